Background: an optimization exercise with open tools, aiming at small area and few clock cycles. Do not read the settings as production practice. Where RTL was checked, it was by simulation tests only, not by an equivalence proof against the original. Runs are listed by start time; runs that overlapped did not see each other's results, and the first one shown may already differ from the original design. Some runs may be left out. An edit can pass the tests and still lose a function that they never use. Only the layout flow was run in runs 4 and 6; the RTL was not checked for function there. Power figures rest on the tool's default switching activity, not on a simulated workload.

==> flow/design.v <==
module xbee_codec (
    input  wire        clk,
    input  wire        rst,           
    input  wire        t_valid,
    input  wire [31:0] t_word,
    output wire        t_ready,
    input  wire        h_valid,
    input  wire [31:0] h_word,
    output wire        h_ready,
    output reg         txo_valid,
    output reg  [7:0]  txo_byte,
    output reg         evt_valid,
    output reg  [35:0] evt_data,
    output reg         disp_valid,
    output reg  [39:0] disp_rec,
    output reg         rxd_valid,
    output reg         rxd_first,
    output reg  [7:0]  rxd_byte,
    output reg         csro_valid,
    output reg  [15:0] csro_data
);
    localparam [2:0] S_IDLE = 3'd0, S_SEEK = 3'd1, S_LEN_HI = 3'd2, S_LEN_LO = 3'd3,
                     S_PAYLOAD = 3'd4, S_CHECKSUM = 3'd5, S_DISPATCH = 3'd6, S_STOPPED = 3'd7;
    localparam [2:0] K_GENERIC = 3'd0, K_DATA = 3'd1, K_IO = 3'd2, K_MODEM = 3'd3, K_DISC = 3'd4;
    localparam [3:0] E_INVDELIM = 4'd1, E_INCOMPLETE = 4'd2, E_CKSUM = 4'd3,
                     E_MALFORMED = 4'd4, E_CONNLOST = 4'd5;
    reg        ctrl_esc, ctrl_rsync;
    reg        st_txerr, st_badcmd, st_connlost;
    reg [2:0]  rx_state;
    reg        rx_lesc, rx_lrsync, rx_epend;
    reg [15:0] rx_len, rx_cnt;
    reg [7:0]  rx_sum;
    reg [7:0]  rx_d0, rx_d1, rx_d2, rx_d3;    
    reg        tx_state, tx_lesc;
    reg [15:0] tx_rem;
    reg [7:0]  tx_sum;
    reg [7:0]  drec_ft;
    reg [2:0]  drec_kind;
    reg        drec_known, drec_fidv;
    reg [7:0]  drec_fid;
    reg [15:0] drec_len;
    reg [15:0] cnt_frames, cnt_invdelim, cnt_incomplete, cnt_cksum, cnt_malformed;
    reg [47:0] txq_data;
    reg [2:0]  txq_cnt;
    reg        connlost_pend;
    wire busy = (txq_cnt != 3'd0) || connlost_pend;
    assign h_ready = !busy;
    assign t_ready = !busy && !h_valid && (rx_state != S_DISPATCH);
    wire h_fire = h_valid && h_ready;
    wire t_fire = t_valid && t_ready;
    wire [3:0]  h_op   = h_word[31:28];
    wire        h_nop   = (h_word == 32'h0000_0000);
    wire        h_ack   = (h_word[31:1] == 31'h1800_0000);
    wire        h_txs   = (h_op == 4'h4) && (h_word[27:16] == 12'h000);
    wire        h_txd   = (h_op == 4'h5) && (h_word[27:8] == 20'h00000);
    wire        h_csrw  = (h_op == 4'h6) && (h_word[27:24] == 4'h0);
    wire        h_csrr  = (h_op == 4'h7) && (h_word[27:24] == 4'h0) && (h_word[15:0] == 16'h0000);
    wire        h_start = (h_word == 32'h8000_0000);
    wire        h_sreset= (h_word == 32'h9000_0000);
    wire        h_rsvd  = !(h_nop || h_ack || h_txs || h_txd || h_csrw || h_csrr || h_start || h_sreset);
    wire [7:0]  h_addr  = h_word[23:16];
    wire        t_nop   = (t_word == 32'h0000_0000);
    wire        t_byte  = (t_word[31:8] == 24'h100000);
    wire        t_close = (t_word == 32'h2000_0000);
    wire        t_rsvd  = !(t_nop || t_byte || t_close);
    wire [7:0]  t_b     = t_word[7:0];
    function [16:0] esc_byte;    
        input [7:0] b;
        input       e;
        begin
            if (e && (b == 8'h7E || b == 8'h7D || b == 8'h11 || b == 8'h13))
                esc_byte = {1'b1, 8'h7D, b ^ 8'h20};
            else
                esc_byte = {1'b0, b, 8'h00};
        end
    endfunction
    function [12:0] ft_info;     
        input [7:0] ft;
        begin
            case (ft)
                8'h00: ft_info = {1'b1, K_GENERIC, 1'b1, 8'd11};
                8'h01: ft_info = {1'b1, K_GENERIC, 1'b1, 8'd5};
                8'h08: ft_info = {1'b1, K_GENERIC, 1'b1, 8'd4};
                8'h09: ft_info = {1'b1, K_GENERIC, 1'b1, 8'd4};
                8'h10: ft_info = {1'b1, K_GENERIC, 1'b1, 8'd14};
                8'h11: ft_info = {1'b1, K_GENERIC, 1'b1, 8'd20};
                8'h17: ft_info = {1'b1, K_GENERIC, 1'b1, 8'd15};
                8'h2D: ft_info = {1'b1, K_GENERIC, 1'b1, 8'd3};
                8'h80: ft_info = {1'b1, K_DATA,    1'b0, 8'd11};
                8'h81: ft_info = {1'b1, K_DATA,    1'b0, 8'd5};
                8'h82: ft_info = {1'b1, K_IO,      1'b0, 8'd11};
                8'h83: ft_info = {1'b1, K_IO,      1'b0, 8'd5};
                8'h88: ft_info = {1'b1, K_GENERIC, 1'b1, 8'd5};
                8'h89: ft_info = {1'b1, K_GENERIC, 1'b1, 8'd3};
                8'h8A: ft_info = {1'b1, K_MODEM,   1'b0, 8'd2};
                8'h8B: ft_info = {1'b1, K_GENERIC, 1'b1, 8'd7};
                8'h90: ft_info = {1'b1, K_DATA,    1'b0, 8'd12};
                8'h91: ft_info = {1'b1, K_DATA,    1'b0, 8'd18};
                8'h92: ft_info = {1'b1, K_IO,      1'b0, 8'd12};
                8'h97: ft_info = {1'b1, K_GENERIC, 1'b1, 8'd15};
                8'hAD: ft_info = {1'b1, K_GENERIC, 1'b0, 8'd2};
                8'hFF: ft_info = {1'b1, K_GENERIC, 1'b0, 8'd1};
                default: ft_info = {1'b0, K_GENERIC, 1'b0, 8'd0};
            endcase
        end
    endfunction
    wire rx_body = (rx_state == S_LEN_HI) || (rx_state == S_LEN_LO) ||
                   (rx_state == S_PAYLOAD) || (rx_state == S_CHECKSUM);
    wire [7:0] rx_v = (rx_lesc && rx_epend) ? (t_b ^ 8'h20) : t_b;
    wire [12:0] cls_info   = ft_info(rx_d0);
    wire        cls_known  = cls_info[12];
    wire [2:0]  cls_class  = cls_info[11:9];
    wire        cls_hasfid = cls_info[8];
    wire [7:0]  cls_minlen = cls_info[7:0];
    wire        cls_disc   = (rx_d0 == 8'h88) && (rx_len >= 16'd4) &&
                             (rx_d2 == 8'h4E) && (rx_d3 == 8'h44);
    wire [2:0]  cls_kind   = cls_disc ? K_DISC : cls_class;
    wire        cls_fidv   = cls_known && cls_hasfid && (rx_len >= 16'd2);
    wire        cls_malformed = (rx_len == 16'd0) ||
                                (cls_known && (rx_len < {8'h00, cls_minlen}));
    wire [16:0] esc_lhi  = esc_byte(h_word[15:8], ctrl_esc);
    wire [16:0] esc_llo  = esc_byte(h_word[7:0],  ctrl_esc);
    wire [16:0] esc_dat  = esc_byte(h_word[7:0],  tx_lesc);
    wire [7:0]  tx_sum_n = tx_sum + h_word[7:0];
    wire [15:0] tx_rem_n = tx_rem - 16'd1;
    wire [16:0] esc_ck   = esc_byte(8'hFF - tx_sum_n, tx_lesc);
    reg [15:0] csr_rdata;
    reg        csr_rvalid;
    always @(*) begin
        csr_rvalid = 1'b1;
        case (h_addr)
            8'h00: csr_rdata = {14'h0, ctrl_rsync, ctrl_esc};
            8'h01: csr_rdata = {6'h0, tx_lesc, rx_lesc, st_connlost, st_badcmd, st_txerr,
                                tx_state, rx_epend, rx_state};
            8'h02: csr_rdata = rx_len;
            8'h03: csr_rdata = rx_cnt;
            8'h04: csr_rdata = {8'h00, rx_sum};
            8'h05: csr_rdata = tx_rem;
            8'h06: csr_rdata = {8'h00, tx_sum};
            8'h07: csr_rdata = {3'h0, drec_fidv, drec_known, drec_kind, drec_ft};
            8'h08: csr_rdata = {8'h00, drec_fid};
            8'h09: csr_rdata = drec_len;
            8'h10: csr_rdata = cnt_frames;
            8'h11: csr_rdata = cnt_invdelim;
            8'h12: csr_rdata = cnt_incomplete;
            8'h13: csr_rdata = cnt_cksum;
            8'h14: csr_rdata = cnt_malformed;
            default: begin
                csr_rdata  = 16'h0000;
                csr_rvalid = 1'b0;
            end
        endcase
    end
    reg [47:0] hdr_q, dat_q;
    reg [2:0]  hdr_n, dat_n;
    always @(*) begin
        hdr_q = {8'h7E, 40'h0};
        hdr_n = 3'd1;
        hdr_q = hdr_q | ({esc_lhi[15:0], 32'h0} >> (8 * hdr_n));
        hdr_n = hdr_n + (esc_lhi[16] ? 3'd2 : 3'd1);
        hdr_q = hdr_q | ({esc_llo[15:0], 32'h0} >> (8 * hdr_n));
        hdr_n = hdr_n + (esc_llo[16] ? 3'd2 : 3'd1);
        if (h_word[15:0] == 16'h0000) begin
            hdr_q = hdr_q | ({8'hFF, 40'h0} >> (8 * hdr_n));
            hdr_n = hdr_n + 3'd1;
        end
        dat_q = {esc_dat[15:0], 32'h0};
        dat_n = esc_dat[16] ? 3'd2 : 3'd1;
        if (tx_rem_n == 16'h0000) begin
            dat_q = dat_q | ({esc_ck[15:0], 32'h0} >> (8 * dat_n));
            dat_n = dat_n + (esc_ck[16] ? 3'd2 : 3'd1);
        end
    end
    task reset_state;
        begin
            ctrl_esc <= 1'b0; ctrl_rsync <= 1'b0;
            st_txerr <= 1'b0; st_badcmd <= 1'b0; st_connlost <= 1'b0;
            rx_state <= S_IDLE; rx_lesc <= 1'b0; rx_lrsync <= 1'b0; rx_epend <= 1'b0;
            rx_len <= 16'h0; rx_cnt <= 16'h0; rx_sum <= 8'h0;
            rx_d0 <= 8'h0; rx_d1 <= 8'h0; rx_d2 <= 8'h0; rx_d3 <= 8'h0;
            tx_state <= 1'b0; tx_lesc <= 1'b0; tx_rem <= 16'h0; tx_sum <= 8'h0;
            drec_ft <= 8'h0; drec_kind <= K_GENERIC; drec_known <= 1'b0; drec_fidv <= 1'b0;
            drec_fid <= 8'h0; drec_len <= 16'h0;
            cnt_frames <= 16'h0; cnt_invdelim <= 16'h0; cnt_incomplete <= 16'h0;
            cnt_cksum <= 16'h0; cnt_malformed <= 16'h0;
            txq_data <= 48'h0; txq_cnt <= 3'd0;
            connlost_pend <= 1'b0;
        end
    endtask
    task open_frame;
        begin
            rx_lesc   <= ctrl_esc;
            rx_lrsync <= ctrl_rsync;
            rx_len    <= 16'h0;
            rx_cnt    <= 16'h0;
            rx_sum    <= 8'h0;
            rx_epend  <= 1'b0;
            rx_state  <= S_LEN_HI;
        end
    endtask
    always @(posedge clk) begin
        txo_valid  <= 1'b0;
        evt_valid  <= 1'b0;
        disp_valid <= 1'b0;
        rxd_valid  <= 1'b0;
        csro_valid <= 1'b0;
        if (rst) begin
            reset_state;
            txo_byte  <= 8'h0;
            evt_data  <= 36'h0;
            disp_rec  <= 40'h0;
            rxd_first <= 1'b0;
            rxd_byte  <= 8'h0;
            csro_data <= 16'h0;
        end else begin
            if (txq_cnt != 3'd0) begin
                txo_valid <= 1'b1;
                txo_byte  <= txq_data[47:40];
                txq_data  <= {txq_data[39:0], 8'h00};
                txq_cnt   <= txq_cnt - 3'd1;
            end
            if (connlost_pend) begin
                evt_valid     <= 1'b1;
                evt_data      <= {E_CONNLOST, 32'h0};
                connlost_pend <= 1'b0;
            end
            if (h_fire) begin
                if (h_rsvd) begin
                    st_badcmd <= 1'b1;
                end else if (h_ack) begin
                    if (rx_state != S_DISPATCH) begin
                        st_badcmd <= 1'b1;
                    end else begin
                        disp_valid <= 1'b1;
                        disp_rec   <= {1'b1, h_word[0],
                                       (!h_word[0]) || (drec_kind == K_DATA),
                                       drec_fidv, drec_known, drec_kind,
                                       drec_ft, drec_fid, drec_len};
                        rx_state   <= S_SEEK;
                    end
                end else if (h_txs) begin
                    if (tx_state) begin
                        st_txerr <= 1'b1;
                    end else begin
                        txq_data <= hdr_q;
                        txq_cnt  <= hdr_n;
                        tx_lesc  <= ctrl_esc;
                        tx_sum   <= 8'h00;
                        tx_rem   <= h_word[15:0];
                        tx_state <= (h_word[15:0] != 16'h0000);
                    end
                end else if (h_txd) begin
                    if (!tx_state) begin
                        st_txerr <= 1'b1;
                    end else begin
                        if (tx_rem_n == 16'h0000)
                            tx_state <= 1'b0;
                        txq_data <= dat_q;
                        txq_cnt  <= dat_n;
                        tx_sum   <= tx_sum_n;
                        tx_rem   <= tx_rem_n;
                    end
                end else if (h_csrw) begin
                    if (h_addr == 8'h00) begin
                        ctrl_esc   <= h_word[0];
                        ctrl_rsync <= h_word[1];
                    end else if (h_addr == 8'h01) begin
                        if (h_word[5]) st_txerr    <= 1'b0;
                        if (h_word[6]) st_badcmd   <= 1'b0;
                        if (h_word[7]) st_connlost <= 1'b0;
                    end else begin
                        st_badcmd <= 1'b1;
                    end
                end else if (h_csrr) begin
                    csro_valid <= 1'b1;
                    csro_data  <= csr_rdata;
                    if (!csr_rvalid) st_badcmd <= 1'b1;
                end else if (h_start) begin
                    if (rx_state == S_IDLE || rx_state == S_STOPPED) begin
                        rx_len   <= 16'h0;
                        rx_cnt   <= 16'h0;
                        rx_sum   <= 8'h0;
                        rx_epend <= 1'b0;
                        rx_state <= S_SEEK;
                    end
                end else if (h_sreset) begin
                    reset_state;
                end
            end
            if (t_fire) begin
                if (t_rsvd) begin
                    st_badcmd <= 1'b1;
                end else if (t_close) begin
                    if (rx_body) begin
                        evt_valid     <= 1'b1;
                        evt_data      <= {E_INCOMPLETE, 27'h0, 1'b0, rx_epend, rx_state};
                        cnt_incomplete <= cnt_incomplete + 16'd1;
                        rx_epend      <= 1'b0;
                        connlost_pend <= 1'b1;
                        st_connlost   <= 1'b1;
                        rx_state      <= S_STOPPED;
                    end else if (rx_state == S_IDLE || rx_state == S_SEEK) begin
                        evt_valid   <= 1'b1;
                        evt_data    <= {E_CONNLOST, 32'h0};
                        st_connlost <= 1'b1;
                        rx_state    <= S_STOPPED;
                    end
                end else if (t_byte) begin
                    if (rx_state == S_SEEK) begin
                        if (t_b == 8'h7E) begin
                            open_frame;
                        end else begin
                            evt_valid    <= 1'b1;
                            evt_data     <= {E_INVDELIM, 24'h0, t_b};
                            cnt_invdelim <= cnt_invdelim + 16'd1;
                        end
                    end else if (rx_body) begin
                        if (rx_lesc && rx_lrsync && t_b == 8'h7E) begin
                            evt_valid      <= 1'b1;
                            evt_data       <= {E_INCOMPLETE, 27'h0, 1'b1, rx_epend, rx_state};
                            cnt_incomplete <= cnt_incomplete + 16'd1;
                            open_frame;
                        end else if (rx_lesc && !rx_epend && t_b == 8'h7D) begin
                            rx_epend <= 1'b1;
                        end else begin
                            rx_epend <= 1'b0;
                            case (rx_state)
                                S_LEN_HI: begin
                                    rx_len   <= {rx_v, 8'h00};
                                    rx_state <= S_LEN_LO;
                                end
                                S_LEN_LO: begin
                                    rx_len   <= {rx_len[15:8], rx_v};
                                    rx_state <= ({rx_len[15:8], rx_v} == 16'h0000) ? S_CHECKSUM
                                                                                   : S_PAYLOAD;
                                end
                                S_PAYLOAD: begin
                                    case (rx_cnt)
                                        16'd0: rx_d0 <= rx_v;
                                        16'd1: rx_d1 <= rx_v;
                                        16'd2: rx_d2 <= rx_v;
                                        16'd3: rx_d3 <= rx_v;
                                        default: ;
                                    endcase
                                    rxd_valid <= 1'b1;
                                    rxd_first <= (rx_cnt == 16'd0);
                                    rxd_byte  <= rx_v;
                                    rx_sum    <= rx_sum + rx_v;
                                    rx_cnt    <= rx_cnt + 16'd1;
                                    if (rx_cnt + 16'd1 == rx_len)
                                        rx_state <= S_CHECKSUM;
                                end
                                default: begin   
                                    if (rx_sum + rx_v == 8'hFF) begin
                                        if (cls_malformed) begin
                                            evt_valid     <= 1'b1;
                                            evt_data      <= {E_MALFORMED, 7'h0,
                                                              (rx_len != 16'h0),
                                                              (rx_len != 16'h0) ? rx_d0 : 8'h00,
                                                              rx_len};
                                            cnt_malformed <= cnt_malformed + 16'd1;
                                            rx_state      <= S_SEEK;
                                        end else begin
                                            drec_ft    <= rx_d0;
                                            drec_kind  <= cls_kind;
                                            drec_known <= cls_known;
                                            drec_fidv  <= cls_fidv;
                                            drec_fid   <= cls_fidv ? rx_d1 : 8'h00;
                                            drec_len   <= rx_len;
                                            cnt_frames <= cnt_frames + 16'd1;
                                            disp_valid <= 1'b1;
                                            disp_rec   <= {3'b000, cls_fidv, cls_known, cls_kind,
                                                           rx_d0, cls_fidv ? rx_d1 : 8'h00, rx_len};
                                            rx_state   <= S_DISPATCH;
                                        end
                                    end else begin
                                        evt_valid <= 1'b1;
                                        evt_data  <= {E_CKSUM, rx_v, 8'hFF - rx_sum, rx_len};
                                        cnt_cksum <= cnt_cksum + 16'd1;
                                        rx_state  <= S_SEEK;
                                    end
                                end
                            endcase
                        end
                    end
                end
            end
        end
    end
endmodule
==> flow/run.sh <==
#!/bin/bash
# synth_recipe.tcl (not shown) runs the flow's synth.tcl, then flattens the netlist and writes it again
# the make line also repeats each setting of config.mk as NAME=value (left out here)
make -C /OpenROAD-flow-scripts/flow DESIGN_CONFIG=/design/flow/config.mk WORK_HOME=/design/flow/orfs CLKGATE_MAP_FILE= SYNTH_SCRIPT=/design/flow/synth_recipe.tcl finish
==> flow/config.mk <==
export PLATFORM = sky130hd
export DESIGN_NAME = xbee_codec
export DESIGN_NICKNAME = xbee_codec
export VERILOG_FILES = /design/flow/design.v
export SDC_FILE = /design/flow/constraint.sdc
export NUM_CORES = 4
export LEC_CHECK = 0
export CAP_MARGIN = 20
export CORE_MARGIN = 2
export CORE_UTILIZATION = 40
export SLEW_MARGIN = 20
==> flow/constraint.sdc <==
create_clock -name core_clock -period 10.0 [get_ports {clk}]
set_input_delay 2.0000 -clock core_clock [delete_from_list [all_inputs] [get_ports {clk}]]
set_output_delay 2.0000 -clock core_clock [all_outputs]
set_load 0.01 [all_outputs]
==> impl_metrics.env, run 1 <==
export IMPL_drc=0
export IMPL_dp_hpwl_microns=75600
export IMPL_vias=26050
export IMPL_power_density_mw_per_mm2=139
export IMPL_cts_root_buf="clkbuf_16"
export IMPL_wire_per_inst_microns=26.3
export IMPL_whs_endpoint="txq_data[7]"
export IMPL_numPortBuffers=183
export IMPL_syn_inst=3103
export IMPL_ys_ff_latch=392
export IMPL_hold_depth=2
export IMPL_hp_class="reg2reg"
export IMPL_core_area_sq_mm=0.0576
export IMPL_dp_cells=3886
export IMPL_use_met2_pct=49.4
export IMPL_wl_microns=104000
export IMPL_cts_buffer_depth=3
export IMPL_period_needed_ps=6430
export IMPL_setup_viol=0
export IMPL_met3_usage_pct=6.67
export IMPL_pre_cts_ws_ps=3110
export IMPL_hp_start="txq_data[7]"
export IMPL_async_flop_share_pct=0
export IMPL_finalWorstSetupSlack_ps=3570
export IMPL_clock_fmax_mhz=156
export IMPL_post_route_period_util_pct=64.3
export IMPL_ys_flop_type="dfxtp_1"
export IMPL_cts_tree="done"
export IMPL_synthToLayoutAreaGrowth_pct=17.8
export IMPL_grt_pass1_vias=23845
export IMPL_track_usage_pct=33.6
export IMPL_fin_skew_ps=37.0
export IMPL_rrSetupSlack_ps=4530
export IMPL_top_usage_layer="met2"
export IMPL_r2r_start="rx_state[2]"
export IMPL_insertion_delay_ps=620
export IMPL_drt_initial_drc_count=3202
export IMPL_gr_total_overflow=0
export IMPL_initial_utilization_pct=40.4
export IMPL_yosys_warnings=1
export IMPL_nets=3278
export IMPL_fp_row_count=88
export IMPL_p_leak_uw=0.00957
export IMPL_dr_pass1_iters=9
export IMPL_postCtsSetupBuffers=0
export IMPL_crit_fanout=41
export IMPL_worst_pin_slew_ps=1230
export IMPL_final_hold_viol_count=0
export IMPL_ctsHoldBuffers=0
export IMPL_clock_sinks=392
export IMPL_status="finished clean"
export IMPL_grt_max_degree=97
export IMPL_die_area_sq_mm=0.0601
export IMPL_cts_buffers=48
export IMPL_die_h_microns=245
export IMPL_path_class="in2reg"
export IMPL_endpoint_kind="flip-flop"
export IMPL_power_uw=3820
export IMPL_postRouteAntennaNets=0
export IMPL_cts_htree_levels=2
export IMPL_vdd_drop_max_mv=0.179
export IMPL_io_pins=184
export IMPL_gp_congestion=0.982
export IMPL_grt_pass1_wl_microns=154000
export IMPL_cts_resized_gates=0
export IMPL_antenna_found_initial=0
export IMPL_synth_edf_count=0
export IMPL_rr_worst_depth=10
export IMPL_ys_types=94
export IMPL_rsz0062_at_grt="false"
export IMPL_crit_arrival_ps=6890
export IMPL_grt_use_met1_pct=45.8
export IMPL_syn_nets=3210
export IMPL_final_cells=3971
export IMPL_fin_util_pct=47.6
export IMPL_r2r_end="disp_rec[9]"
export IMPL_drive_gt1_share_pct=6.77
export IMPL_vias_per_cell=6.56
export IMPL_setup_tns_ps=0
export IMPL_cp_data_required_time_ps=10460
export IMPL_maxCapViolCount=0
export IMPL_syn_avg_cell_area_sq_um=7.49
export IMPL_clkTransAtPathRegs_ps=60
export IMPL_ys_seq_area_share_pct=33.7
export IMPL_timing_final_max_slew_violations=0
export IMPL_slew_headroom_pct=17.8
export IMPL_syn_area_sq_mm=0.0233
export IMPL_fp_dieW_microns=245
export IMPL_critPathLaunchType="input port"
[placed cells by master (no fill, tap or decap), types with 13 or more instances in the layout]
cell type and n:
a31oi_1 36, mux2i_1 60, nor4_1 35, and3_1 50
nand3_1 160, nor3_1 86, a21oi_1 330, nand4b_1 13
nand2b_1 30, clkbuf_16 48, dfxtp_1 392, nor3b_1 22
o21ai_0 161, a22oi_1 52, nor2b_1 23, o22ai_1 17
and2_1 20, or3_1 40, or2_2 13, nand2_1 388
nand3b_1 36, o211ai_1 21, or4_1 14, clkinv_2 13
nand4_1 45, ha_1 37, xor2_1 18, a22o_1 44
a222oi_1 15, a211oi_1 60, clkdlybuf4s50_1 182, a21o_1 19
xnor2_1 25, a221oi_1 28, o31ai_1 13, buf_4 66
inv_1 47, nor2_1 303
[critical path: stages]
cell and delay (ps):
clkdlybuf4s50_1 980, ha_1 370, a211oi_1 660, o2111ai_1 210, nor4_1 490, and4_1 270
buf_4 280, o311a_4 310, nand2_2 540, buf_4 510, nor2_1 170, a211oi_1 70
[how the worst max path moves through the flow]
stage	from	to	slack [ps]	depth (start not counted)
4_1_cts	t_word[1]	disp_rec[9]	3740	12
3_5_place_dp	t_word[1]	disp_rec[7]	3110	12
5_1_grt	t_word[1]	disp_rec[11]	3310	11
6_report	t_word[1]	disp_rec[9]	3570	12
2_1_floorplan	h_word[0]	txq_cnt[0]	4760	15
3_3_place_gp	t_word[3]	drec_len[14]	3250	12
[where the power goes]
| group | internal, uW | total (uW) | leakage [uW] | switching [uW] |
|---|---|---|---|---|
| registers | 1570 | 1580 | 0.00316 | 5.73 |
| clock network | 1120 | 1870 | 0.000817 | 748 |
| logic | 108 | 370 | 0.00560 | 263 |
| total | 2800 | 3820 | 0.00957 | 1020 |
[registers in the layout (all words and copies together) (netlist names), 8 cells and up]
signal	cells
cnt_cksum	16
cnt_frames	16
cnt_incomplete	16
cnt_invdelim	16
cnt_malformed	16
csro_data	16
disp_rec	40
drec_fid	8
drec_ft	8
drec_len	16
evt_data	36
rx_cnt	16
rx_d0	8
rx_d1	8
rx_d2	8
rx_d3	8
rx_len	16
rx_sum	8
rxd_byte	8
tx_rem	16
tx_sum	8
txo_byte	8
txq_data	48
[routing by layer]
layer,vias to the layer above,routed length (microns),part of all wire [%]
met3,344,10300,9.9
met1,12527,43800,42
li1,11605,-,-
met4,0,6220,6.0
met2,1574,44000,42
met5,-,0,0
[through the flow]
stage / hold WS (ps) / area, sq um
after floorplan: 432 / 23300
after global placement: 442 / 25700
after detailed placement: 447 / 25700
after CTS: 454 / 27400
after global routing: 474 / 27400
final: 452 / 27400
[synthesized netlist by cell type, drive strengths merged, types with 10 or more instances]
master	count	area, sq um
a22oi	52	390
nor2	306	1150
a211oi	61	463
or3	40	250
a31oi	36	225
nand4	45	282
nor4	45	325
o211ai	22	170
clkbuf	188	706
xnor2	25	219
o21ai	166	831
inv	47	176
or2	13	81.3
nor2b	24	150
nand3	160	801
o22ai	17	106
dfxtp	392	7850
nand3b	36	270
mux2	10	113
a21o	19	143
a211o	11	96.3
nand2b	31	194
a222oi	15	150
buf	43	201
or4	14	105
a21oi	330	1650
o31ai	14	110
nand4b	13	114
nand2	390	1460
nor3	95	485
a221oi	28	245
a21boi	10	75.1
xor2	18	158
and3	50	313
nor3b	23	178
mux2i	60	601
and2	21	131
o21a	10	75.1
ha	37	463
a22o	44	385
[layout make-up]
type | instances | area (sq um)
multi-input cells | 2431 | 14400
clock inverters | 26 | 355
inverters | 49 | 184
diodes | 1 | 2.50
repair buffers | 249 | 2330
clock buffers | 58 | 1290
well taps | 765 | 957
fillers | 5695 | 30200
flip-flops and latches | 392 | 7850
[cells by family after synthesis]
logic type               after synthesis  share of synthesized area (%)
AO/OA/AOI/OAI                        942                           26.4
AND/OR/NAND/NOR                     1337                           28.3
multiplexers                          70                           3.07
buffers and inverters                280                           4.69
flip-flops                           392                           33.7
adder cells (fa/ha/maj)               39                           2.16
XOR/XNOR                              43                           1.62
Testbench counts, summed over its fixed seeds: cycles 15,651.
==> run 2, diff against run 1 <==
--- a/flow/design.v
+++ b/flow/design.v
@@ -9,11 +9,11 @@
     output wire        h_ready,
-    output reg         txo_valid,
-    output reg  [7:0]  txo_byte,
+    output wire        txo_valid,
+    output wire [7:0]  txo_byte,
     output reg         evt_valid,
-    output reg  [35:0] evt_data,
+    output wire [35:0] evt_data,
     output reg         disp_valid,
-    output reg  [39:0] disp_rec,
+    output wire [39:0] disp_rec,
     output reg         rxd_valid,
     output reg         rxd_first,
-    output reg  [7:0]  rxd_byte,
+    output wire [7:0]  rxd_byte,
     output reg         csro_valid,
@@ -24,4 +24,4 @@
     localparam [2:0] K_GENERIC = 3'd0, K_DATA = 3'd1, K_IO = 3'd2, K_MODEM = 3'd3, K_DISC = 3'd4;
-    localparam [3:0] E_INVDELIM = 4'd1, E_INCOMPLETE = 4'd2, E_CKSUM = 4'd3,
-                     E_MALFORMED = 4'd4, E_CONNLOST = 4'd5;
+    localparam [2:0] E_INVDELIM = 3'd1, E_INCOMPLETE = 3'd2, E_CKSUM = 3'd3,
+                     E_MALFORMED = 3'd4, E_CONNLOST = 3'd5;
     reg        ctrl_esc, ctrl_rsync;
@@ -32,3 +32,4 @@
     reg [7:0]  rx_sum;
-    reg [7:0]  rx_d0, rx_d1, rx_d2, rx_d3;    
+    reg [7:0]  rx_d0, rx_d1;     
+    reg        rx_disc;          
     reg        tx_state, tx_lesc;
@@ -41,11 +42,14 @@
     reg [15:0] drec_len;
-    reg [15:0] cnt_frames, cnt_invdelim, cnt_incomplete, cnt_cksum, cnt_malformed;
-    reg [47:0] txq_data;
-    reg [2:0]  txq_cnt;
+    reg [15:0] cnt [0:4];
+    wire [15:0] cnt_frames = cnt[0], cnt_invdelim = cnt[1], cnt_incomplete = cnt[2],
+                cnt_cksum = cnt[3], cnt_malformed = cnt[4];
+    reg [2:0]  evt_code;
+    reg [7:0]  ob;               
     reg        connlost_pend;
-    wire busy = (txq_cnt != 3'd0) || connlost_pend;
-    assign h_ready = !busy;
-    assign t_ready = !busy && !h_valid && (rx_state != S_DISPATCH);
-    wire h_fire = h_valid && h_ready;
-    wire t_fire = t_valid && t_ready;
+    reg        disp_w, disp_l, disp_dlv;
+    localparam [2:0] P_IDLE = 3'd0, P_SOF = 3'd1, P_LHI = 3'd2, P_LLO = 3'd3,
+                     P_DAT = 3'd4, P_CK = 3'd5;
+    reg [2:0]  tx_ph;
+    reg        tx_half;          
+    reg [7:0]  tx_b;             
     wire [3:0]  h_op   = h_word[31:28];
@@ -66,12 +70,26 @@
     wire [7:0]  t_b     = t_word[7:0];
-    function [16:0] esc_byte;    
-        input [7:0] b;
-        input       e;
-        begin
-            if (e && (b == 8'h7E || b == 8'h7D || b == 8'h11 || b == 8'h13))
-                esc_byte = {1'b1, 8'h7D, b ^ 8'h20};
-            else
-                esc_byte = {1'b0, b, 8'h00};
-        end
-    endfunction
+    wire [7:0]  tx_sum_n = tx_sum + h_word[7:0];
+    wire [15:0] tx_rem_n = tx_rem - 16'd1;
+    wire        tx_last  = (tx_rem_n == 16'h0000);
+    reg [7:0] tx_x;
+    always @(*) begin
+        case (tx_ph)
+            P_SOF:   tx_x = 8'h7E;
+            P_LHI:   tx_x = tx_rem[15:8];
+            P_LLO:   tx_x = tx_rem[7:0];
+            P_DAT:   tx_x = tx_b;
+            default: tx_x = ~tx_sum;
+        endcase
+    end
+    wire tx_esc = tx_lesc && (tx_ph != P_SOF) && (tx_ph != P_IDLE) &&
+                  (tx_x == 8'h7E || tx_x == 8'h7D || tx_x == 8'h11 || tx_x == 8'h13);
+    wire tx_split = tx_esc && !tx_half;                  
+    wire tx_ck    = (tx_ph == P_LLO || tx_ph == P_DAT) && (tx_rem == 16'h0000);
+    wire tx_free  = (tx_ph == P_IDLE) || (!tx_split && !tx_ck && tx_ph != P_SOF && tx_ph != P_LHI);
+    assign txo_valid = (tx_ph != P_IDLE);
+    assign txo_byte  = tx_split ? 8'h7D : (tx_esc ? (tx_x ^ 8'h20) : tx_x);
+    assign h_ready = tx_free || !(h_txs || h_txd || h_sreset);
+    assign t_ready = !h_valid && (rx_state != S_DISPATCH);
+    wire h_fire = h_valid && h_ready;
+    wire t_fire = t_valid && t_ready;
     function [12:0] ft_info;     
@@ -108,3 +126,4 @@
                    (rx_state == S_PAYLOAD) || (rx_state == S_CHECKSUM);
-    wire [7:0] rx_v = (rx_lesc && rx_epend) ? (t_b ^ 8'h20) : t_b;
+    wire [7:0]  rx_v       = (rx_lesc && rx_epend) ? (t_b ^ 8'h20) : t_b;
+    wire        rx_len_nz  = (rx_len != 16'h0000);
     wire [12:0] cls_info   = ft_info(rx_d0);
@@ -114,61 +133,80 @@
     wire [7:0]  cls_minlen = cls_info[7:0];
-    wire        cls_disc   = (rx_d0 == 8'h88) && (rx_len >= 16'd4) &&
-                             (rx_d2 == 8'h4E) && (rx_d3 == 8'h44);
+    wire        cls_disc   = (rx_d0 == 8'h88) && (rx_len >= 16'd4) && rx_disc;
     wire [2:0]  cls_kind   = cls_disc ? K_DISC : cls_class;
     wire        cls_fidv   = cls_known && cls_hasfid && (rx_len >= 16'd2);
-    wire        cls_malformed = (rx_len == 16'd0) ||
+    wire        cls_malformed = !rx_len_nz ||
                                 (cls_known && (rx_len < {8'h00, cls_minlen}));
-    wire [16:0] esc_lhi  = esc_byte(h_word[15:8], ctrl_esc);
-    wire [16:0] esc_llo  = esc_byte(h_word[7:0],  ctrl_esc);
-    wire [16:0] esc_dat  = esc_byte(h_word[7:0],  tx_lesc);
-    wire [7:0]  tx_sum_n = tx_sum + h_word[7:0];
-    wire [15:0] tx_rem_n = tx_rem - 16'd1;
-    wire [16:0] esc_ck   = esc_byte(8'hFF - tx_sum_n, tx_lesc);
-    reg [15:0] csr_rdata;
-    reg        csr_rvalid;
+    reg [4:0] h_sel;
     always @(*) begin
-        csr_rvalid = 1'b1;
         case (h_addr)
-            8'h00: csr_rdata = {14'h0, ctrl_rsync, ctrl_esc};
-            8'h01: csr_rdata = {6'h0, tx_lesc, rx_lesc, st_connlost, st_badcmd, st_txerr,
-                                tx_state, rx_epend, rx_state};
-            8'h02: csr_rdata = rx_len;
-            8'h03: csr_rdata = rx_cnt;
-            8'h04: csr_rdata = {8'h00, rx_sum};
-            8'h05: csr_rdata = tx_rem;
-            8'h06: csr_rdata = {8'h00, tx_sum};
-            8'h07: csr_rdata = {3'h0, drec_fidv, drec_known, drec_kind, drec_ft};
-            8'h08: csr_rdata = {8'h00, drec_fid};
-            8'h09: csr_rdata = drec_len;
-            8'h10: csr_rdata = cnt_frames;
-            8'h11: csr_rdata = cnt_invdelim;
-            8'h12: csr_rdata = cnt_incomplete;
-            8'h13: csr_rdata = cnt_cksum;
-            8'h14: csr_rdata = cnt_malformed;
-            default: begin
-                csr_rdata  = 16'h0000;
-                csr_rvalid = 1'b0;
-            end
+            8'h00: h_sel = 5'd1;
+            8'h01: h_sel = 5'd2;
+            8'h02: h_sel = 5'd3;
+            8'h03: h_sel = 5'd4;
+            8'h04: h_sel = 5'd5;
+            8'h05: h_sel = 5'd6;
+            8'h06: h_sel = 5'd7;
+            8'h07: h_sel = 5'd8;
+            8'h08: h_sel = 5'd9;
+            8'h09: h_sel = 5'd10;
+            8'h10: h_sel = 5'd16;
+            8'h11: h_sel = 5'd17;
+            8'h12: h_sel = 5'd18;
+            8'h13: h_sel = 5'd19;
+            8'h14: h_sel = 5'd20;
+            default: h_sel = 5'd0;
         endcase
     end
-    reg [47:0] hdr_q, dat_q;
-    reg [2:0]  hdr_n, dat_n;
+    wire ev3 = (evt_code == E_CKSUM);
+    wire ev4 = (evt_code == E_MALFORMED);
+    assign evt_data[35:32] = {1'b0, evt_code};
+    assign evt_data[31:25] = ev3 ? ob[7:1] : 7'h0;
+    assign evt_data[24]    = ev3 ? ob[0] : (ev4 && rx_len_nz);
+    assign evt_data[23:16] = ev3 ? ~rx_sum : (ev4 ? ob : 8'h00);
+    assign evt_data[15:8]  = (ev3 || ev4) ? rx_len[15:8] : 8'h00;
+    assign evt_data[7:0]   = (ev3 || ev4) ? rx_len[7:0] : ob;
+    assign disp_rec = {disp_dlv, disp_w, disp_l, drec_fidv, drec_known, drec_kind,
+                       drec_ft, drec_fid, drec_len};
+    assign rxd_byte = ob;
+    wire rx_resync = rx_lesc && rx_lrsync && (t_b == 8'h7E);
+    wire rx_escst  = rx_lesc && !rx_epend && (t_b == 8'h7D);
+    wire rx_ckok   = ((rx_sum + rx_v) == 8'hFF);
+    reg        c_inc;
+    reg [2:0]  c_idx;
     always @(*) begin
-        hdr_q = {8'h7E, 40'h0};
-        hdr_n = 3'd1;
-        hdr_q = hdr_q | ({esc_lhi[15:0], 32'h0} >> (8 * hdr_n));
-        hdr_n = hdr_n + (esc_lhi[16] ? 3'd2 : 3'd1);
-        hdr_q = hdr_q | ({esc_llo[15:0], 32'h0} >> (8 * hdr_n));
-        hdr_n = hdr_n + (esc_llo[16] ? 3'd2 : 3'd1);
-        if (h_word[15:0] == 16'h0000) begin
-            hdr_q = hdr_q | ({8'hFF, 40'h0} >> (8 * hdr_n));
-            hdr_n = hdr_n + 3'd1;
-        end
-        dat_q = {esc_dat[15:0], 32'h0};
-        dat_n = esc_dat[16] ? 3'd2 : 3'd1;
-        if (tx_rem_n == 16'h0000) begin
-            dat_q = dat_q | ({esc_ck[15:0], 32'h0} >> (8 * dat_n));
-            dat_n = dat_n + (esc_ck[16] ? 3'd2 : 3'd1);
+        c_inc = 1'b0;
+        c_idx = 3'd2;
+        if (t_fire && rx_body && (t_close || (t_byte && rx_resync))) begin
+            c_inc = 1'b1;                        
+        end else if (t_fire && t_byte && rx_state == S_SEEK && t_b != 8'h7E) begin
+            c_inc = 1'b1;                        
+            c_idx = 3'd1;
+        end else if (t_fire && t_byte && rx_state == S_CHECKSUM && !rx_escst) begin
+            c_inc = 1'b1;
+            c_idx = !rx_ckok ? 3'd3 : (cls_malformed ? 3'd4 : 3'd0);
         end
     end
+    wire [4:0] csr_sel = t_valid ? {2'b10, c_idx} : h_sel;
+    reg [15:0] csr_rdata;
+    always @(*) begin
+        case (csr_sel)
+            5'd1:  csr_rdata = {14'h0, ctrl_rsync, ctrl_esc};
+            5'd2:  csr_rdata = {6'h0, tx_lesc, rx_lesc, st_connlost, st_badcmd, st_txerr,
+                                tx_state, rx_epend, rx_state};
+            5'd3:  csr_rdata = rx_len;
+            5'd4:  csr_rdata = rx_cnt;
+            5'd5:  csr_rdata = {8'h00, rx_sum};
+            5'd6:  csr_rdata = tx_rem;
+            5'd7:  csr_rdata = {8'h00, tx_sum};
+            5'd8:  csr_rdata = {3'h0, drec_fidv, drec_known, drec_kind, drec_ft};
+            5'd9:  csr_rdata = {8'h00, drec_fid};
+            5'd10: csr_rdata = drec_len;
+            5'd16: csr_rdata = cnt_frames;
+            5'd17: csr_rdata = cnt_invdelim;
+            5'd18: csr_rdata = cnt_incomplete;
+            5'd19: csr_rdata = cnt_cksum;
+            5'd20: csr_rdata = cnt_malformed;
+            default: csr_rdata = 16'h0000;
+        endcase
+    end
     task reset_state;
@@ -179,3 +217,2 @@
             rx_len <= 16'h0; rx_cnt <= 16'h0; rx_sum <= 8'h0;
-            rx_d0 <= 8'h0; rx_d1 <= 8'h0; rx_d2 <= 8'h0; rx_d3 <= 8'h0;
             tx_state <= 1'b0; tx_lesc <= 1'b0; tx_rem <= 16'h0; tx_sum <= 8'h0;
@@ -183,6 +220,4 @@
             drec_fid <= 8'h0; drec_len <= 16'h0;
-            cnt_frames <= 16'h0; cnt_invdelim <= 16'h0; cnt_incomplete <= 16'h0;
-            cnt_cksum <= 16'h0; cnt_malformed <= 16'h0;
-            txq_data <= 48'h0; txq_cnt <= 3'd0;
-            connlost_pend <= 1'b0;
+            cnt[0] <= 16'h0; cnt[1] <= 16'h0; cnt[2] <= 16'h0;
+            cnt[3] <= 16'h0; cnt[4] <= 16'h0;
         end
@@ -201,3 +236,2 @@
     always @(posedge clk) begin
-        txo_valid  <= 1'b0;
         evt_valid  <= 1'b0;
@@ -208,14 +242,16 @@
             reset_state;
-            txo_byte  <= 8'h0;
-            evt_data  <= 36'h0;
-            disp_rec  <= 40'h0;
-            rxd_first <= 1'b0;
-            rxd_byte  <= 8'h0;
-            csro_data <= 16'h0;
+            tx_ph         <= P_IDLE;
+            tx_half       <= 1'b0;
+            connlost_pend <= 1'b0;
         end else begin
-            if (txq_cnt != 3'd0) begin
-                txo_valid <= 1'b1;
-                txo_byte  <= txq_data[47:40];
-                txq_data  <= {txq_data[39:0], 8'h00};
-                txq_cnt   <= txq_cnt - 3'd1;
+            if (tx_split) begin
+                tx_half <= 1'b1;
+            end else begin
+                tx_half <= 1'b0;
+                case (tx_ph)
+                    P_SOF:   tx_ph <= P_LHI;
+                    P_LHI:   tx_ph <= P_LLO;
+                    P_CK:    tx_ph <= P_IDLE;
+                    default: tx_ph <= tx_ck ? P_CK : P_IDLE;
+                endcase
             end
@@ -223,3 +259,4 @@
                 evt_valid     <= 1'b1;
-                evt_data      <= {E_CONNLOST, 32'h0};
+                evt_code      <= E_CONNLOST;
+                ob            <= 8'h00;
                 connlost_pend <= 1'b0;
@@ -234,6 +271,5 @@
                         disp_valid <= 1'b1;
-                        disp_rec   <= {1'b1, h_word[0],
-                                       (!h_word[0]) || (drec_kind == K_DATA),
-                                       drec_fidv, drec_known, drec_kind,
-                                       drec_ft, drec_fid, drec_len};
+                        disp_dlv   <= 1'b1;
+                        disp_w     <= h_word[0];
+                        disp_l     <= (!h_word[0]) || (drec_kind == K_DATA);
                         rx_state   <= S_SEEK;
@@ -244,4 +280,3 @@
                     end else begin
-                        txq_data <= hdr_q;
-                        txq_cnt  <= hdr_n;
+                        tx_ph    <= P_SOF;
                         tx_lesc  <= ctrl_esc;
@@ -255,6 +290,6 @@
                     end else begin
-                        if (tx_rem_n == 16'h0000)
+                        if (tx_last)
                             tx_state <= 1'b0;
-                        txq_data <= dat_q;
-                        txq_cnt  <= dat_n;
+                        tx_ph    <= P_DAT;
+                        tx_b     <= h_word[7:0];
                         tx_sum   <= tx_sum_n;
@@ -276,3 +311,3 @@
                     csro_data  <= csr_rdata;
-                    if (!csr_rvalid) st_badcmd <= 1'b1;
+                    if (h_sel == 5'd0) st_badcmd <= 1'b1;
                 end else if (h_start) begin
@@ -294,12 +329,13 @@
                     if (rx_body) begin
-                        evt_valid     <= 1'b1;
-                        evt_data      <= {E_INCOMPLETE, 27'h0, 1'b0, rx_epend, rx_state};
-                        cnt_incomplete <= cnt_incomplete + 16'd1;
-                        rx_epend      <= 1'b0;
-                        connlost_pend <= 1'b1;
-                        st_connlost   <= 1'b1;
-                        rx_state      <= S_STOPPED;
+                        evt_valid      <= 1'b1;
+                        evt_code       <= E_INCOMPLETE;
+                        ob             <= {3'b000, 1'b0, rx_epend, rx_state};
+                        rx_epend       <= 1'b0;
+                        connlost_pend  <= 1'b1;
+                        st_connlost    <= 1'b1;
+                        rx_state       <= S_STOPPED;
                     end else if (rx_state == S_IDLE || rx_state == S_SEEK) begin
                         evt_valid   <= 1'b1;
-                        evt_data    <= {E_CONNLOST, 32'h0};
+                        evt_code    <= E_CONNLOST;
+                        ob          <= 8'h00;
                         st_connlost <= 1'b1;
@@ -313,4 +349,4 @@
                             evt_valid    <= 1'b1;
-                            evt_data     <= {E_INVDELIM, 24'h0, t_b};
-                            cnt_invdelim <= cnt_invdelim + 16'd1;
+                            evt_code     <= E_INVDELIM;
+                            ob           <= t_b;
                         end
@@ -319,4 +355,4 @@
                             evt_valid      <= 1'b1;
-                            evt_data       <= {E_INCOMPLETE, 27'h0, 1'b1, rx_epend, rx_state};
-                            cnt_incomplete <= cnt_incomplete + 16'd1;
+                            evt_code       <= E_INCOMPLETE;
+                            ob             <= {3'b000, 1'b1, rx_epend, rx_state};
                             open_frame;
@@ -337,12 +373,9 @@
                                 S_PAYLOAD: begin
-                                    case (rx_cnt)
-                                        16'd0: rx_d0 <= rx_v;
-                                        16'd1: rx_d1 <= rx_v;
-                                        16'd2: rx_d2 <= rx_v;
-                                        16'd3: rx_d3 <= rx_v;
-                                        default: ;
-                                    endcase
+                                    if (rx_cnt == 16'd0) rx_d0 <= rx_v;
+                                    if (rx_cnt == 16'd1) rx_d1 <= rx_v;
+                                    if (rx_cnt == 16'd2) rx_disc <= (rx_v == 8'h4E);
+                                    if (rx_cnt == 16'd3) rx_disc <= rx_disc && (rx_v == 8'h44);
                                     rxd_valid <= 1'b1;
                                     rxd_first <= (rx_cnt == 16'd0);
-                                    rxd_byte  <= rx_v;
+                                    ob        <= rx_v;
                                     rx_sum    <= rx_sum + rx_v;
@@ -356,7 +389,4 @@
                                             evt_valid     <= 1'b1;
-                                            evt_data      <= {E_MALFORMED, 7'h0,
-                                                              (rx_len != 16'h0),
-                                                              (rx_len != 16'h0) ? rx_d0 : 8'h00,
-                                                              rx_len};
-                                            cnt_malformed <= cnt_malformed + 16'd1;
+                                            evt_code      <= E_MALFORMED;
+                                            ob            <= rx_len_nz ? rx_d0 : 8'h00;
                                             rx_state      <= S_SEEK;
@@ -369,6 +399,6 @@
                                             drec_len   <= rx_len;
-                                            cnt_frames <= cnt_frames + 16'd1;
                                             disp_valid <= 1'b1;
-                                            disp_rec   <= {3'b000, cls_fidv, cls_known, cls_kind,
-                                                           rx_d0, cls_fidv ? rx_d1 : 8'h00, rx_len};
+                                            disp_dlv   <= 1'b0;
+                                            disp_w     <= 1'b0;
+                                            disp_l     <= 1'b0;
                                             rx_state   <= S_DISPATCH;
@@ -377,4 +407,4 @@
                                         evt_valid <= 1'b1;
-                                        evt_data  <= {E_CKSUM, rx_v, 8'hFF - rx_sum, rx_len};
-                                        cnt_cksum <= cnt_cksum + 16'd1;
+                                        evt_code  <= E_CKSUM;
+                                        ob        <= rx_v;
                                         rx_state  <= S_SEEK;
@@ -387,2 +417,4 @@
             end
+            if (c_inc)
+                cnt[c_idx] <= csr_rdata + 16'd1;
         end
==> run 2 against run 1 <==
Clock power fell by 32%. Fmax fell by 19%. Still clean on timing, DRC and antenna. Global-route usage rose by 0.21 points. Count of clock-buffer cells in the layout shrank 14. Critical path depth up 5. Non-clock buffer count down 11.
==> impl_metrics.env, run 2 <==
export IMPL_status="finished clean"
export IMPL_setup_tns_ps=0
export IMPL_ctsHoldBuffers=0
export IMPL_dp_hpwl_microns=55300
export IMPL_grt_max_degree=56
export IMPL_vias=17695
export IMPL_finalWorstSetupSlack_ps=2110
export IMPL_clock_fmax_mhz=127
export IMPL_vias_per_cell=6.55
export IMPL_endpoint_kind="flip-flop"
export IMPL_power_uw=2710
export IMPL_vdd_drop_max_mv=0.101
export IMPL_period_needed_ps=7890
export IMPL_p_comb_share_pct=10.1
export IMPL_dr_pass1_iters=6
export IMPL_slew_headroom_pct=23.4
export IMPL_final_hold_viol_count=0
export IMPL_intPower_uw=2020
export IMPL_cts_htree_levels=2
export IMPL_grt_pass1_wl_microns=111000
export IMPL_diodes=0
export IMPL_initial_utilization_pct=40.6
export IMPL_async_flop_share_pct=0
export IMPL_core_area_sq_mm=0.0409
export IMPL_grt_pass1_vias=16329
export IMPL_max_stage_delay_ps=950
export IMPL_ys_types=98
export IMPL_syn_nets=2105
export IMPL_synth_edf_count=136
export IMPL_synth_most_common_cell="nor2_1"
export IMPL_gp_congestion=0.976
export IMPL_worst_pin_slew_ps=1150
export IMPL_drc=0
export IMPL_insertion_delay_ps=560
export IMPL_nets=2243
export IMPL_synthTopCellsByArea="edfxtp_1 25%, dfxtp_1 15%, nor2_1 5.9%, a21oi_1 5.3%, nand2_1 3.9%"
export IMPL_crit_arrival_ps=8170
export IMPL_drive_gt1_share_pct=7.61
export IMPL_crit_fanout=19
export IMPL_postCtsSetupBuffers=0
export IMPL_numPortBuffers=182
export IMPL_io_pins=184
export IMPL_top_register="cnt"
export IMPL_route_met3_wl_microns=7370
export IMPL_cts_tree="done"
export IMPL_antenna_found_initial=2
export IMPL_clkTransAtPathRegs_ps=60
export IMPL_ys_ff_latch=259
export IMPL_switchingPower_uw=690
export IMPL_seqCellArea_sq_mm=0.00655
export IMPL_cp_data_required_time_ps=10280
export IMPL_postRouteAntennaNets=0
export IMPL_clock_sinks=259
export IMPL_clkPwrFrac_pct=47.2
export IMPL_final_fill_count=3975
export IMPL_fp_dieW_microns=208
export IMPL_critPathLaunchType="input port"
export IMPL_post_route_period_util_pct=78.9
export IMPL_setup_viol=0
export IMPL_cts_buffer_depth=3
export IMPL_die_area_sq_mm=0.0432
export IMPL_power_frac_seq_pct=42.7
export IMPL_track_usage_pct=33.8
export IMPL_yosys_area_top_type="edfxtp_1"
export IMPL_layout_common_cells="259 x nor2_1, 181 x clkdlybuf4s50_1, 177 x a21oi_1, 174 x nand2_1, 136 x edfxtp_1"
export IMPL_power_density_mw_per_mm2=134
export IMPL_hp_class="reg2reg"
export IMPL_multiInputGateArea_sq_mm=0.00940
export IMPL_netSwitchingFraction_pct=25.5
export IMPL_fp_row_count=74
export IMPL_fin_skew_ps=29.3
export IMPL_yosys_warnings=1
export IMPL_syn_area_sq_mm=0.0166
export IMPL_timing_final_max_slew_violations=0
export IMPL_wl_met1_microns=32000
export IMPL_wire_per_inst_microns=27.7
export IMPL_yosys_top_cells_count="260 x nor2_1, 177 x a21oi_1, 174 x nand2_1"
export IMPL_syn_avg_cell_area_sq_um=8.29
export IMPL_ys_seq_area_share_pct=39.4
export IMPL_drt_initial_drc_count=2119
export IMPL_ys_flop_type="edfxtp_1"
export IMPL_crit_path_top_delay_cell="clkdlybuf4s50_1"
export IMPL_gr_total_overflow=0
export IMPL_synthToLayoutAreaGrowth_pct=21.3
export IMPL_cts_root_buf="clkbuf_16"
export IMPL_top_layer_used="met5"
export IMPL_syn_inst=2006
export IMPL_wl_microns=74700
export IMPL_cts_buffers=34
export IMPL_final_common_cell="nor2_1"
export IMPL_maxCapViolCount=0
export IMPL_p_leak_uw=0.00682
export IMPL_largest_register_ffs=80
export IMPL_yosysTopAreaCellShare_pct=24.6
export IMPL_path_cells="clkdlybuf4s50_1 > ha_1 > a211oi_1 > o21bai_1 > a21oi_1 > xor2_1 > or4_1 > nand2_1 > nand3_1 > a21oi_1 > or4_1 > ha_1 > o41a_1 > nand4_2 > nor3_1 > xnor2_2 > nor2_1"
export IMPL_rsz0062_at_grt="false"
export IMPL_wl_met2_microns=32300
export IMPL_cts_resized_gates=0
export IMPL_die_h_microns=208
export IMPL_pre_cts_ws_ps=1680
export IMPL_path_class="in2reg"
[run 2: cell count changes in the layout (fill, tap and decap cells not counted), sizes merged, moves of 25 or more]
cell,before,now
dfxtp,392,123
nand2,390,174
a21oi,330,180
edfxtp,0,136
mux2i,60,7
o21ai,166,115
nand3,160,112
nor2,306,261
nand3b,36,4
a211oi,61,31
or3,40,12
a22o,44,19
[run 2: power by group through the flow]
stage	registers, uW	logic [uW]	clock network [uW]
4_1_cts	1160	270	1290
5_1_grt	1160	293	1330
6_report	1160	274	1280
3_5_place_dp	1180	269	0
3_3_place_gp	1180	268	0
2_1_floorplan	1170	151	0
[run 2: kinds of logic after synthesis]
logic type               count (synthesis)  share of synthesized area (%)
multiplexers                            16                           1.03
XOR/XNOR                                61                           3.53
other                                    1                         0.0226
AO/OA/AOI/OAI                          608                           24.1
adder cells (fa/ha/maj)                 31                           2.42
flip-flops                             259                           39.4
buffers and inverters                  180                           4.32
AND/OR/NAND/NOR                        850                           25.2
[run 2: layout make-up]
type / count / share of cell area (%)
clock buffer: 44 / 4.67
clock inverter: 16 / 0.999
inverter: 44 / 0.819
multi-input combinational: 1567 / 46.6
sequential: 259 / 32.5
tap: 532 / 3.30
timing repair buffer: 238 / 11.1
[run 2: through the flow]
stage               util [%]  std cells  area, sq um  hold WS [ps]
global placement        46.4       2639        19000           475
detailed placement      46.4       2640        19000           478
floorplan                  -       2006        16600           449
CTS                     49.2       2700        20100           492
global route            49.3       2700        20200           514
finish                  49.3       2700        20200           484
[run 2: path summary, 6_finish.rpt]
path / cells after the start / slack (ps) / to / startpoint
worst min-delay path: 2 / 480 / drec_fid[0] / rx_d1[0]
worst max register to register: 19 / 2760 / cnt[0][10] / rx_d0[5]
worst min register to register: 2 / 480 / drec_fid[0] / rx_d1[0]
worst max-delay path: 17 / 2110 / cnt[0][10] / t_word[1]
[run 2: critical path: cells and delay by family]
family	cells	cell delay, ps
buf+inv	1	950
simple gates	7	2740
xor+xnor	2	790
compound gates	5	960
fa+ha+maj	2	700
[run 2: routing by layer]
layer  global-route usage [%]  up-vias
li1                         -     7843
met5                        0        -
met4                     12.6        2
met2                     50.3     1034
met3                     6.64      161
met1                     48.3     8655
Testbench counts for the RTL of run 2, summed over its fixed seeds: cycles 12,356.
==> run 3, diff against run 2 <==
==> flow/flow/run.sh (new file) <==
#!/bin/bash
# Standard layout, with small port buffers and no CTS dummy loads.
cat standard.sh > standard_sh.txt
export BUFFER_PORTS_ARGS="-buffer_cell sky130_fd_sc_hd__buf_1"
export CTS_ARGS="-sink_clustering_enable -repair_clock_nets -dont_use_dummy_load"
bash standard.sh > standard.log 2>&1
==> flow/standard.sh (new file) <==
#!/bin/bash
# synth_recipe.tcl (not shown) runs the flow's synth.tcl, then flattens the netlist and writes it again
# the make line also repeats each setting of config.mk as NAME=value (left out here)
make -C /OpenROAD-flow-scripts/flow DESIGN_CONFIG=/design/flow/config.mk WORK_HOME=/design/flow/orfs CLKGATE_MAP_FILE= SYNTH_SCRIPT=/design/flow/synth_recipe.tcl "${@:-finish}"
--- a/flow/config.mk
+++ b/flow/config.mk
@@ -9,3 +9,3 @@
 export CORE_MARGIN = 2
-export CORE_UTILIZATION = 40
+export CORE_UTILIZATION = 65
 export SLEW_MARGIN = 20
removed: flow/run.sh
==> run 3 against run 2 <==
Still clean on timing, DRC and antenna. Clock power decreased by about 30%. Final area decreased by 9.7%. Count of clock-buffer cells in the layout is 16 lower. Combinational power is 14% lower. Largest power group is now registers. Highest routed layer is now met4.
==> impl_metrics.env, run 3 <==
export IMPL_status="finished clean"
export IMPL_path_class="in2reg"
export IMPL_layout_common_cells="259 x nor2_1, 181 x buf_1, 176 x a21oi_1, 174 x nand2_1, 136 x edfxtp_1"
export IMPL_nets=2218
export IMPL_synthToLayoutAreaGrowth_pct=9.46
export IMPL_rsz0062_at_grt="false"
export IMPL_cts_tree="done"
export IMPL_slew_headroom_pct=23.6
export IMPL_post_route_period_util_pct=76.6
export IMPL_yosysTopAreaCellShare_pct=24.6
export IMPL_postCtsSetupBuffers=0
export IMPL_fp_dieW_microns=164
export IMPL_yosys_top_cells_count="260 x nor2_1, 177 x a21oi_1, 174 x nand2_1"
export IMPL_crit_arrival_ps=7910
export IMPL_cts_root_buf="clkbuf_16"
export IMPL_syn_nets=2105
export IMPL_async_flop_share_pct=0
export IMPL_hold_depth=2
export IMPL_ys_seq_area_share_pct=39.4
export IMPL_r2r_end="cnt[0][6]"
export IMPL_track_usage_pct=48.3
export IMPL_final_common_cell="nor2_1"
export IMPL_initial_utilization_pct=66.2
export IMPL_dp_hpwl_microns=48300
export IMPL_yosys_area_top_type="edfxtp_1"
export IMPL_synth_most_common_cell="nor2_1"
export IMPL_cts_htree_levels=1
export IMPL_cts_buffer_depth=3
export IMPL_wl_microns=66800
export IMPL_drt_initial_drc_count=4061
export IMPL_largest_register_ffs=80
export IMPL_die_h_microns=164
export IMPL_drive_gt1_share_pct=6.05
export IMPL_die_area_sq_mm=0.0269
export IMPL_postRouteAntennaNets=0
export IMPL_synthTopCellsByArea="edfxtp_1 25%, dfxtp_1 15%, nor2_1 5.9%, a21oi_1 5.3%, nand2_1 3.9%"
export IMPL_p_leak_uw=0.00605
export IMPL_diodes=0
export IMPL_vias_per_cell=7.47
export IMPL_grt_max_degree=68
export IMPL_rrSetupSlack_ps=2840
export IMPL_critPathLaunchType="input port"
export IMPL_use_met2_pct=70.0
export IMPL_numPortBuffers=182
export IMPL_met3_usage_pct=13.0
export IMPL_dpl_instance_area_sq_mm=0.0175
export IMPL_clock_fmax_mhz=130
export IMPL_drc=0
export IMPL_clock_sinks=259
export IMPL_path_cells="buf_1 > ha_1 > a211oi_1 > o21bai_1 > a21oi_1 > xor2_1 > or4_1 > nand2_1 > nand3_1 > a21oi_1 > or4_1 > ha_1 > o41a_1 > nand4_2 > xor2_1 > nor2_1"
export IMPL_top_register="cnt"
export IMPL_syn_inst=2006
export IMPL_ctsHoldBuffers=0
export IMPL_fin_skew_ps=57.8
export IMPL_stdcell_area_sq_mm=0.0182
export IMPL_hp_class="reg2reg"
export IMPL_r2r_start="rx_d0[3]"
export IMPL_grt_pass1_wl_microns=98200
export IMPL_syn_avg_cell_area_sq_um=8.29
export IMPL_final_cells=2447
export IMPL_whs_endpoint="drec_len[5]"
export IMPL_period_needed_ps=7660
export IMPL_max_stage_delay_ps=750
export IMPL_gr_total_overflow=0
export IMPL_cp_data_required_time_ps=10250
export IMPL_finalWorstSetupSlack_ps=2340
export IMPL_dp_cells=2419
export IMPL_synth_edf_count=136
export IMPL_power_density_mw_per_mm2=126
export IMPL_setup_viol=0
export IMPL_endpoint_kind="flip-flop"
export IMPL_fp_row_count=58
export IMPL_syn_area_sq_mm=0.0166
export IMPL_maxCapViolCount=0
export IMPL_grt_use_met1_pct=65.3
export IMPL_io_pins=184
export IMPL_vdd_drop_max_mv=0.176
export IMPL_grt_pass1_vias=16406
export IMPL_hp_start="drec_len[5]"
export IMPL_yosys_warnings=1
export IMPL_ys_types=98
export IMPL_wire_per_inst_microns=27.3
export IMPL_timing_final_max_slew_violations=0
export IMPL_rr_worst_depth=18
export IMPL_core_area_sq_mm=0.0251
export IMPL_worst_pin_slew_ps=1140
export IMPL_ys_ff_latch=259
export IMPL_top_usage_layer="met2"
export IMPL_cts_resized_gates=0
export IMPL_insertion_delay_ps=580
export IMPL_setup_tns_ps=0
export IMPL_gp_congestion=1.05
export IMPL_crit_fanout=19
export IMPL_clkTransAtPathRegs_ps=60
export IMPL_cts_buffers=28
export IMPL_pre_cts_ws_ps=1960
export IMPL_final_hold_viol_count=0
export IMPL_antenna_found_initial=1
export IMPL_dr_pass1_iters=9
export IMPL_vias=18276
export IMPL_crit_path_top_delay_cell="or4_1"
export IMPL_ys_flop_type="edfxtp_1"
[run 3: changes by cell type in the layout (fill, tap and decap cells not counted), sizes merged]
cell / previous run / this run
clkinv: 11 / 1
clkdlybuf4s50: 181 / 0
bufinv: 4 / 0
clkbuf: 44 / 29
buf: 57 / 218
inv: 45 / 43
[run 3: layer usage]
layer	share of wire (%)	wire length [microns]
met1	36	24100
met3	16	10500
met5	0	0
met2	41	27100
met4	7.5	4980
[run 3: worst max-delay path by stage]
| stage | slack (ps) | end | from |
|---|---|---|---|
| after floorplan | 3390 | cnt[0][10] | t_word[5] |
| after global placement | 2160 | cnt[4][14] | t_word[22] |
| after detailed placement | 1960 | cnt[3][10] | t_word[0] |
| after CTS | 2520 | cnt[3][10] | t_word[0] |
| after global routing | 2000 | cnt[3][10] | t_word[0] |
| final | 2340 | cnt[0][6] | t_word[1] |
[run 3: through the flow]
| step | hold WS, ps | utilization, % | power [uW] |
|---|---|---|---|
| finish | 480 | 72.5 | 2290 |
| global route | 504 | 72.5 | 2320 |
| CTS | 482 | 72.4 | 2260 |
| detailed placement | 474 | 69.6 | 1400 |
| global placement | 462 | 69.6 | 1400 |
| floorplan | 449 | - | 1320 |
[run 3: layout make-up]
cell class | count | area, sq um
Timing Repair Buffer | 219 | 965
Inverter | 44 | 165
Multi-Input combinational cell | 1567 | 9410
Fill cell | 1946 | 6910
Clock buffer | 28 | 701
Tap cell | 330 | 413
Sequential cell | 259 | 6550
[run 3: power breakdown]
| group | total (uW) | switching (uW) | internal, uW |
|---|---|---|---|
| Combinational | 236 | 164 | 72.1 |
| Sequential | 1150 | 17.0 | 1140 |
| Clock | 897 | 410 | 487 |
[run 3: logic make-up (layout without fill, tap and decap cells)]
kind of cell / count (synthesis) / after routing / synth area share [%]
simple gates: 850 / 850 / 25.2
fa+ha+maj: 31 / 31 / 2.42
mux: 16 / 16 / 1.03
flops: 259 / 259 / 39.4
xor+xnor: 61 / 61 / 3.53
compound gates: 608 / 608 / 24.1
other cells: 1 / 1 / 0.0226
buf+inv: 180 / 291 / 4.32
[run 3: critical path: cells and delay by family]
kind	cells	cell delay (ps)
AO/OA/AOI/OAI	5	970
XOR/XNOR	2	920
adder cells (fa/ha/maj)	2	720
buffers and inverters	1	630
AND/OR/NAND/NOR	6	2650
==> run 4, diff against run 3 <==
--- a/flow/design.v
+++ b/flow/design.v
@@ -19,3 +19,3 @@
     output reg         csro_valid,
-    output reg  [15:0] csro_data
+    output wire [15:0] csro_data
 );
@@ -42,5 +42,3 @@
     reg [15:0] drec_len;
-    reg [15:0] cnt [0:4];
-    wire [15:0] cnt_frames = cnt[0], cnt_invdelim = cnt[1], cnt_incomplete = cnt[2],
-                cnt_cksum = cnt[3], cnt_malformed = cnt[4];
+    reg [15:0] cnt_frames, cnt_invdelim, cnt_incomplete, cnt_cksum, cnt_malformed;
     reg [2:0]  evt_code;
@@ -72,3 +70,3 @@
     wire [15:0] tx_rem_n = tx_rem - 16'd1;
-    wire        tx_last  = (tx_rem_n == 16'h0000);
+    wire        tx_last  = (tx_rem == 16'h0001);
     reg [7:0] tx_x;
@@ -86,3 +84,3 @@
     wire tx_split = tx_esc && !tx_half;                  
-    wire tx_ck    = (tx_ph == P_LLO || tx_ph == P_DAT) && (tx_rem == 16'h0000);
+    wire tx_ck    = (tx_ph == P_LLO || tx_ph == P_DAT) && !tx_state;
     wire tx_free  = (tx_ph == P_IDLE) || (!tx_split && !tx_ck && tx_ph != P_SOF && tx_ph != P_LHI);
@@ -188,3 +186,4 @@
     end
-    wire [4:0] csr_sel = t_valid ? {2'b10, c_idx} : h_sel;
+    reg [4:0]  csr_sel;
+    reg        c_pend;
     reg [15:0] csr_rdata;
@@ -211,2 +210,4 @@
     end
+    wire [15:0] cnt_inc = csr_rdata + 16'd1;
+    assign csro_data = csr_rdata;
     task reset_state;
@@ -220,4 +221,4 @@
             drec_fid <= 8'h0; drec_len <= 16'h0;
-            cnt[0] <= 16'h0; cnt[1] <= 16'h0; cnt[2] <= 16'h0;
-            cnt[3] <= 16'h0; cnt[4] <= 16'h0;
+            cnt_frames <= 16'h0; cnt_invdelim <= 16'h0; cnt_incomplete <= 16'h0;
+            cnt_cksum <= 16'h0; cnt_malformed <= 16'h0;
         end
@@ -237,2 +238,3 @@
         evt_valid  <= 1'b0;
+        c_pend     <= 1'b0;
         disp_valid <= 1'b0;
@@ -246,2 +248,15 @@
         end else begin
+            if (c_pend) begin
+                case (csr_sel[2:0])
+                    3'd0:    cnt_frames     <= cnt_inc;
+                    3'd1:    cnt_invdelim   <= cnt_inc;
+                    3'd2:    cnt_incomplete <= cnt_inc;
+                    3'd3:    cnt_cksum      <= cnt_inc;
+                    default: cnt_malformed  <= cnt_inc;
+                endcase
+            end
+            if (c_inc) begin
+                c_pend  <= 1'b1;
+                csr_sel <= {2'b10, c_idx};
+            end
             if (tx_split) begin
@@ -310,3 +325,3 @@
                     csro_valid <= 1'b1;
-                    csro_data  <= csr_rdata;
+                    csr_sel    <= h_sel;
                     if (h_sel == 5'd0) st_badcmd <= 1'b1;
@@ -417,4 +432,2 @@
             end
-            if (c_inc)
-                cnt[c_idx] <= csr_rdata + 16'd1;
         end
--- a/flow/config.mk
+++ b/flow/config.mk
@@ -10,2 +10,3 @@
 export CORE_UTILIZATION = 65
+export CTS_BUF_LIST = sky130_fd_sc_hd__clkbuf_4
 export SLEW_MARGIN = 20
==> run 4 against run 3 <==
Synthesized cell count rose by 11%. Total power fell by 12%. Sequential power fell by 9.6%. Cell count rose by 8.0%. Global-route usage fell by 0.31 points. Count of clock-buffer cells in the layout fell by 1. Sequential share of layout area fell by 6.3 points. Combinational power fell by 46%. Area after synthesis rose by 2.0%. Register-to-register slack improved by 1900 ps. First-iteration DRC count fell by 10%. Critical endpoint is now h_ready.
==> impl_metrics.env, run 4 <==
export IMPL_status="finished clean"
export IMPL_syn_avg_cell_area_sq_um=7.63
export IMPL_ys_types=110
export IMPL_endpoint_kind="output port"
export IMPL_core_area_sq_mm=0.0258
export IMPL_path_class="in2out"
export IMPL_grt_max_degree=82
export IMPL_synth_comb_area_leader="simple AND/OR/NAND/NOR gates"
export IMPL_crit_arrival_ps=4450
export IMPL_hp_class="reg2reg"
export IMPL_dp_cells=2612
export IMPL_power_density_mw_per_mm2=110
export IMPL_synth_edf_count=45
export IMPL_ys_ff_latch=249
export IMPL_timing_final_max_slew_violations=0
export IMPL_final_fill_count=2141
export IMPL_numPortBuffers=182
export IMPL_syn_area_sq_mm=0.0170
export IMPL_nets=2406
export IMPL_layout_common_cells="306 x nand2_1, 213 x a21oi_1, 204 x dfxtp_1, 187 x nor2_1, 181 x buf_1"
export IMPL_synth_compound_area_share_pct=25.2
export IMPL_ctsHoldBuffers=0
export IMPL_syn_inst=2221
export IMPL_synth_most_common_cell="nand2_1"
export IMPL_postRouteAntennaNets=0
export IMPL_grt_pass1_vias=17400
export IMPL_fp_row_count=59
export IMPL_wl_microns=68000
export IMPL_maxCapViolCount=0
export IMPL_drc=0
export IMPL_post_route_period_util_pct=64.5
export IMPL_initial_utilization_pct=65.6
export IMPL_cts_buffers=27
export IMPL_drt_initial_drc_count=3644
export IMPL_grt_pass1_wl_microns=100000
export IMPL_synth_area_mux_share_pct=2.02
export IMPL_cts_buffer_depth=3
export IMPL_multiInputGateArea_sq_mm=0.0106
export IMPL_cp_data_required_time_ps=8000
export IMPL_dpl_instance_area_sq_mm=0.0176
export IMPL_wire_per_inst_microns=25.7
export IMPL_stdcell_area_sq_mm=0.0183
export IMPL_ys_seq_area_share_pct=32.1
export IMPL_setup_viol=0
export IMPL_drive_gt1_share_pct=6.12
export IMPL_cts_root_buf="clkbuf_16"
export IMPL_crit_fanout=8
export IMPL_cts_htree_levels=1
export IMPL_postCtsSetupBuffers=0
export IMPL_insertion_delay_ps=570
export IMPL_die_h_microns=165
export IMPL_syn_nets=2320
export IMPL_antenna_found_initial=3
export IMPL_yosys_area_top_type="dfxtp_1"
export IMPL_fin_skew_ps=59.6
export IMPL_synthToLayoutAreaGrowth_pct=8.09
export IMPL_seqCellArea_sq_mm=0.00544
export IMPL_async_flop_share_pct=0
export IMPL_critPathLaunchType="input port"
export IMPL_ys_flop_type="dfxtp_1"
export IMPL_synthAdderAreaFrac_pct=2.38
export IMPL_final_common_cell="nand2_1"
export IMPL_gr_total_overflow=0
export IMPL_die_area_sq_mm=0.0274
export IMPL_synth_xor_area_share_pct=2.92
export IMPL_clkTransAtPathRegs_ps=50
export IMPL_vias=19211
export IMPL_cts_tree="done"
export IMPL_period_needed_ps=6450
export IMPL_vdd_drop_max_mv=0.140
export IMPL_synthSimpleGateAreaFrac_pct=29.7
export IMPL_yosys_warnings=1
export IMPL_p_leak_uw=0.00626
export IMPL_fin_util_pct=70.9
export IMPL_synthTopCellsByArea="dfxtp_1 24%, edfxtp_1 8.0%, nand2_1 6.8%, a21oi_1 6.3%, nor2_1 4.1%"
export IMPL_yosys_top_cells_count="306 x nand2_1, 213 x a21oi_1, 204 x dfxtp_1"
export IMPL_fp_dieW_microns=165
export IMPL_dp_hpwl_microns=48100
export IMPL_worst_pin_slew_ps=1160
export IMPL_yosysTopAreaCellShare_pct=24.1
export IMPL_clock_sinks=249
export IMPL_cts_resized_gates=0
export IMPL_final_cells=2642
export IMPL_final_hold_viol_count=0
export IMPL_vias_per_cell=7.27
export IMPL_io_pins=184
export IMPL_rsz0062_at_grt="false"
export IMPL_track_usage_pct=48.0
export IMPL_clock_fmax_mhz=155
export IMPL_dr_pass1_iters=7
export IMPL_setup_tns_ps=0
export IMPL_slew_headroom_pct=21.6
export IMPL_gp_congestion=1.05
[run 4: per-stage QoR]
stage / total power (uW) / hold WS (ps) / setup slack [ps]
finish: 2020 / 456 / 3550
global route: 2060 / 469 / 3390
CTS: 2010 / 453 / 3640
detailed placement: 1180 / 446 / 3650
global placement: 1180 / 438 / 3730
floorplan: 1130 / 432 / 4410
[run 4: worst paths after layout]
kind | from | end | slack (ps) | depth (start not counted)
worst min register to register | cnt_invdelim[9] | cnt_invdelim[9] | 460 | 2
worst max-delay path | h_word[8] | h_ready | 3550 | 9
worst min-delay path | cnt_invdelim[9] | cnt_invdelim[9] | 460 | 2
worst max register to register | rx_d0[2] | drec_ft[1] | 4710 | 15
[run 4: critical path, stage by stage]
cell and delay [ps]:
buf_1 80, nor4_1 640, nand4_1 440, nor4_2 490, nand3_1 140, a21oi_1 220, o21a_4 220, inv_2 70
buf_1 130
[run 4: cell families after synthesis]
logic type               count (synthesis)
multiplexers                            33
adder cells (fa/ha/maj)                 31
buffers and inverters                  218
AND/OR/NAND/NOR                        983
flip-flops                             249
XOR/XNOR                                55
AO/OA/AOI/OAI                          651
other                                    1
[run 4: power breakdown]
group          internal, uW  leakage (uW)  switching, uW
registers              1030       0.00206           9.45
clock network           470      0.000333            389
logic                  38.1       0.00386           89.8
[run 4: area by class of cell]
| cell class | count | share of cell area, % |
|---|---|---|
| Multi-Input combinational cell | 1754 | 57.8 |
| Sequential cell | 249 | 29.7 |
| Timing Repair Buffer | 222 | 5.43 |
| Clock buffer | 27 | 3.69 |
| Tap cell | 335 | 2.29 |
| Inverter | 53 | 1.09 |
| Antenna cell | 2 | 0.0273 |
[run 4: per-layer routing]
layer | routed length [microns] | global-route usage (%) | up-vias | share of wire [%]
li1 | - | - | 8343 | -
met1 | 23600 | 57.6 | 8838 | 35
met2 | 29200 | 73.6 | 1612 | 43
met3 | 9780 | 15.8 | 416 | 14
met4 | 5340 | 31.2 | 2 | 7.9
met5 | 18 | 0 | - | 0.026
==> run 5, diff against run 4 <==
--- a/flow/design.v
+++ b/flow/design.v
@@ -11,3 +11,3 @@
     output wire [7:0]  txo_byte,
-    output reg         evt_valid,
+    output wire        evt_valid,
     output wire [35:0] evt_data,
@@ -15,6 +15,6 @@
     output wire [39:0] disp_rec,
-    output reg         rxd_valid,
-    output reg         rxd_first,
+    output wire        rxd_valid,
+    output wire        rxd_first,
     output wire [7:0]  rxd_byte,
-    output reg         csro_valid,
+    output wire        csro_valid,
     output wire [15:0] csro_data
@@ -43,4 +43,3 @@
     reg [15:0] cnt_frames, cnt_invdelim, cnt_incomplete, cnt_cksum, cnt_malformed;
-    reg [2:0]  evt_code;
-    reg [7:0]  ob;               
+    reg        up;               
     reg        connlost_pend;
@@ -88,4 +87,4 @@
     assign txo_byte  = tx_split ? 8'h7D : (tx_esc ? (tx_x ^ 8'h20) : tx_x);
-    assign h_ready = tx_free || !(h_txs || h_txd || h_sreset);
-    assign t_ready = !h_valid && (rx_state != S_DISPATCH);
+    assign h_ready = up && (tx_free || !(h_txs || h_txd || h_sreset));
+    assign t_ready = up && !h_valid && (rx_state != S_DISPATCH);
     wire h_fire = h_valid && h_ready;
@@ -157,13 +156,4 @@
     end
-    wire ev3 = (evt_code == E_CKSUM);
-    wire ev4 = (evt_code == E_MALFORMED);
-    assign evt_data[35:32] = {1'b0, evt_code};
-    assign evt_data[31:25] = ev3 ? ob[7:1] : 7'h0;
-    assign evt_data[24]    = ev3 ? ob[0] : (ev4 && rx_len_nz);
-    assign evt_data[23:16] = ev3 ? ~rx_sum : (ev4 ? ob : 8'h00);
-    assign evt_data[15:8]  = (ev3 || ev4) ? rx_len[15:8] : 8'h00;
-    assign evt_data[7:0]   = (ev3 || ev4) ? rx_len[7:0] : ob;
     assign disp_rec = {disp_dlv, disp_w, disp_l, drec_fidv, drec_known, drec_kind,
                        drec_ft, drec_fid, drec_len};
-    assign rxd_byte = ob;
     wire rx_resync = rx_lesc && rx_lrsync && (t_b == 8'h7E);
@@ -186,4 +176,21 @@
     end
-    reg [4:0]  csr_sel;
-    reg        c_pend;
+    wire ev_lost = t_fire && t_close && (rx_state == S_IDLE || rx_state == S_SEEK);
+    assign evt_valid = connlost_pend || ev_lost || (c_inc && c_idx != 3'd0);
+    wire [2:0] evt_code = (connlost_pend || ev_lost) ? E_CONNLOST : c_idx;
+    reg [31:0] evt_f;
+    always @(*) begin
+        case (evt_code)
+            E_INVDELIM:   evt_f = {24'h0, t_b};
+            E_INCOMPLETE: evt_f = {27'h0, t_byte, rx_epend, rx_state};
+            E_CKSUM:      evt_f = {rx_v, ~rx_sum, rx_len};
+            E_MALFORMED:  evt_f = {7'h0, rx_len_nz, rx_len_nz ? rx_d0 : 8'h00, rx_len};
+            default:      evt_f = 32'h0;
+        endcase
+    end
+    assign evt_data = {1'b0, evt_code, evt_f};
+    assign rxd_valid = t_fire && t_byte && (rx_state == S_PAYLOAD) && !rx_resync && !rx_escst;
+    assign rxd_first = (rx_cnt == 16'h0000);
+    assign rxd_byte  = rx_v;
+    assign csro_valid = h_fire && h_csrr;
+    wire [4:0] csr_sel = t_valid ? {2'b10, c_idx} : h_sel;
     reg [15:0] csr_rdata;
@@ -237,7 +244,3 @@
     always @(posedge clk) begin
-        evt_valid  <= 1'b0;
-        c_pend     <= 1'b0;
         disp_valid <= 1'b0;
-        rxd_valid  <= 1'b0;
-        csro_valid <= 1'b0;
         if (rst) begin
@@ -247,5 +250,7 @@
             connlost_pend <= 1'b0;
+            up            <= 1'b0;
         end else begin
-            if (c_pend) begin
-                case (csr_sel[2:0])
+            up <= 1'b1;
+            if (c_inc) begin
+                case (c_idx)
                     3'd0:    cnt_frames     <= cnt_inc;
@@ -257,6 +262,2 @@
             end
-            if (c_inc) begin
-                c_pend  <= 1'b1;
-                csr_sel <= {2'b10, c_idx};
-            end
             if (tx_split) begin
@@ -273,5 +274,2 @@
             if (connlost_pend) begin
-                evt_valid     <= 1'b1;
-                evt_code      <= E_CONNLOST;
-                ob            <= 8'h00;
                 connlost_pend <= 1'b0;
@@ -324,4 +322,2 @@
                 end else if (h_csrr) begin
-                    csro_valid <= 1'b1;
-                    csr_sel    <= h_sel;
                     if (h_sel == 5'd0) st_badcmd <= 1'b1;
@@ -344,5 +340,2 @@
                     if (rx_body) begin
-                        evt_valid      <= 1'b1;
-                        evt_code       <= E_INCOMPLETE;
-                        ob             <= {3'b000, 1'b0, rx_epend, rx_state};
                         rx_epend       <= 1'b0;
@@ -352,5 +345,2 @@
                     end else if (rx_state == S_IDLE || rx_state == S_SEEK) begin
-                        evt_valid   <= 1'b1;
-                        evt_code    <= E_CONNLOST;
-                        ob          <= 8'h00;
                         st_connlost <= 1'b1;
@@ -363,5 +353,2 @@
                         end else begin
-                            evt_valid    <= 1'b1;
-                            evt_code     <= E_INVDELIM;
-                            ob           <= t_b;
                         end
@@ -369,5 +356,2 @@
                         if (rx_lesc && rx_lrsync && t_b == 8'h7E) begin
-                            evt_valid      <= 1'b1;
-                            evt_code       <= E_INCOMPLETE;
-                            ob             <= {3'b000, 1'b1, rx_epend, rx_state};
                             open_frame;
@@ -392,5 +376,2 @@
                                     if (rx_cnt == 16'd3) rx_disc <= rx_disc && (rx_v == 8'h44);
-                                    rxd_valid <= 1'b1;
-                                    rxd_first <= (rx_cnt == 16'd0);
-                                    ob        <= rx_v;
                                     rx_sum    <= rx_sum + rx_v;
@@ -403,5 +384,2 @@
                                         if (cls_malformed) begin
-                                            evt_valid     <= 1'b1;
-                                            evt_code      <= E_MALFORMED;
-                                            ob            <= rx_len_nz ? rx_d0 : 8'h00;
                                             rx_state      <= S_SEEK;
@@ -421,5 +399,2 @@
                                     end else begin
-                                        evt_valid <= 1'b1;
-                                        evt_code  <= E_CKSUM;
-                                        ob        <= rx_v;
                                         rx_state  <= S_SEEK;
==> flow/flow/run.sh (replaced) <==
#!/bin/bash
# The standard layout (standard.sh), with two changes:
#  - the port buffers are sky130_fd_sc_hd__buf_1 (the standard flow picks a larger cell);
#  - CTS inserts no dummy loads.
# Every tool's output is in orfs/logs/ (ORFS's own per-step logs) and standard.log.
export BUFFER_PORTS_ARGS="-buffer_cell sky130_fd_sc_hd__buf_1"
export CTS_ARGS="-sink_clustering_enable -repair_clock_nets -dont_use_dummy_load"
bash standard.sh > standard.log 2>&1
--- a/flow/config.mk
+++ b/flow/config.mk
@@ -9,4 +9,3 @@
 export CORE_MARGIN = 2
-export CORE_UTILIZATION = 65
-export CTS_BUF_LIST = sky130_fd_sc_hd__clkbuf_4
+export CORE_UTILIZATION = 60
 export SLEW_MARGIN = 20
==> run 5 against run 4 <==
Worst setup slack lost 2300 ps. Count of clock-buffer cells in the layout down 1. Critical path type unchanged. Highest routed layer is now met4. First-iteration DRC count is 20% lower. Largest cell class unchanged. Die area down 4.4%. Global-route usage down 2.3 points. Critical endpoint is now csro_data[3]. Register-to-register slack worse by 1100 ps. Clock power fell by 4.4%. Fmax fell by 26%. Still clean on timing, DRC and antenna.
==> impl_metrics.env, run 5 <==
export IMPL_crit_fanout=12
export IMPL_worst_pin_slew_ps=1150
export IMPL_initial_utilization_pct=61.3
export IMPL_vias=17255
export IMPL_setup_viol=0
export IMPL_fp_dieW_microns=162
export IMPL_cts_buffer_depth=3
export IMPL_r2r_end="cnt_cksum[6]"
export IMPL_vias_per_cell=7.14
export IMPL_setup_tns_ps=0
export IMPL_yosys_warnings=1
export IMPL_p_comb_share_pct=5.4
export IMPL_die_h_microns=162
export IMPL_cts_buffers=26
export IMPL_met3_usage_pct=10.0
export IMPL_ys_ff_latch=229
export IMPL_syn_avg_cell_area_sq_um=7.57
export IMPL_die_area_sq_mm=0.0262
export IMPL_wl_microns=62000
export IMPL_yosysTopAreaCellShare_pct=26.9
export IMPL_ys_types=94
export IMPL_finalWorstSetupSlack_ps=1290
export IMPL_vdd_drop_max_mv=0.129
export IMPL_netSwitchingFraction_pct=23.9
export IMPL_layout_common_cells="275 x nand2_1, 201 x dfxtp_1, 199 x a21oi_1, 181 x buf_1, 169 x nor2_1"
export IMPL_clkPwrFrac_pct=44.3
export IMPL_p_leak_uw=0.00576
export IMPL_io_pins=184
export IMPL_ys_flop_type="dfxtp_1"
export IMPL_fp_row_count=57
export IMPL_grt_pass1_vias=15616
export IMPL_power_density_mw_per_mm2=113
export IMPL_diodes=0
export IMPL_syn_inst=1975
export IMPL_slew_headroom_pct=22.8
export IMPL_critPathLaunchType="input port"
export IMPL_ys_seq_area_share_pct=32.5
export IMPL_cts_tree="done"
export IMPL_gr_total_overflow=0
export IMPL_nets=2193
export IMPL_drt_initial_drc_count=2931
export IMPL_crit_start="t_word[0]"
export IMPL_maxCapViolCount=0
export IMPL_max_stage_delay_ps=920
export IMPL_crit_top_cell="buf_1"
export IMPL_clkTransAtPathRegs_ps=60
export IMPL_pre_cts_ws_ps=1510
export IMPL_gp_congestion=1.09
export IMPL_holdWs_ps=455
export IMPL_insertion_delay_ps=550
export IMPL_antenna_found_initial=0
export IMPL_final_fill_count=2142
export IMPL_drc=0
export IMPL_rrSetupSlack_ps=3600
export IMPL_wire_per_inst_microns=25.7
export IMPL_synthToLayoutAreaGrowth_pct=10.0
export IMPL_post_route_period_util_pct=87.1
export IMPL_path_cells="buf_1 > ha_1 > fa_1 > a211oi_1 > or4b_1 > nand4_1 > nor2b_1 > a31oi_1 > o21ai_1 > mux2i_1 > o2bb2ai_1 > a2111oi_2 > inv_2 > buf_1"
export IMPL_postCtsSetupBuffers=0
export IMPL_numPortBuffers=182
export IMPL_fin_util_pct=67.4
export IMPL_syn_nets=2074
export IMPL_top_usage_layer="met2"
export IMPL_switchingPower_uw=443
export IMPL_async_flop_share_pct=0
export IMPL_rr_worst_depth=20
export IMPL_syn_area_sq_mm=0.0149
export IMPL_status="finished clean"
export IMPL_synth_edf_count=28
export IMPL_critPathCapture="csro_data[3]"
export IMPL_endpoint_kind="output port"
export IMPL_dr_pass1_iters=9
export IMPL_core_area_sq_mm=0.0244
export IMPL_cts_resized_gates=0
export IMPL_period_needed_ps=8710
export IMPL_clock_fmax_mhz=115
export IMPL_cp_data_required_time_ps=8000
export IMPL_postRouteAntennaNets=0
export IMPL_r2r_start="rx_d0[5]"
export IMPL_fin_skew_ps=24.8
export IMPL_timing_final_max_slew_violations=0
export IMPL_rsz0062_at_grt="false"
export IMPL_crit_arrival_ps=6710
export IMPL_final_hold_viol_count=0
export IMPL_grt_max_degree=68
export IMPL_hp_class="reg2reg"
export IMPL_grt_use_met1_pct=59.1
export IMPL_ctsHoldBuffers=0
export IMPL_hp_start="cnt_incomplete[0]"
export IMPL_yosys_top_cells_count="276 x nand2_1, 201 x dfxtp_1, 200 x a21oi_1"
export IMPL_crit_path_top_delay_cell="o21ai_1"
export IMPL_synth_most_common_cell="nand2_1"
export IMPL_path_class="in2out"
export IMPL_track_usage_pct=45.7
export IMPL_cts_root_buf="clkbuf_16"
export IMPL_grt_pass1_wl_microns=92800
export IMPL_intPower_uw=1410
export IMPL_cts_htree_levels=1
export IMPL_final_common_cell="nand2_1"
export IMPL_drive_gt1_share_pct=5.83
export IMPL_power_frac_seq_pct=50.3
export IMPL_clock_sinks=229
export IMPL_synthTopCellsByArea="dfxtp_1 27%, nand2_1 6.9%, a21oi_1 6.7%, edfxtp_1 5.6%, nor2_1 4.2%"
export IMPL_dp_hpwl_microns=46000
export IMPL_yosys_area_top_type="dfxtp_1"
export IMPL_use_met2_pct=69.2
## run 5: how the worst min path moves through the flow
stage / to / slack, ps / cells after the start
4_1_cts: cnt_malformed[2] / 450 / 2
2_1_floorplan: cnt_frames[5] / 420 / 2
3_3_place_gp: cnt_incomplete[8] / 440 / 2
5_1_grt: cnt_malformed[1] / 470 / 2
6_report: cnt_incomplete[0] / 450 / 2
3_5_place_dp: cnt_malformed[1] / 450 / 2
## run 5: critical path: cells and delay by family
| family | cells | cell delay (ps) |
|---|---|---|
| buffers and inverters | 3 | 770 |
| muxes | 1 | 320 |
| adders and majority gates | 2 | 560 |
| and+or+nand+nor | 3 | 1030 |
| AOI/OAI and AO/OA | 5 | 2020 |
## run 5: through the flow
step	instances	area, sq um	total power, uW
after floorplan	1975	14900	1010
after global placement	2390	15800	1050
after detailed placement	2390	15800	1050
after CTS	2416	16400	1840
after global routing	2416	16400	1880
final	2416	16400	1850
## run 5: layer usage
layer	wire length, microns	up-vias
met5	0	-
met4	5090	0
met3	7960	358
met2	26500	1417
met1	22500	7930
li1	-	7550
## run 5: final cells by class
cell class | instances | area (sq um) | area share, %
multi-input cells | 1573 | 9370 | 57.0
flip-flops and latches | 229 | 4860 | 29.6
repair buffers | 225 | 1010 | 6.14
clock buffers | 26 | 651 | 3.96
well taps | 324 | 405 | 2.46
inverters | 39 | 146 | 0.890
## run 5: logic make-up after synthesis
logic type | Yosys count | synth area share (%)
xor gates and xnor gates | 57 | 3.39
buffers and inverters | 173 | 4.93
other | 1 | 0.0251
and+or+nand+nor | 888 | 29.6
muxes | 14 | 0.979
adders and majority gates | 31 | 2.70
AOI/OAI and AO/OA | 582 | 25.9
DFF | 229 | 32.5
## run 5: power by group through the flow
stage	Clock (uW)	Sequential (uW)	Combinational [uW]
2_1_floorplan	0	952	56.8
3_3_place_gp	0	952	93.1
3_5_place_dp	0	952	95.1
4_1_cts	813	933	95.2
5_1_grt	845	932	105
6_report	821	932	99.2
Testbench counts for the RTL of run 5, summed over its fixed seeds: cycles 12,356.
==> run 6, diff against run 5 <==
--- a/flow/design.v
+++ b/flow/design.v
@@ -68,3 +68,2 @@
     wire [7:0]  tx_sum_n = tx_sum + h_word[7:0];
-    wire [15:0] tx_rem_n = tx_rem - 16'd1;
     wire        tx_last  = (tx_rem == 16'h0001);
@@ -194,3 +193,4 @@
     assign csro_valid = h_fire && h_csrr;
-    wire [4:0] csr_sel = t_valid ? {2'b10, c_idx} : h_sel;
+    wire [4:0] csr_sel = t_valid ? (c_inc ? {2'b10, c_idx} : 5'd4) :
+                         (h_txd ? 5'd11 : h_sel);
     reg [15:0] csr_rdata;
@@ -205,2 +205,3 @@
             5'd6:  csr_rdata = tx_rem;
+            5'd11: csr_rdata = ~tx_rem;
             5'd7:  csr_rdata = {8'h00, tx_sum};
@@ -218,2 +219,3 @@
     wire [15:0] cnt_inc = csr_rdata + 16'd1;
+    wire [15:0] tx_rem_n = ~cnt_inc;
     assign csro_data = csr_rdata;
@@ -377,4 +379,4 @@
                                     rx_sum    <= rx_sum + rx_v;
-                                    rx_cnt    <= rx_cnt + 16'd1;
-                                    if (rx_cnt + 16'd1 == rx_len)
+                                    rx_cnt    <= cnt_inc;
+                                    if (cnt_inc == rx_len)
                                         rx_state <= S_CHECKSUM;
==> flow/flow/run.sh (replaced) <==
#!/bin/bash
# The standard layout (standard.sh), with four changes:
#  - synthesis maps logic with an area-oriented ABC script (flow/synth_area.tcl);
#  - the port buffers are sky130_fd_sc_hd__buf_1 (the standard flow picks a larger cell);
#  - CTS builds the tree from sky130_fd_sc_hd__clkbuf_4;
#  - CTS inserts no dummy loads.
# Every tool's output is in orfs/logs/ (ORFS's own per-step logs) and standard.log.
set -e
export FLOW_FLOW_DIR=$(pwd)/flow
export BUFFER_PORTS_ARGS="-buffer_cell sky130_fd_sc_hd__buf_1"
export CTS_ARGS="-sink_clustering_enable -repair_clock_nets -dont_use_dummy_load -buf_list sky130_fd_sc_hd__clkbuf_4"
sed "s#SYNTH_SCRIPT=[^ ]*#SYNTH_SCRIPT=$FLOW_FLOW_DIR/synth_area.tcl#" standard.sh > flow_standard.sh
grep -q "SYNTH_SCRIPT=$FLOW_FLOW_DIR/synth_area.tcl" flow_standard.sh
bash flow_standard.sh > standard.log 2>&1
==> flow/flow/abc_area.script (new file) <==
&get -n
&st
&syn2
&dch -f
&nf -R 1000
&st
&syn2
&dch -f
&nf -R 1000
&st
&dch -f
&nf -R 1000
&put
topo
==> flow/flow/synth_area.tcl (new file) <==
# The standard flow's synthesis (synth_recipe.tcl), with ABC mapping the logic for area:
# every abc call uses flow/abc_area.script in place of ORFS's speed script.
# Registers are mapped before ABC runs, so they are the standard synthesis's.
proc abc {args} {
  set i [lsearch $args -script]
  if { $i >= 0 } {
    lset args [expr { $i + 1 }] [file normalize $::env(FLOW_FLOW_DIR)/abc_area.script]
  }
  yosys abc {*}$args
}
source $::env(FLOW_FLOW_DIR)/../synth_recipe.tcl
==> run 6 against run 5 <==
Utilization rose by 2.2 points. Total power fell by 12%. Cell count fell by 14%. First-iteration DRC count down 31%. Wire length down 20%. Sequential cell count is the same. Clock skew increased by 65 ps. Die area down 17%. Largest power group unchanged.
==> impl_metrics.env, run 6 <==
export IMPL_cts_tree="done"
export IMPL_fin_util_pct=69.7
export IMPL_hp_class="reg2reg"
export IMPL_ctsHoldBuffers=0
export IMPL_vias=14349
export IMPL_syn_nets=1621
export IMPL_p_comb_share_pct=5.3
export IMPL_yosys_top_cells_count="265 x nor2_1, 201 x dfxtp_1, 154 x nand2_1"
export IMPL_ys_seq_area_share_pct=39.5
export IMPL_numPortBuffers=182
export IMPL_fin_skew_ps=89.4
export IMPL_yosysTopAreaCellShare_pct=32.7
export IMPL_synthTopCellsByArea="dfxtp_1 33%, nor2_1 8.1%, edfxtp_1 6.8%, a22oi_1 5.8%, a21oi_1 5.1%"
export IMPL_wire_per_inst_microns=24.0
export IMPL_gp_congestion=1.02
export IMPL_post_route_period_util_pct=88.1
export IMPL_initial_utilization_pct=61.0
export IMPL_final_fill_count=1764
export IMPL_cts_root_buf="clkbuf_4"
export IMPL_syn_inst=1528
export IMPL_vdd_drop_max_mv=0.106
export IMPL_clock_sinks=229
export IMPL_ys_types=59
export IMPL_io_pins=184
export IMPL_timing_final_max_slew_violations=0
export IMPL_insertion_delay_ps=710
export IMPL_yosys_area_top_type="dfxtp_1"
export IMPL_fp_row_count=52
export IMPL_syn_area_sq_mm=0.0123
export IMPL_final_cells=2073
export IMPL_crit_arrival_ps=9360
export IMPL_status="finished clean"
export IMPL_critPathLaunchType="input port"
export IMPL_grt_pass1_vias=13545
export IMPL_netSwitchingFraction_pct=25.1
export IMPL_setup_viol=0
export IMPL_power_frac_seq_pct=57.2
export IMPL_ys_ff_latch=229
export IMPL_drc=0
export IMPL_switchingPower_uw=409
export IMPL_postRouteAntennaNets=0
export IMPL_crit_top_cell="a21oi_1"
export IMPL_postCtsSetupBuffers=0
export IMPL_dpl_instance_area_sq_mm=0.0136
export IMPL_layout_common_cells="263 x nor2_1, 201 x dfxtp_1, 181 x buf_1, 154 x nand2_1, 125 x a21oi_1"
export IMPL_drive_gt1_share_pct=6.27
export IMPL_path_class="in2reg"
export IMPL_ys_flop_type="dfxtp_1"
export IMPL_grt_max_degree=67
export IMPL_cts_buffers=59
export IMPL_endpoint_kind="flip-flop"
export IMPL_worst_pin_slew_ps=1090
export IMPL_intPower_uw=1220
export IMPL_clock_fmax_mhz=114
export IMPL_die_area_sq_mm=0.0217
export IMPL_cts_htree_levels=2
export IMPL_dr_pass1_iters=9
export IMPL_cp_data_required_time_ps=10550
export IMPL_synth_most_common_cell="nor2_1"
export IMPL_gr_total_overflow=0
export IMPL_grt_pass1_wl_microns=76200
export IMPL_syn_avg_cell_area_sq_um=8.05
export IMPL_clkTransAtPathRegs_ps=60
export IMPL_die_h_microns=147
export IMPL_clkPwrFrac_pct=37.5
export IMPL_yosys_warnings=1
export IMPL_maxCapViolCount=0
export IMPL_slew_headroom_pct=26.5
export IMPL_rsz0062_at_grt="false"
export IMPL_antenna_found_initial=2
export IMPL_setup_tns_ps=0
export IMPL_final_common_cell="nor2_1"
export IMPL_core_area_sq_mm=0.0202
export IMPL_cts_buffer_depth=3
export IMPL_dp_cells=2013
export IMPL_crit_path_top_delay_cell="xnor2_1"
export IMPL_stdcell_area_sq_mm=0.0141
export IMPL_power_density_mw_per_mm2=116
export IMPL_max_stage_delay_ps=670
export IMPL_async_flop_share_pct=0
export IMPL_crit_fanout=13
export IMPL_synth_edf_count=28
export IMPL_final_hold_viol_count=0
export IMPL_track_usage_pct=44.9
export IMPL_fp_dieW_microns=147
export IMPL_p_leak_uw=0.00480
export IMPL_vias_per_cell=6.92
export IMPL_period_needed_ps=8810
export IMPL_wl_microns=49700
export IMPL_cts_resized_gates=0
export IMPL_synthToLayoutAreaGrowth_pct=14.2
export IMPL_dp_hpwl_microns=36100
export IMPL_drt_initial_drc_count=2037
export IMPL_nets=1897
run 6: cell count changes in the layout (fill, tap and decap cells not counted), sizes merged, moves of 43 or more:
cell	before	now
a22oi	46	95
nand2	276	154
a21oi	201	125
nor2	169	265
a211oi	22	65
nand3	127	43
run 6: cell families (layout without fill, tap and decap cells):
family / Yosys count / count (layout) / synth area share, %
compound gates: 523 / 523 / 28.2
xor+xnor: 36 / 36 / 2.56
fa+ha+maj: 25 / 25 / 2.67
buf+inv: 46 / 320 / 1.80
flops: 229 / 229 / 39.5
mux: 4 / 4 / 0.326
other cells: 1 / 2 / 0.0305
simple gates: 664 / 664 / 24.9
run 6: cell type report:
cell class	count	area [sq um]	area share (%)
multi-input combinational	1253	7250	51.6
sequential	229	4860	34.6
timing repair buffer	228	1030	7.35
tap	270	338	2.40
antenna	1	2.50	0.0178
inverter	33	124	0.881
clock buffer	59	443	3.15
run 6: critical path, delay by kind of cell:
kind / cells / cell delay (ps)
buffers and inverters: 2 / 520
AOI/OAI and AO/OA: 16 / 2790
adders and majority gates: 2 / 590
xor gates and xnor gates: 3 / 950
and+or+nand+nor: 12 / 2500
run 6: through the flow:
stage	hold WS, ps	worst slack (ps)	power [uW]
floorplan	443	138	987
global placement	464	923	1030
detailed placement	471	738	1030
CTS	483	1320	1630
global route	514	477	1680
finish	481	1190	1630
run 6: power by group through the flow:
stage	Sequential (uW)	Clock (uW)	Combinational (uW)
6_report	932	611	85.7
5_1_grt	932	655	91.3
4_1_cts	932	611	83.2
3_5_place_dp	952	0	82.6
3_3_place_gp	952	0	81.4
2_1_floorplan	952	0	35.3
run 6: final timing paths:
kind | depth (start not counted) | slack (ps) | to | start
max | 35 | 1190 | rx_state[2] | t_word[1]
min | 2 | 480 | drec_fid[2] | rx_d1[2]
max reg2reg | 35 | 1980 | rx_state[2] | rx_d0[5]
min reg2reg | 2 | 480 | drec_fid[2] | rx_d1[2]
run 6: layer usage:
layer  vias up  wire length [microns]  global-route usage, %  part of all wire [%]
met2      1129                  21300                   67.8                    43
met3       266                   6550                   10.3                    13
met1      6547                  18500                   59.0                    37
met4         2                   3360                   26.4                   6.8
li1       6405                      -                      -                     -
met5         -                     15                      0                 0.030
==> run 7, diff against run 6 <==
--- a/flow/design.v
+++ b/flow/design.v
@@ -45,3 +45,3 @@
     reg        connlost_pend;
-    reg        disp_w, disp_l, disp_dlv;
+    reg        disp_w, disp_dlv;
     localparam [2:0] P_IDLE = 3'd0, P_SOF = 3'd1, P_LHI = 3'd2, P_LLO = 3'd3,
@@ -155,3 +155,3 @@
     end
-    assign disp_rec = {disp_dlv, disp_w, disp_l, drec_fidv, drec_known, drec_kind,
+    assign disp_rec = {disp_dlv, disp_w, disp_dlv && (!disp_w || drec_kind == K_DATA), drec_fidv, drec_known, drec_kind,
                        drec_ft, drec_fid, drec_len};
@@ -288,3 +288,2 @@
                         disp_w     <= h_word[0];
-                        disp_l     <= (!h_word[0]) || (drec_kind == K_DATA);
                         rx_state   <= S_SEEK;
@@ -397,3 +396,2 @@
                                             disp_w     <= 1'b0;
-                                            disp_l     <= 1'b0;
                                             rx_state   <= S_DISPATCH;
--- a/flow/flow/run.sh
+++ b/flow/flow/run.sh
@@ -4,3 +4,3 @@
 #  - the port buffers are sky130_fd_sc_hd__buf_1 (the standard flow picks a larger cell);
-#  - CTS builds the tree from sky130_fd_sc_hd__clkbuf_4;
+#  - CTS builds the tree from sky130_fd_sc_hd__clkbuf_8, in clusters of up to 16 sinks;
 #  - CTS inserts no dummy loads.
@@ -10,3 +10,3 @@
 export BUFFER_PORTS_ARGS="-buffer_cell sky130_fd_sc_hd__buf_1"
-export CTS_ARGS="-sink_clustering_enable -repair_clock_nets -dont_use_dummy_load -buf_list sky130_fd_sc_hd__clkbuf_4"
+export CTS_ARGS="-sink_clustering_enable -repair_clock_nets -dont_use_dummy_load -buf_list sky130_fd_sc_hd__clkbuf_8 -sink_clustering_size 16 -sink_clustering_max_diameter 60"
 sed "s#SYNTH_SCRIPT=[^ ]*#SYNTH_SCRIPT=$FLOW_FLOW_DIR/synth_area.tcl#" standard.sh > flow_standard.sh
--- a/flow/config.mk
+++ b/flow/config.mk
@@ -10,2 +10,3 @@
 export CORE_UTILIZATION = 60
+export GPL_TIMING_DRIVEN = 0
 export SLEW_MARGIN = 20
==> run 7 against run 6 <==
Sequential share of layout area down 0.64 points. Utilization up 2.7 points. Sequential cell count down 1. Largest power group unchanged. Via count down 2.2%. Cell count down 2.9%.
==> impl_metrics.env, run 7 <==
export IMPL_hold_depth=2
export IMPL_slew_headroom_pct=32.5
export IMPL_seqCellArea_sq_mm=0.00483
export IMPL_gp_congestion=1.01
export IMPL_fin_skew_ps=54.8
export IMPL_netSwitchingFraction_pct=24.2
export IMPL_met3_usage_pct=11.6
export IMPL_yosysTopAreaCellShare_pct=33.2
export IMPL_yosys_area_top_type="dfxtp_1"
export IMPL_initial_utilization_pct=61.6
export IMPL_vias=14038
export IMPL_cts_buffers=20
export IMPL_dp_hpwl_microns=34600
export IMPL_yosys_warnings=1
export IMPL_clkTransAtPathRegs_ps=110
export IMPL_power_frac_seq_pct=62.1
export IMPL_crit_fanout=13
export IMPL_clock_fmax_mhz=103
export IMPL_setup_viol=0
export IMPL_ys_ff_latch=228
export IMPL_maxCapViolCount=0
export IMPL_cts_htree_levels=1
export IMPL_crit_top_cell="a21oi_1"
export IMPL_post_route_period_util_pct=97.2
export IMPL_use_met2_pct=66.3
export IMPL_cp_data_required_time_ps=10410
export IMPL_die_area_sq_mm=0.0213
export IMPL_synth_edf_count=27
export IMPL_core_area_sq_mm=0.0197
export IMPL_worst_pin_slew_ps=999
export IMPL_status="finished clean"
export IMPL_die_h_microns=146
export IMPL_syn_area_sq_mm=0.0121
export IMPL_multiInputGateArea_sq_mm=0.00743
export IMPL_dpl_instance_area_sq_mm=0.0135
export IMPL_hp_class="reg2reg"
export IMPL_synth_most_common_cell="dfxtp_1"
export IMPL_final_common_cell="dfxtp_1"
export IMPL_cts_buffer_depth=3
export IMPL_cts_root_buf="clkbuf_8"
export IMPL_async_flop_share_pct=0
export IMPL_clock_sinks=228
export IMPL_syn_avg_cell_area_sq_um=8.05
export IMPL_p_comb_share_pct=5.4
export IMPL_critPathBufInv=1
export IMPL_whs_endpoint="rx_cnt[7]"
export IMPL_path_class="in2reg"
export IMPL_finalWorstSetupSlack_ps=277
export IMPL_ys_types=58
export IMPL_fp_row_count=51
export IMPL_vias_per_cell=6.97
export IMPL_ys_seq_area_share_pct=39.9
export IMPL_grt_use_met1_pct=57.5
export IMPL_r2r_end="rx_state[2]"
export IMPL_track_usage_pct=43.8
export IMPL_stdcell_area_sq_mm=0.0142
export IMPL_numPortBuffers=182
export IMPL_antenna_found_initial=0
export IMPL_layout_common_cells="201 x dfxtp_1, 176 x a21oi_1, 174 x buf_1, 163 x nor2_1, 146 x nand2_1"
export IMPL_drc=0
export IMPL_setup_tns_ps=0
export IMPL_top_usage_layer="met2"
export IMPL_postRouteAntennaNets=0
export IMPL_wire_per_inst_microns=24.2
export IMPL_ys_flop_type="dfxtp_1"
export IMPL_drive_gt1_share_pct=8.01
export IMPL_final_fill_count=1643
export IMPL_r2r_start="rx_d0[6]"
export IMPL_intPower_uw=1130
export IMPL_yosys_top_cells_count="201 x dfxtp_1, 183 x nor2_1, 177 x a21oi_1"
export IMPL_cts_tree="done"
export IMPL_final_hold_viol_count=0
export IMPL_timing_final_max_slew_violations=0
export IMPL_critPathLaunchType="input port"
export IMPL_p_leak_uw=0.00482
export IMPL_grt_pass1_wl_microns=73600
export IMPL_dr_pass1_iters=11
export IMPL_crit_path_top_delay_cell="or4_1"
export IMPL_endpoint_kind="flip-flop"
export IMPL_max_stage_delay_ps=670
export IMPL_power_density_mw_per_mm2=105
export IMPL_cp_top_family="simple AND/OR/NAND/NOR gates"
export IMPL_synthTopCellsByArea="dfxtp_1 33%, a21oi_1 7.3%, edfxtp_1 6.7%, a22oi_1 6.4%, o21ai_0 6.0%"
export IMPL_synthToLayoutAreaGrowth_pct=17.5
export IMPL_io_pins=184
export IMPL_clkPwrFrac_pct=32.5
export IMPL_syn_nets=1596
export IMPL_pre_cts_ws_ps=-2250
export IMPL_fp_dieW_microns=146
export IMPL_vdd_drop_max_mv=0.107
export IMPL_drt_initial_drc_count=2252
export IMPL_crit_arrival_ps=10130
export IMPL_grt_max_degree=37
export IMPL_rrSetupSlack_ps=1050
export IMPL_grt_pass1_vias=12983
export IMPL_insertion_delay_ps=560
export IMPL_period_needed_ps=9720
export IMPL_nets=1841
export IMPL_syn_inst=1504
export IMPL_wl_microns=48700
export IMPL_rr_worst_depth=34
export IMPL_gr_total_overflow=0
export IMPL_switchingPower_uw=361
export IMPL_fin_util_pct=72.4
export IMPL_hp_start="rx_cnt[7]"
[run 7: changes by cell type after synthesis, moves of 13 or more]
cell,change
a211oi_1,-53
a21oi_1,+52
a31oi_1,-13
nor2_1,-82
nor3_1,+18
o21ai_0,+45
or3_1,+19
[run 7: layer usage]
layer	routed length (microns)	share of wire (%)
met1	17700	36
met2	20600	42
met3	7130	15
met4	3310	6.8
met5	0	0
[run 7: worst max path at each step]
stage / from / end / slack, ps / cells after the start
after global routing: t_word[1] / rx_state[2] / -60 / 33
after detailed placement: t_word[9] / rx_state[2] / -2250 / 32
final: t_word[1] / rx_state[2] / 280 / 33
after floorplan: t_word[9] / rx_state[2] / 140 / 31
after global placement: t_word[9] / rx_state[2] / -3150 / 32
after CTS: t_word[1] / rx_state[2] / 20 / 30
[run 7: cell families after synthesis]
family | after synthesis | share of synthesized area (%)
AO/OA/AOI/OAI | 546 | 28.2
XOR/XNOR | 37 | 2.68
adder cells (fa/ha/maj) | 24 | 2.60
buffers and inverters | 42 | 1.67
flip-flops | 228 | 39.9
multiplexers | 4 | 0.331
other | 1 | 0.0310
AND/OR/NAND/NOR | 622 | 24.6
[run 7: final cells by class]
type	count	area share (%)
Inverter	30	0.791
Sequential cell	228	34.0
Multi-Input combinational cell	1235	52.2
Timing Repair Buffer	222	8.12
Antenna cell	1	0.0176
Clock buffer	20	1.93
Tap cell	265	2.33
Buffer	12	0.633
[run 7: power groups by stage]
stage	registers, uW	logic (uW)	clock network [uW]
floorplan	947	27.5	0
CTS	926	76.4	480
global placement	947	66.2	0
detailed placement	947	74.3	0
finish	926	80.7	485
global route	926	85.5	507
[run 7: worst min-delay path, cell delays in order (launching register included)]
cell     delay (ps)
dfxtp_1         330
nand2_1          60
a21oi_1          50
[run 7: what timing repair did]
action	in CTS	in global routing
pin swaps	7	6
gates resized for setup	42	28
endpoints found under the hold margin	0	0
setup buffers	12	9
hold buffers	0	0
cloned	1	0
setup endpoints to repair	15	2
[run 7: metrics by stage]
step	hold WS, ps	power, uW	std cells
final	474	1490	2013
after global routing	493	1520	2012
after CTS	471	1480	2002
after detailed placement	458	1020	1969
after global placement	452	1010	1951
after floorplan	433	974	1504
Testbench counts for the RTL of run 7, summed over its fixed seeds: cycles 12,356.
==> run 8, diff against run 7 <==
--- a/flow/config.mk
+++ b/flow/config.mk
@@ -10,3 +10,2 @@
 export CORE_UTILIZATION = 60
-export GPL_TIMING_DRIVEN = 0
 export SLEW_MARGIN = 20
==> run 8 against run 7 <==
Clock skew is 3.4 ps higher. Wire length is 2.6% higher. Clock power is 5.2% higher. Combinational power is about 10% lower. Global-route usage is 1.2 points higher. Sequential cell count stayed put. Fmax is 2.1% higher. Register-to-register slack better by 70 ps. Sequential power hardly changed. Total power is 1.1% higher. Cell count is 0.15% higher. Largest cell class unchanged. Largest power group unchanged. Highest routed layer unchanged.
==> impl_metrics.env, run 8 <==
export IMPL_synth_comb_area_leader="compound AO/OA/AOI/OAI gates"
export IMPL_fp_row_count=51
export IMPL_clkTransAtPathRegs_ps=100
export IMPL_gr_total_overflow=0
export IMPL_crit_arrival_ps=9960
export IMPL_synthAdderAreaFrac_pct=2.60
export IMPL_postRouteAntennaNets=0
export IMPL_synth_edf_count=27
export IMPL_dr_pass1_iters=9
export IMPL_ctsHoldBuffers=0
export IMPL_status="finished clean"
export IMPL_layout_common_cells="201 x dfxtp_1, 181 x nor2_1, 180 x buf_1, 177 x a21oi_1, 151 x nand2_1"
export IMPL_rsz0062_at_grt="false"
export IMPL_initial_utilization_pct=61.6
export IMPL_syn_area_sq_mm=0.0121
export IMPL_insertion_delay_ps=560
export IMPL_track_usage_pct=45.0
export IMPL_syn_nets=1596
export IMPL_timing_final_max_slew_violations=0
export IMPL_final_hold_viol_count=0
export IMPL_vias=14208
export IMPL_cts_root_buf="clkbuf_8"
export IMPL_setup_tns_ps=0
export IMPL_grt_pass1_wl_microns=75500
export IMPL_max_stage_delay_ps=790
export IMPL_drc=0
export IMPL_dp_hpwl_microns=36500
export IMPL_period_needed_ps=9520
export IMPL_yosys_warnings=1
export IMPL_syn_avg_cell_area_sq_um=8.05
export IMPL_endpoint_kind="flip-flop"
export IMPL_synth_most_common_cell="dfxtp_1"
export IMPL_cts_buffer_depth=3
export IMPL_yosys_top_cells_count="201 x dfxtp_1, 183 x nor2_1, 177 x a21oi_1"
export IMPL_synthToLayoutAreaGrowth_pct=14.2
export IMPL_ys_flop_type="dfxtp_1"
export IMPL_pre_cts_ws_ps=278
export IMPL_ys_types=58
export IMPL_maxCapViolCount=0
export IMPL_antenna_found_initial=0
export IMPL_wire_per_inst_microns=24.8
export IMPL_path_class="in2reg"
export IMPL_cts_buffers=22
export IMPL_power_density_mw_per_mm2=109
export IMPL_wl_microns=50000
export IMPL_grt_pass1_vias=12939
export IMPL_final_cells=2016
export IMPL_yosys_area_top_type="dfxtp_1"
export IMPL_cts_tree="done"
export IMPL_cts_htree_levels=1
export IMPL_core_area_sq_mm=0.0197
export IMPL_crit_path_top_delay_cell="o21ai_0"
export IMPL_cp_data_required_time_ps=10440
export IMPL_dp_cells=1994
export IMPL_stdcell_area_sq_mm=0.0138
export IMPL_synth_area_mux_share_pct=0.331
export IMPL_crit_top_cell="a21oi_1"
export IMPL_drt_initial_drc_count=2210
export IMPL_postCtsSetupBuffers=0
export IMPL_ys_seq_area_share_pct=39.9
export IMPL_fp_dieW_microns=146
export IMPL_hp_class="reg2reg"
export IMPL_fin_skew_ps=58.2
export IMPL_numPortBuffers=182
export IMPL_async_flop_share_pct=0
export IMPL_gp_congestion=1.01
export IMPL_synthTopCellsByArea="dfxtp_1 33%, a21oi_1 7.3%, edfxtp_1 6.7%, a22oi_1 6.4%, o21ai_0 6.0%"
export IMPL_vias_per_cell=7.05
export IMPL_clock_fmax_mhz=105
export IMPL_slew_headroom_pct=33.5
export IMPL_cts_resized_gates=0
export IMPL_drive_gt1_share_pct=5.08
export IMPL_ys_ff_latch=228
export IMPL_vdd_drop_max_mv=0.0810
export IMPL_synth_xor_area_share_pct=2.68
export IMPL_nets=1845
export IMPL_finalWorstSetupSlack_ps=480
export IMPL_io_pins=184
export IMPL_yosysTopAreaCellShare_pct=33.2
export IMPL_setup_viol=0
export IMPL_grt_max_degree=71
export IMPL_synthSimpleGateAreaFrac_pct=24.6
export IMPL_diodes=0
export IMPL_p_leak_uw=0.00471
export IMPL_critPathLaunchType="input port"
export IMPL_final_common_cell="dfxtp_1"
export IMPL_dpl_instance_area_sq_mm=0.0135
export IMPL_die_h_microns=146
export IMPL_synth_compound_area_share_pct=28.2
export IMPL_worst_pin_slew_ps=987
export IMPL_clock_sinks=228
export IMPL_die_area_sq_mm=0.0213
export IMPL_post_route_period_util_pct=95.2
export IMPL_crit_fanout=12
export IMPL_syn_inst=1504
==> run 8: path summary, 6_finish.rpt <==
path | start | endpoint | slack (ps) | cells past startpoint
setup reg to reg | rx_d0[6] | rx_state[2] | 1120 | 35
hold / removal | rx_cnt[15] | rx_cnt[15] | 490 | 2
setup / recovery | t_word[0] | rx_state[2] | 480 | 32
hold reg to reg | rx_cnt[15] | rx_cnt[15] | 490 | 2
==> run 8: per-layer routing <==
metal | share of wire [%] | up-vias | global-route usage (%)
li1 | - | 6216 | -
met1 | 36 | 6519 | 59.5
met2 | 43 | 1246 | 69.2
met3 | 15 | 227 | 11.8
met4 | 5.9 | 0 | 20.7
met5 | 0 | - | 0
==> run 8: cell families (layout without fill, tap and decap cells) <==
| family | Yosys count | in the layout |
|---|---|---|
| XOR/XNOR | 37 | 37 |
| AO/OA/AOI/OAI | 546 | 546 |
| buffers and inverters | 42 | 289 |
| flip-flops | 228 | 228 |
| adder cells (fa/ha/maj) | 24 | 24 |
| multiplexers | 4 | 4 |
| other | 1 | 1 |
| AND/OR/NAND/NOR | 622 | 622 |
==> run 8: final cells by class <==
class | count | area (sq um)
Multi-Input combinational cell | 1234 | 7140
Fill cell | 1655 | 5840
Sequential cell | 228 | 4830
Timing Repair Buffer | 237 | 1100
Tap cell | 265 | 332
Clock buffer | 22 | 303
Inverter | 30 | 113
==> run 8: through the flow <==
stage	total power [uW]	hold slack [ps]	utilization, %
after floorplan	974	433	-
after global placement	1020	455	68.7
after detailed placement	1020	472	68.7
after CTS	1500	486	70.2
after global routing	1540	501	70.3
final	1510	489	70.3
==> run 8: worst max-delay path, delay by kind of cell <==
family / cells / cell delay [ps]
AO/OA/AOI/OAI: 12 / 2980
buffers and inverters: 3 / 660
XOR/XNOR: 2 / 230
adder cells (fa/ha/maj): 2 / 710
AND/OR/NAND/NOR: 13 / 3350
==> run 8: where the power goes <==
group	total [uW]	switching, uW	internal (uW)
combinational	72.3	51.4	20.8
sequential	926	1.06	925
clock	510	314	196
total	1510	366	1140
==> run 9, diff against run 8 <==
--- a/flow/design.v
+++ b/flow/design.v
@@ -11,3 +11,3 @@
     output wire [7:0]  txo_byte,
-    output wire        evt_valid,
+    output reg         evt_valid,
     output wire [35:0] evt_data,
@@ -15,6 +15,6 @@
     output wire [39:0] disp_rec,
-    output wire        rxd_valid,
-    output wire        rxd_first,
+    output reg         rxd_valid,
+    output reg         rxd_first,
     output wire [7:0]  rxd_byte,
-    output wire        csro_valid,
+    output reg         csro_valid,
     output wire [15:0] csro_data
@@ -43,3 +43,4 @@
     reg [15:0] cnt_frames, cnt_invdelim, cnt_incomplete, cnt_cksum, cnt_malformed;
-    reg        up;               
+    reg [2:0]  evt_code;
+    reg [7:0]  ob;               
     reg        connlost_pend;
@@ -68,2 +69,3 @@
     wire [7:0]  tx_sum_n = tx_sum + h_word[7:0];
+    wire [15:0] tx_rem_n = tx_rem - 16'd1;
     wire        tx_last  = (tx_rem == 16'h0001);
@@ -86,4 +88,4 @@
     assign txo_byte  = tx_split ? 8'h7D : (tx_esc ? (tx_x ^ 8'h20) : tx_x);
-    assign h_ready = up && (tx_free || !(h_txs || h_txd || h_sreset));
-    assign t_ready = up && !h_valid && (rx_state != S_DISPATCH);
+    assign h_ready = tx_free || !(h_txs || h_txd || h_sreset);
+    assign t_ready = !h_valid && (rx_state != S_DISPATCH);
     wire h_fire = h_valid && h_ready;
@@ -155,4 +157,13 @@
     end
+    wire ev3 = (evt_code == E_CKSUM);
+    wire ev4 = (evt_code == E_MALFORMED);
+    assign evt_data[35:32] = {1'b0, evt_code};
+    assign evt_data[31:25] = ev3 ? ob[7:1] : 7'h0;
+    assign evt_data[24]    = ev3 ? ob[0] : (ev4 && rx_len_nz);
+    assign evt_data[23:16] = ev3 ? ~rx_sum : (ev4 ? ob : 8'h00);
+    assign evt_data[15:8]  = (ev3 || ev4) ? rx_len[15:8] : 8'h00;
+    assign evt_data[7:0]   = (ev3 || ev4) ? rx_len[7:0] : ob;
     assign disp_rec = {disp_dlv, disp_w, disp_dlv && (!disp_w || drec_kind == K_DATA), drec_fidv, drec_known, drec_kind,
                        drec_ft, drec_fid, drec_len};
+    assign rxd_byte = ob;
     wire rx_resync = rx_lesc && rx_lrsync && (t_b == 8'h7E);
@@ -175,22 +186,4 @@
     end
-    wire ev_lost = t_fire && t_close && (rx_state == S_IDLE || rx_state == S_SEEK);
-    assign evt_valid = connlost_pend || ev_lost || (c_inc && c_idx != 3'd0);
-    wire [2:0] evt_code = (connlost_pend || ev_lost) ? E_CONNLOST : c_idx;
-    reg [31:0] evt_f;
-    always @(*) begin
-        case (evt_code)
-            E_INVDELIM:   evt_f = {24'h0, t_b};
-            E_INCOMPLETE: evt_f = {27'h0, t_byte, rx_epend, rx_state};
-            E_CKSUM:      evt_f = {rx_v, ~rx_sum, rx_len};
-            E_MALFORMED:  evt_f = {7'h0, rx_len_nz, rx_len_nz ? rx_d0 : 8'h00, rx_len};
-            default:      evt_f = 32'h0;
-        endcase
-    end
-    assign evt_data = {1'b0, evt_code, evt_f};
-    assign rxd_valid = t_fire && t_byte && (rx_state == S_PAYLOAD) && !rx_resync && !rx_escst;
-    assign rxd_first = (rx_cnt == 16'h0000);
-    assign rxd_byte  = rx_v;
-    assign csro_valid = h_fire && h_csrr;
-    wire [4:0] csr_sel = t_valid ? (c_inc ? {2'b10, c_idx} : 5'd4) :
-                         (h_txd ? 5'd11 : h_sel);
+    reg [4:0]  csr_sel;
+    reg        c_pend;
     reg [15:0] csr_rdata;
@@ -205,3 +198,2 @@
             5'd6:  csr_rdata = tx_rem;
-            5'd11: csr_rdata = ~tx_rem;
             5'd7:  csr_rdata = {8'h00, tx_sum};
@@ -219,3 +211,2 @@
     wire [15:0] cnt_inc = csr_rdata + 16'd1;
-    wire [15:0] tx_rem_n = ~cnt_inc;
     assign csro_data = csr_rdata;
@@ -246,3 +237,7 @@
     always @(posedge clk) begin
+        evt_valid  <= 1'b0;
+        c_pend     <= 1'b0;
         disp_valid <= 1'b0;
+        rxd_valid  <= 1'b0;
+        csro_valid <= 1'b0;
         if (rst) begin
@@ -252,7 +247,5 @@
             connlost_pend <= 1'b0;
-            up            <= 1'b0;
         end else begin
-            up <= 1'b1;
-            if (c_inc) begin
-                case (c_idx)
+            if (c_pend) begin
+                case (csr_sel[2:0])
                     3'd0:    cnt_frames     <= cnt_inc;
@@ -264,2 +257,6 @@
             end
+            if (c_inc) begin
+                c_pend  <= 1'b1;
+                csr_sel <= {2'b10, c_idx};
+            end
             if (tx_split) begin
@@ -276,2 +273,5 @@
             if (connlost_pend) begin
+                evt_valid     <= 1'b1;
+                evt_code      <= E_CONNLOST;
+                ob            <= 8'h00;
                 connlost_pend <= 1'b0;
@@ -323,2 +323,4 @@
                 end else if (h_csrr) begin
+                    csro_valid <= 1'b1;
+                    csr_sel    <= h_sel;
                     if (h_sel == 5'd0) st_badcmd <= 1'b1;
@@ -341,2 +343,5 @@
                     if (rx_body) begin
+                        evt_valid      <= 1'b1;
+                        evt_code       <= E_INCOMPLETE;
+                        ob             <= {3'b000, 1'b0, rx_epend, rx_state};
                         rx_epend       <= 1'b0;
@@ -346,2 +351,5 @@
                     end else if (rx_state == S_IDLE || rx_state == S_SEEK) begin
+                        evt_valid   <= 1'b1;
+                        evt_code    <= E_CONNLOST;
+                        ob          <= 8'h00;
                         st_connlost <= 1'b1;
@@ -354,2 +362,5 @@
                         end else begin
+                            evt_valid    <= 1'b1;
+                            evt_code     <= E_INVDELIM;
+                            ob           <= t_b;
                         end
@@ -357,2 +368,5 @@
                         if (rx_lesc && rx_lrsync && t_b == 8'h7E) begin
+                            evt_valid      <= 1'b1;
+                            evt_code       <= E_INCOMPLETE;
+                            ob             <= {3'b000, 1'b1, rx_epend, rx_state};
                             open_frame;
@@ -377,5 +391,8 @@
                                     if (rx_cnt == 16'd3) rx_disc <= rx_disc && (rx_v == 8'h44);
+                                    rxd_valid <= 1'b1;
+                                    rxd_first <= (rx_cnt == 16'd0);
+                                    ob        <= rx_v;
                                     rx_sum    <= rx_sum + rx_v;
-                                    rx_cnt    <= cnt_inc;
-                                    if (cnt_inc == rx_len)
+                                    rx_cnt    <= rx_cnt + 16'd1;
+                                    if (rx_cnt + 16'd1 == rx_len)
                                         rx_state <= S_CHECKSUM;
@@ -385,2 +402,5 @@
                                         if (cls_malformed) begin
+                                            evt_valid     <= 1'b1;
+                                            evt_code      <= E_MALFORMED;
+                                            ob            <= rx_len_nz ? rx_d0 : 8'h00;
                                             rx_state      <= S_SEEK;
@@ -399,2 +419,5 @@
                                     end else begin
+                                        evt_valid <= 1'b1;
+                                        evt_code  <= E_CKSUM;
+                                        ob        <= rx_v;
                                         rx_state  <= S_SEEK;
==> run 9 against run 8 <==
Cell count rose by 12%. Die area rose by 14%. Worst hold slack got worse by 29 ps. Final area rose by 12%. Combinational power rose by 44%. Utilization fell by 1.8 points. Sequential cell count rose by 20. Global-route usage fell by 1.7 points. Wire length rose by 8.0%. Critical path type is now in2out. Largest power group unchanged.
==> impl_metrics.env, run 9 <==
export IMPL_power_density_mw_per_mm2=109
export IMPL_synthToLayoutAreaGrowth_pct=12.0
export IMPL_drt_initial_drc_count=2668
export IMPL_syn_inst=1744
export IMPL_postRouteAntennaNets=0
export IMPL_async_flop_share_pct=0
export IMPL_drive_gt1_share_pct=3.69
export IMPL_period_needed_ps=7060
export IMPL_clkTransAtPathRegs_ps=80
export IMPL_synthSimpleGateAreaFrac_pct=26.1
export IMPL_layout_common_cells="271 x nor2_1, 219 x nand2_1, 204 x dfxtp_1, 181 x buf_1, 177 x a21oi_1"
export IMPL_power_uw=1690
export IMPL_ys_ff_latch=248
export IMPL_antenna_found_initial=1
export IMPL_fp_dieW_microns=156
export IMPL_synth_compound_area_share_pct=26.6
export IMPL_crit_top_cell="nand2_1"
export IMPL_path_class="in2out"
export IMPL_postCtsSetupBuffers=0
export IMPL_die_h_microns=156
export IMPL_wire_per_inst_microns=23.9
export IMPL_yosys_area_top_type="dfxtp_1"
export IMPL_cts_tree="done"
export IMPL_fp_row_count=55
export IMPL_worst_pin_slew_ps=1170
export IMPL_max_stage_delay_ps=880
export IMPL_insertion_delay_ps=600
export IMPL_grt_max_degree=80
export IMPL_final_common_cell="nor2_1"
export IMPL_status="finished clean"
export IMPL_cts_buffer_depth=3
export IMPL_endpoint_kind="output port"
export IMPL_setup_tns_ps=0
export IMPL_yosys_top_cells_count="275 x nor2_1, 219 x nand2_1, 204 x dfxtp_1"
export IMPL_synth_area_mux_share_pct=0.795
export IMPL_cts_buffers=24
export IMPL_cts_root_buf="clkbuf_8"
export IMPL_fin_util_pct=68.5
export IMPL_vdd_drop_max_mv=0.0839
export IMPL_numPortBuffers=182
export IMPL_cp_data_required_time_ps=8000
export IMPL_ys_seq_area_share_pct=39.0
export IMPL_crit_path_top_delay_cell="and2_0"
export IMPL_rsz0062_at_grt="false"
export IMPL_synth_most_common_cell="nor2_1"
export IMPL_path_cells="buf_1 > nor3_1 > nand2_1 > nor2_1 > nand2_1 > nor4_1 > and2_0 > nor2_1 > nand2_1 > nand3_1 > buf_1"
export IMPL_synth_xor_area_share_pct=3.10
export IMPL_hp_class="reg2reg"
export IMPL_setup_viol=0
export IMPL_crit_fanout=19
export IMPL_io_pins=184
export IMPL_drc=0
export IMPL_clock_fmax_mhz=142
export IMPL_cp_top_family="simple AND/OR/NAND/NOR gates"
export IMPL_holdWs_ps=460
export IMPL_slew_headroom_pct=21.1
export IMPL_track_usage_pct=43.2
export IMPL_yosys_warnings=1
export IMPL_timing_final_max_slew_violations=0
export IMPL_ys_types=62
export IMPL_syn_nets=1843
export IMPL_post_route_period_util_pct=70.6
export IMPL_critPathBufInv=2
export IMPL_nets=2078
export IMPL_vias_per_cell=6.97
export IMPL_yosysTopAreaCellShare_pct=29.5
export IMPL_critPathLaunchType="input port"
export IMPL_grt_pass1_wl_microns=81900
export IMPL_cts_htree_levels=1
export IMPL_ctsHoldBuffers=0
export IMPL_maxCapViolCount=0
export IMPL_ys_flop_type="dfxtp_1"
export IMPL_vias=15770
export IMPL_initial_utilization_pct=61.2
export IMPL_fin_skew_ps=67.4
export IMPL_p_leak_uw=0.00523
export IMPL_synthTopCellsByArea="dfxtp_1 29%, edfxtp_1 9.5%, nor2_1 7.5%, a21oi_1 6.4%, nand2_1 5.9%"
export IMPL_syn_avg_cell_area_sq_um=7.94
export IMPL_wl_microns=54000
export IMPL_clock_sinks=248
export IMPL_die_area_sq_mm=0.0243
export IMPL_synthAdderAreaFrac_pct=2.91
export IMPL_synth_comb_area_leader="compound AO/OA/AOI/OAI gates"
export IMPL_core_area_sq_mm=0.0226
export IMPL_syn_area_sq_mm=0.0138
export IMPL_gr_total_overflow=0
export IMPL_diodes=0
export IMPL_dp_hpwl_microns=38800
export IMPL_synth_edf_count=44
export IMPL_gp_congestion=0.982
export IMPL_cts_resized_gates=0
export IMPL_grt_pass1_vias=14584
export IMPL_crit_arrival_ps=5060
export IMPL_dr_pass1_iters=9
export IMPL_final_hold_viol_count=0
[run 9: worst register-to-register path, cell delays in order (launching register included)]
cell      delay [ps]
edfxtp_1         570
or3_1            450
nor3_1           280
nand2_1          200
o21bai_1         240
nor3_1           100
and4_1           230
or4b_1           480
ha_1             190
nor3_1           430
nand2_1          360
and2_0           340
or3_1            410
o21a_1           140
o21ai_0          160
a22oi_1           90
o21ai_0          270
a21oi_1           70
a21oi_1          120
o21ai_0           80
[run 9: layout make-up]
class / instances / area, sq um
flip-flops and latches: 248 / 5410
clock buffers: 24 / 330
repair buffers: 214 / 927
multi-input cells: 1447 / 8320
well taps: 285 / 357
inverters: 44 / 165
fillers: 2002 / 7140
[run 9: cell families after synthesis]
kind of cell	Yosys count
other cells	1
fa+ha+maj	31
mux	10
xor+xnor	49
simple gates	788
flops	248
compound gates	568
buf+inv	49
[run 9: report_power, final]
part           internal, uW  total [uW]  switching [uW]  leakage, uW
Sequential             1020        1030            9.81      0.00205
Combinational          31.5         104            72.9      0.00301
Clock                   214         561             347     0.000173
[run 9: worst paths after layout]
check,start,end,slack [ps],cells after the start
worst min register to register,cnt_malformed[7],cnt_malformed[7],460,2
worst max register to register,rx_d0[4],evt_code[0],4520,19
worst max-delay path,h_word[21],h_ready,2940,11
worst min-delay path,cnt_malformed[7],cnt_malformed[7],460,2
[run 9: per-layer routing]
layer / vias to the layer above / routed length, microns / GRT usage (%)
met5: - / 0 / 0
met4: 0 / 3490 / 24.6
met3: 218 / 7750 / 10.1
met2: 1229 / 23000 / 66.1
met1: 7277 / 19700 / 56.5
li1: 7046 / - / -
[run 9: per-stage QoR]
stage / setup slack (ps) / std cells / cell area [sq um]
6_report: 2940 / 2262 / 15500
5_1_grt: 2520 / 2262 / 15500
4_1_cts: 3040 / 2262 / 15500
3_5_place_dp: 2820 / 2238 / 15200
3_3_place_gp: 3040 / 2238 / 15200
2_1_floorplan: 2650 / 1744 / 13800
Testbench counts for the RTL of run 9, summed over its fixed seeds: cycles 12,356.
==> run 10, diff against run 9 <==
==> flow/design.v: back to that of run 7 <==
--- a/flow/flow/run.sh
+++ b/flow/flow/run.sh
@@ -4,3 +4,3 @@
 #  - the port buffers are sky130_fd_sc_hd__buf_1 (the standard flow picks a larger cell);
-#  - CTS builds the tree from sky130_fd_sc_hd__clkbuf_8, in clusters of up to 16 sinks;
+#  - CTS builds the tree from sky130_fd_sc_hd__clkbuf_4, in clusters of up to 8 sinks;
 #  - CTS inserts no dummy loads.
@@ -10,3 +10,3 @@
 export BUFFER_PORTS_ARGS="-buffer_cell sky130_fd_sc_hd__buf_1"
-export CTS_ARGS="-sink_clustering_enable -repair_clock_nets -dont_use_dummy_load -buf_list sky130_fd_sc_hd__clkbuf_8 -sink_clustering_size 16 -sink_clustering_max_diameter 60"
+export CTS_ARGS="-sink_clustering_enable -repair_clock_nets -dont_use_dummy_load -buf_list sky130_fd_sc_hd__clkbuf_4 -sink_clustering_size 8 -sink_clustering_max_diameter 40"
 sed "s#SYNTH_SCRIPT=[^ ]*#SYNTH_SCRIPT=$FLOW_FLOW_DIR/synth_area.tcl#" standard.sh > flow_standard.sh
==> flow/flow/abc_area.script (replaced) <==
&get -n
&st
&dc2
&syn2
&dch -f
&nf -R 1000
&st
&dc2
&syn2
&dch -f
&nf -R 1000
&st
&dc2
&syn2
&dch -f
&nf -R 1000
&put
topo
==> run 10 against run 9 <==
Combinational power is 19% lower. Still clean on timing, DRC and antenna. Count of clock-buffer cells in the layout is 15 higher. Cell count is 14% lower. Register-to-register slack worse by 3200 ps. Global-route usage is 2.3 points higher. Largest cell class unchanged. Total power is 11% lower.
==> impl_metrics.env, run 10 <==
export IMPL_r2r_start="rx_d0[5]"
export IMPL_yosysTopAreaCellShare_pct=34.0
export IMPL_yosys_top_cells_count="201 x dfxtp_1, 160 x a21oi_1, 158 x nor2_1"
export IMPL_critPathLaunchType="input port"
export IMPL_postCtsSetupBuffers=0
export IMPL_wl_microns=48500
export IMPL_grt_max_degree=44
export IMPL_status="finished clean"
export IMPL_drive_gt1_share_pct=6.03
export IMPL_crit_path_top_delay_cell="a2111oi_0"
export IMPL_route_met3_wl_microns=7430
export IMPL_cts_buffer_depth=3
export IMPL_fin_skew_ps=108
export IMPL_rr_worst_depth=34
export IMPL_wire_per_inst_microns=25.0
export IMPL_fp_row_count=51
export IMPL_vdd_drop_max_mv=0.0965
export IMPL_die_area_sq_mm=0.0209
export IMPL_synth_most_common_cell="dfxtp_1"
export IMPL_maxCapViolCount=0
export IMPL_hold_depth=1
export IMPL_worst_pin_slew_ps=1300
export IMPL_rsz0062_at_grt="false"
export IMPL_post_route_period_util_pct=95.9
export IMPL_dp_cells=1901
export IMPL_clock_fmax_mhz=104
export IMPL_cts_buffers=39
export IMPL_clkTransAtPathRegs_ps=90
export IMPL_timing_final_max_slew_violations=0
export IMPL_p_leak_uw=0.00473
export IMPL_endpoint_kind="flip-flop"
export IMPL_die_h_microns=144
export IMPL_grt_pass1_vias=12498
export IMPL_antenna_found_initial=2
export IMPL_cts_tree="done"
export IMPL_wl_met2_microns=20200
export IMPL_max_stage_delay_ps=790
export IMPL_syn_area_sq_mm=0.0118
export IMPL_cts_htree_levels=2
export IMPL_vias_per_cell=7.05
export IMPL_io_pins=184
export IMPL_postRouteAntennaNets=0
export IMPL_synth_edf_count=27
export IMPL_final_cells=1942
export IMPL_clock_sinks=228
export IMPL_synthTopCellsByArea="dfxtp_1 34%, edfxtp_1 6.8%, a21oi_1 6.8%, o21ai_0 6.0%, nor2_1 5.0%"
export IMPL_power_uw=1510
export IMPL_core_area_sq_mm=0.0194
export IMPL_yosys_area_top_type="dfxtp_1"
export IMPL_insertion_delay_ps=680
export IMPL_layout_common_cells="201 x dfxtp_1, 181 x buf_1, 160 x a21oi_1, 155 x nor2_1, 142 x o21ai_0"
export IMPL_gp_congestion=1.02
export IMPL_drc=0
export IMPL_syn_inst=1417
export IMPL_crit_fanout=8
export IMPL_period_needed_ps=9590
export IMPL_power_density_mw_per_mm2=112
export IMPL_r2r_end="rx_state[2]"
export IMPL_hp_class="reg2reg"
export IMPL_drt_initial_drc_count=2039
export IMPL_top_layer_used="met4"
export IMPL_critPathCapture="rx_state[2]"
export IMPL_final_common_cell="dfxtp_1"
export IMPL_track_usage_pct=45.5
export IMPL_nets=1769
export IMPL_initial_utilization_pct=61.0
export IMPL_crit_start="t_word[0]"
export IMPL_numPortBuffers=182
export IMPL_ys_ff_latch=228
export IMPL_wl_met1_microns=18200
export IMPL_fp_dieW_microns=144
export IMPL_slew_headroom_pct=12.4
export IMPL_ys_flop_type="dfxtp_1"
export IMPL_final_hold_viol_count=0
export IMPL_gr_total_overflow=0
export IMPL_cts_root_buf="clkbuf_4"
export IMPL_syn_avg_cell_area_sq_um=8.35
export IMPL_ys_seq_area_share_pct=40.8
export IMPL_ys_types=58
export IMPL_rrSetupSlack_ps=1290
export IMPL_crit_top_cell="nor2_1"
export IMPL_cp_data_required_time_ps=10530
export IMPL_setup_viol=0
export IMPL_grt_pass1_wl_microns=72200
export IMPL_crit_arrival_ps=10120
export IMPL_vias=13688
export IMPL_syn_nets=1509
export IMPL_dr_pass1_iters=7
export IMPL_synthToLayoutAreaGrowth_pct=14.0
export IMPL_path_class="in2reg"
export IMPL_dp_hpwl_microns=35200
export IMPL_setup_tns_ps=0
export IMPL_async_flop_share_pct=0
export IMPL_yosys_warnings=1
## run 10: through the flow
| stage | hold WS, ps | worst slack [ps] | utilization, % | instance area (sq um) |
|---|---|---|---|---|
| floorplan | 436 | 13.0 | - | 11800 |
| global placement | 438 | 317 | 67.9 | 13200 |
| detailed placement | 448 | 237 | 68.0 | 13200 |
| CTS | 439 | 808 | 69.5 | 13500 |
| global route | 457 | 49.2 | 69.6 | 13500 |
| finish | 445 | 411 | 69.6 | 13500 |
## run 10: how the worst min path moves through the flow
| stage | start | to | slack [ps] |
|---|---|---|---|
| final | rx_d1[6] | drec_fid[6] | 440 |
| after global routing | rx_d1[4] | drec_fid[4] | 460 |
| after CTS | rx_d1[5] | drec_fid[5] | 440 |
| after detailed placement | rx_d1[5] | drec_fid[5] | 450 |
| after global placement | rx_d1[3] | drec_fid[3] | 440 |
| after floorplan | rx_d1[0] | drec_fid[0] | 440 |
## run 10: cell type report
type	count	area, sq um
multi-input combinational	1153	6890
fill	1663	5900
sequential	228	4830
timing repair buffer	231	1050
tap	265	332
clock buffer	39	293
inverter	24	90.1
antenna	2	5.00
## run 10: per-layer routing
| layer | GRT usage, % | vias to the layer above |
|---|---|---|
| met5 | 0 | - |
| met4 | 21.1 | 0 |
| met3 | 13.7 | 213 |
| met2 | 67.1 | 1169 |
| met1 | 61.3 | 6312 |
| li1 | - | 5994 |
## run 10: kinds of logic (layout without fill, tap and decap cells)
| family | Yosys count | after routing | share of synthesized area, % |
|---|---|---|---|
| AND/OR/NAND/NOR | 544 | 544 | 22.2 |
| adder cells (fa/ha/maj) | 24 | 24 | 2.66 |
| AO/OA/AOI/OAI | 537 | 537 | 29.2 |
| other | 1 | 3 | 0.0317 |
| flip-flops | 228 | 228 | 40.8 |
| buffers and inverters | 36 | 294 | 1.52 |
| XOR/XNOR | 43 | 43 | 3.18 |
| multiplexers | 4 | 4 | 0.349 |
## run 10: what timing repair did
item	CTS	global route
setup endpoints to repair	0	1
hold buffers	0	0
gates resized for setup	0	2
## run 10: report_power, final
group          leakage (uW)  internal [uW]  switching [uW]  total, uW
clock network      0.000179            179             325        504
registers           0.00187            925            1.21        926
logic               0.00268           23.3            61.2       84.5
total               0.00473           1130             387       1510
## run 10: worst max-delay path, delay by kind of cell
kind / cells / cell delay [ps]
buffers and inverters: 1 / 100
AND/OR/NAND/NOR: 16 / 2710
AO/OA/AOI/OAI: 13 / 3510
XOR/XNOR: 3 / 1160
adder cells (fa/ha/maj): 2 / 630
Testbench counts for the RTL of run 10, summed over its fixed seeds: cycles 12,356.

[what the ideal ports hide]
How much do the figures lean on ideal ports? The routed layouts below were timed once more, with nothing changed but the port constraints. Step 1 sets driving cells, clkbuf_16 on the clock port and buf_2 on the other inputs (assumed; they add their load-dependent delay and slew). Step 2 moves the port delays by t, midway between the first and last clock arrival at a register: inputs arrive t later, outputs are due t later. That takes back most of the time a late clock gives input paths. a / b / c = ideal ports / drivers / drivers and shift; a / b = the first two.
run	t, ns	setup slack, ns	cell pins on the clock port's net
run 1	0.663	3.574 / 3.604 / 2.940	1
run 2	0.601	2.107 / 2.132 / 1.530	1
run 3	0.605	2.336 / 2.351 / 1.746	1
run 4	0.588	3.551 / 3.531 / 3.531	1
run 5	0.589	1.286 / 1.263 / 1.263	1
run 6	0.710	1.191 / 1.207 / 0.497	1
run 7	0.580	0.277 / 0.299 / -0.280	1
run 8	0.574	0.480 / 0.503 / -0.071	1
run 9	0.611	2.938 / 2.917 / 2.709	1
run 10	0.667	0.411 / 0.430 / -0.237	1
Met with ideal ports but missed after step 2: setup timing in run 7, run 8 and run 10. The setup slack of run 6, which loses most, moves by +0.016 ns with the drivers and by -0.694 ns with both steps.
